What follows belongs to an exercise in optimizing a design on an open flow for small area, a short achievable clock period and few clock cycles; a production flow would make more cautious choices.
Only simulation tests tie the RTL to the original design; equivalence was not proved.
Order is by start time. A run may have started before the one above it ended, and the first run may already hold edits.
The series may have gaps, and a smaller design here may also do less where the tests do not look.
Power and IR drop assume default switching activity.

$ cat flow/design.v
module pci_cfg_pam (
    input  wire        clk,
    input  wire        rst,           
    input  wire        req_valid,
    output wire        req_ready,
    input  wire        req_write,
    input  wire [2:0]  req_port,
    input  wire [1:0]  req_size,      
    input  wire [31:0] req_wdata,
    output wire        resp_valid,
    output wire [31:0] resp_rdata,
    output wire        fault,         
    output wire [63:0] pam,           
    output wire [15:0] prdt_base,     
    input  wire [17:0] shadow_addr,   
    output wire [3:0]  shadow_wen,    
    input  wire [7:0]  irq_slot,      
    output wire        irq_valid,
    output wire [3:0]  irq_line
);
    function [7:0] hb_dev_img(input [7:0] o);
        begin
            case (o)
                8'h50: hb_dev_img = 8'h80;
                8'h51: hb_dev_img = 8'h01;
                8'h52: hb_dev_img = 8'h02;
                8'h53: hb_dev_img = 8'h80;
                8'h55: hb_dev_img = 8'h11;
                8'h56: hb_dev_img = 8'h22;
                8'h57: hb_dev_img = 8'h01;
                8'h58: hb_dev_img = 8'h10;
                8'h5A: hb_dev_img = 8'h11;
                8'h5F: hb_dev_img = 8'h30;
                8'h60: hb_dev_img = 8'h02;
                8'h61: hb_dev_img = 8'h04;
                8'h62: hb_dev_img = 8'h06;
                8'h63: hb_dev_img = 8'h08;
                8'h64: hb_dev_img = 8'h08;
                8'h65: hb_dev_img = 8'h08;
                8'h66: hb_dev_img = 8'h08;
                8'h67: hb_dev_img = 8'h08;
                8'h71: hb_dev_img = 8'h10;
                8'h72: hb_dev_img = 8'h02;
                8'h78: hb_dev_img = 8'h23;
                default: hb_dev_img = 8'h00;
            endcase
        end
    endfunction
    function [7:0] isa_dev_img(input [7:0] o);
        begin
            case (o)
                8'h4C: isa_dev_img = 8'h4D;
                8'h4E: isa_dev_img = 8'h03;
                8'h60: isa_dev_img = 8'h80;
                8'h61: isa_dev_img = 8'h80;
                8'h62: isa_dev_img = 8'h80;
                8'h63: isa_dev_img = 8'h80;
                8'h69: isa_dev_img = 8'h02;
                8'h70: isa_dev_img = 8'h80;
                8'h71: isa_dev_img = 8'h80;
                8'h76: isa_dev_img = 8'h0C;
                8'h77: isa_dev_img = 8'h0C;
                8'h78: isa_dev_img = 8'h02;
                8'h82: isa_dev_img = 8'h0F;
                8'hA0: isa_dev_img = 8'h08;
                8'hA8: isa_dev_img = 8'h0F;
                default: isa_dev_img = 8'h00;
            endcase
        end
    endfunction
    reg         ca31;
    reg  [23:2] ca_r;
    wire [31:0] ca = {ca31, 7'd0, ca_r, 2'b00};
    reg         fault_r;
    reg         hb_cmd6;      
    reg         hb_sts7, hb_sts5;     
    reg  [7:0]  hb_0c, hb_0d;
    reg  [511:0] hb;          
    reg  [6:0]  pam_wr;       
    reg         isa_cmd3;     
    reg  [6:3]  isa_sts;      
    reg  [1023:0] isa;        
    reg         ide_cmd2, ide_cmd0;   
    reg  [5:3]  ide_sts;      
    reg  [7:0]  ide_0d;
    reg  [15:1] ide_bar4;     
    reg  [7:0]  ide_3c, ide_3d;
    reg  [15:4] prdt_r;
    wire [2:0] p  = req_port;
    wire       s1 = (req_size == 2'd0);          
    wire       s4 = req_size[1];                 
    wire [7:0] ph;                               
    genvar j;
    generate
        for (j = 0; j < 8; j = j + 1) begin : g_ph
            assign ph[j] = (p == j);
        end
    endgenerate
    wire [7:0] act;
    generate
        for (j = 0; j < 8; j = j + 1) begin : g_act
            assign act[j] = ph[j] || (j >= 1 && ph[(j + 7) % 8] && !s1)
                         || (j >= 2 && ph[(j + 6) % 8] && s4) || (j >= 3 && ph[(j + 5) % 8] && s4);
        end
    endgenerate
    wire runs_past = (ph[7] && !s1) || (s4 && (ph[5] || ph[6]));
    reg [7:0] lw [0:3];
    integer m;
    always @(*) begin
        for (m = 0; m < 4; m = m + 1)
            case (p[1:0])
                2'd0: lw[m] = req_wdata[8*m +: 8];
                2'd1: lw[m] = req_wdata[8*((m + 3) % 4) +: 8];
                2'd2: lw[m] = req_wdata[8*((m + 2) % 4) +: 8];
                default: lw[m] = req_wdata[8*((m + 1) % 4) +: 8];
            endcase
    end
    wire wr = req_valid && req_write && !fault_r;
    wire [3:0] cw = {4{wr}} & act[3:0];          
    wire [3:0] dw = {4{wr}} & act[7:4];          
    wire wb0_0 = (req_wdata[7:0] == 8'd0);
    wire ca_slot0 = (ca_r[15:8] == 8'd0);
    wire w_slot0 = ph[1] ? wb0_0 : ca_slot0;
    wire w_slot8 = ph[1] ? (req_wdata[7:0] == 8'd8) : (ca_r[15:8] == 8'd8);
    wire w_slot9 = ph[1] ? (req_wdata[7:0] == 8'd9) : (ca_r[15:8] == 8'd9);
    wire w_bus0  = ph[1] ? (req_wdata[15:8] == 8'd0) : ph[2] ? wb0_0 : (ca_r[23:16] == 8'd0);
    wire w_cyc   = ph[1] ? req_wdata[23] : ph[2] ? req_wdata[15] : ph[3] ? req_wdata[7] : ca31;
    wire wgo   = w_cyc && w_bus0;
    wire w_hb  = wgo && w_slot0;
    wire w_isa = wgo && w_slot8;
    wire w_ide = wgo && w_slot9;
    wire [5:0] dword = ca_r[7:2];
    always @(posedge clk) begin
        if (rst) begin
            ca31 <= 1'b0;
            ca_r <= 22'd0;
        end else begin
            if (cw[0]) ca_r[7:2]   <= lw[0][7:2];
            if (cw[1]) ca_r[15:8]  <= lw[1];
            if (cw[2]) ca_r[23:16] <= lw[2];
            if (cw[3]) ca31        <= lw[3][7];
        end
    end
    always @(posedge clk) begin
        if (rst)
            fault_r <= 1'b0;
        else if (req_valid && runs_past)
            fault_r <= 1'b1;
    end
    genvar b, L;
    generate
        for (b = 0; b < 64; b = b + 1) begin : g_hb
            localparam [7:0] INIT = hb_dev_img(8'h40 + b);
            wire e = dw[b % 4] && w_hb && (dword == 6'h10 + b / 4);
            always @(posedge clk)
                if (rst || e) hb[8*b +: 8] <= rst ? INIT : lw[b % 4];
        end
        for (b = 0; b < 7; b = b + 1) begin : g_pamwr
            wire e = dw[(b + 1) % 4] && w_hb && (dword == 6'h16 + (b + 1) / 4);
            always @(posedge clk)
                if (rst || e) pam_wr[b] <= !rst;
        end
        for (b = 0; b < 128; b = b + 1) begin : g_isa
            localparam [7:0] INIT = isa_dev_img(8'h40 + b);
            wire e = dw[b % 4] && w_isa && (dword == 6'h10 + b / 4);
            always @(posedge clk)
                if (rst || e) isa[8*b +: 8] <= rst ? INIT : lw[b % 4];
        end
    endgenerate
    wire hb_04  = dw[0] && w_hb  && (dword == 6'h01);
    wire hb_07  = dw[3] && w_hb  && (dword == 6'h01);
    wire hb_0cw = dw[0] && w_hb  && (dword == 6'h03);
    wire hb_0dw = dw[1] && w_hb  && (dword == 6'h03);
    wire isa_04 = dw[0] && w_isa && (dword == 6'h01);
    wire isa_07 = dw[3] && w_isa && (dword == 6'h01);
    wire ide_04 = dw[0] && w_ide && (dword == 6'h01);
    wire ide_07 = dw[3] && w_ide && (dword == 6'h01);
    wire ide_0dw = dw[1] && w_ide && (dword == 6'h03);
    wire ide_20 = dw[0] && w_ide && (dword == 6'h08);
    wire ide_21 = dw[1] && w_ide && (dword == 6'h08);
    wire ide_23 = dw[3] && w_ide && (dword == 6'h08);
    wire ide_3cw = dw[0] && w_ide && (dword == 6'h0F);
    wire ide_3dw = dw[1] && w_ide && (dword == 6'h0F);
    wire [15:4] bar4_n = {ide_21 ? lw[1] : ide_bar4[15:8],
                          ide_20 ? lw[0][7:4] : ide_bar4[7:4]};
    always @(posedge clk) begin
        if (rst || hb_04)   hb_cmd6 <= !rst && lw[0][6];
        if (rst || hb_07)   {hb_sts7, hb_sts5} <= rst ? 2'b11 : {hb_sts7 & ~lw[3][7], hb_sts5 & ~lw[3][5]};
        if (rst || hb_0cw)  hb_0c <= rst ? 8'h00 : lw[0];
        if (rst || hb_0dw)  hb_0d <= rst ? 8'h20 : lw[1];
        if (rst || isa_04)  isa_cmd3 <= !rst && lw[0][3];
        if (rst || isa_07)  isa_sts <= rst ? 4'hF : isa_sts & ~lw[3][6:3];
        if (rst || ide_04)  {ide_cmd2, ide_cmd0} <= rst ? 2'b00 : {lw[0][2], lw[0][0]};
        if (rst || ide_07)  ide_sts <= rst ? 3'b111 : ide_sts & ~lw[3][5:3];
        if (rst || ide_0dw) ide_0d <= rst ? 8'h00 : lw[1];
        if (rst || ide_20)  ide_bar4[7:1] <= rst ? 7'h00 : lw[0][7:1];
        if (rst || ide_21)  ide_bar4[15:8] <= rst ? 8'hC0 : lw[1];
        if (rst || ide_23)  prdt_r <= rst ? 12'hC00 : bar4_n;
        if (rst || ide_3cw) ide_3c <= rst ? 8'h00 : lw[0];
        if (rst || ide_3dw) ide_3d <= rst ? 8'h01 : lw[1];
    end
    wire [5:0] n_dword = cw[0] ? lw[0][7:2] : ca_r[7:2];
    wire [7:0] n_slot  = cw[1] ? lw[1] : ca_r[15:8];
    wire [7:0] n_bus   = cw[2] ? lw[2] : ca_r[23:16];
    wire       n_cyc   = cw[3] ? lw[3][7] : ca31;
    wire       n_go    = n_cyc && (n_bus == 8'd0);
    wire       r_hb    = n_go && (n_slot == 8'd0);
    wire       r_isa   = n_go && (n_slot == 8'd8);
    wire       r_ide   = n_go && (n_slot == 8'd9);
    wire [15:0] rs_hb;
    wire [31:0] rs_isa;
    generate
        for (b = 0; b < 32; b = b + 1) begin : g_rs
            wire hit = (n_dword == 6'h10 + b);
            if (b < 16) begin : g_h
                assign rs_hb[b] = r_hb && hit;
            end
            assign rs_isa[b] = r_isa && hit;
        end
    endgenerate
    wire hdr_hb  = r_hb  && (n_dword[5:4] == 2'b00);
    wire hdr_isa = r_isa && (n_dword[5:4] == 2'b00);
    wire hb_rng  = (dword[5:4] == 2'b01);
    wire isa_rng = (dword[5] != dword[4]);
    wire [3:0] byp = dw & {4{(w_hb && hb_rng) || (w_isa && isa_rng)}};
    reg  [7:0] rdq [0:3];
    wire [7:0] rd [0:7];       
    generate
        for (L = 0; L < 4; L = L + 1) begin : g_rd
            localparam [1:0] LL = L;
            reg [7:0] v, rn;
            integer i;
            always @(*) begin
                v = (r_hb || r_isa || r_ide) ? 8'h00 : 8'hFF;
                for (i = 0; i < 16; i = i + 1)
                    v = v | ({8{rs_hb[i]}} & hb[8*(4*i + L) +: 8]);
                for (i = 0; i < 32; i = i + 1)
                    v = v | ({8{rs_isa[i]}} & isa[8*(4*i + L) +: 8]);
                if (hdr_hb) case ({n_dword[3:0], LL})
                    6'h00: v = v | 8'h86;
                    6'h01: v = v | 8'h80;
                    6'h02: v = v | 8'h37;
                    6'h03: v = v | 8'h12;
                    6'h04: v = v | {1'b0, hb_cmd6, 6'h06};
                    6'h07: v = v | {hb_sts7, 1'b0, hb_sts5, 5'b00010};
                    6'h08: v = v | 8'h02;
                    6'h0B: v = v | 8'h06;
                    6'h0C: v = v | hb_0c;
                    6'h0D: v = v | hb_0d;
                    default: ;
                endcase
                if (hdr_isa) case ({n_dword[3:0], LL})
                    6'h00: v = v | 8'h86;
                    6'h01: v = v | 8'h80;
                    6'h03: v = v | 8'h70;
                    6'h04: v = v | {4'h0, isa_cmd3, 3'h7};
                    6'h07: v = v | {1'b0, isa_sts, 3'b010};
                    6'h0A: v = v | 8'h01;
                    6'h0B: v = v | 8'h06;
                    6'h0E: v = v | 8'h80;
                    default: ;
                endcase
                if (r_ide) case ({n_dword, LL})
                    8'h00: v = v | 8'h86;
                    8'h01: v = v | 8'h80;
                    8'h02: v = v | 8'h10;
                    8'h03: v = v | 8'h70;
                    8'h04: v = v | {5'h0, ide_cmd2, 1'b0, ide_cmd0};
                    8'h06: v = v | 8'h80;
                    8'h07: v = v | {2'b00, ide_sts, 3'b010};
                    8'h09: v = v | 8'h80;
                    8'h0A: v = v | 8'h01;
                    8'h0B: v = v | 8'h01;
                    8'h0D: v = v | ide_0d;
                    8'h20: v = v | {ide_bar4[7:1], 1'b1};
                    8'h21: v = v | ide_bar4[15:8];
                    8'h3C: v = v | ide_3c;
                    8'h3D: v = v | ide_3d;
                    default: ;
                endcase
                rn = v;
                if (L == 0) begin
                    if (byp[0] || hb_0cw || ide_3cw) rn = lw[0];
                    else if (hb_04)  rn = {1'b0, lw[0][6], 6'h06};
                    else if (isa_04) rn = {4'h0, lw[0][3], 3'h7};
                    else if (ide_04) rn = lw[0] & 8'h05;
                    else if (ide_20) rn = lw[0] | 8'h01;
                end else if (L == 1) begin
                    if (byp[1] || hb_0dw || ide_0dw || ide_21 || ide_3dw) rn = lw[1];
                end else if (L == 2) begin
                    if (byp[2]) rn = lw[2];
                end else begin
                    if (byp[3])      rn = lw[3];
                    else if (hb_07)  rn = v & ~(lw[3] & 8'hF9);
                    else if (isa_07) rn = v & ~(lw[3] & 8'h78);
                    else if (ide_07) rn = v & ~(lw[3] & 8'h38);
                end
            end
            always @(posedge clk)
                rdq[L] <= rst ? 8'hFF : rn;
            assign rd[4 + L] = rdq[L];
            assign rd[L] = ca[8*L +: 8];
        end
    endgenerate
    wire       ren = !fault_r && !req_write;
    wire [3:0] ken = {{2{ren && s4}}, ren && !s1, ren};
    reg [31:0] rdata;
    integer k, jj;
    always @(*) begin
        rdata = 32'd0;
        for (k = 0; k < 4; k = k + 1)
            for (jj = k; jj < 8; jj = jj + 1)
                rdata[8*k +: 8] = rdata[8*k +: 8] | ({8{ken[k] && ph[jj - k]}} & rd[jj]);
    end
    assign req_ready  = 1'b1;
    assign resp_valid = req_valid;
    assign resp_rdata = rdata;
    assign fault      = fault_r;
    assign prdt_base  = {prdt_r, 4'h0};
    wire [3:0] pam_e [0:15];
    generate
        for (b = 0; b < 6; b = b + 1) begin : g_pam
            assign pam_e[2*b]     = pam_wr[b + 1] ? hb[8*(8'h1A + b) +: 4]     : 4'h0;
            assign pam_e[2*b + 1] = pam_wr[b + 1] ? hb[8*(8'h1A + b) + 4 +: 4] : 4'h0;
        end
        for (b = 12; b < 16; b = b + 1) begin : g_pam59
            assign pam_e[b] = pam_wr[0] ? hb[8*8'h19 + 4 +: 4] : 4'h0;
        end
        for (b = 0; b < 16; b = b + 1) begin : g_pamo
            assign pam[4*b +: 4] = pam_e[b];
        end
    endgenerate
    reg [3:0]  wen;
    reg [18:0] baddr;
    integer s;
    always @(*) begin
        for (s = 0; s < 4; s = s + 1) begin
            baddr  = {1'b0, shadow_addr} + s;
            wen[s] = !baddr[18] && pam_e[baddr[17:14]][1];
        end
    end
    assign shadow_wen = wen;
    wire [7:0] route = isa[8*(8'h20 + ide_3d[1:0]) +: 8];
    assign irq_valid = (irq_slot == 8'd9) && (ide_3d >= 8'd1) && (ide_3d <= 8'd4) && !route[7];
    assign irq_line  = irq_valid ? route[3:0] : 4'h0;
endmodule
$ cat flow/run.sh
#!/bin/bash
# synth_recipe.tcl (not shown) runs the flow's synth.tcl, then flattens the netlist and writes it again
# the make line also repeats each setting of config.mk as NAME=value (left out here)
make -C /OpenROAD-flow-scripts/flow DESIGN_CONFIG=/design/flow/config.mk WORK_HOME=/design/flow/orfs CLKGATE_MAP_FILE= SYNTH_SCRIPT=/design/flow/synth_recipe.tcl finish
$ cat flow/config.mk
export PLATFORM = sky130hd
export DESIGN_NAME = pci_cfg_pam
export DESIGN_NICKNAME = pci_cfg_pam
export VERILOG_FILES = /design/flow/design.v
export SDC_FILE = /design/flow/constraint.sdc
export NUM_CORES = 4
export LEC_CHECK = 0
export CAP_MARGIN = 30
export CORE_MARGIN = 2
export CORE_UTILIZATION = 40
export PLACE_DENSITY = 0.6
export SETUP_SLACK_MARGIN = 5
export SLEW_MARGIN = 30
$ cat flow/constraint.sdc
create_clock -name core_clock -period 10.0 [get_ports {clk}]
set_input_delay 2.0000 -clock core_clock [delete_from_list [all_inputs] [get_ports {clk}]]
set_output_delay 2.0000 -clock core_clock [all_outputs]
set_load 0.01 [all_outputs]
==> impl_metrics.ini, run 1 <==
[pwr]
p_leak_nw = 31.7
powerDensity_nw_per_um2 = 189
power_frac_seq_pct = 50.5
irDropWorstVdd_mv = 0.177
p_clk_share_pct = 40.1
swShare_pct = 26.4
internal_power_mw = 12.8
p_total_mw = 17.4
power_frac_comb_pct = 9.5
p_switching_mw = 4.59

[timing]
drv_slew = 0
rsz0062_at_grt = yes
setup_slack_ps = 3800
skew_ps = 70.4
holdWs_ps = 552
fin_tns_setup_ps = 0
fmax_ghz = 0.161
worst_slew_pin_slew_ps = 1260
setup-violations-final = 0
period_share_pct = 62.0
max-slew-margin-rel_pct = 16.1
hold_viol = 0
layout_min_cycle_time_ps = 6200

[final_layout]
seqCellArea_sq_um = 49900
fin_util_pct = 53.0
final_cells = 8347
fillerInstances = 14600
multi_input_area_sq_um = 22900
area_growth_pct = 31.3
drive_gt1_share_pct = 31.0
postLayoutCellArea_sq_um = 92400
nNetsFinal = 5892

[clock_tree]
htree_levels = 4
cts_tree = built
cts_root_buffer = clkbuf_16
insertion_delay_ps = 890
clk_pin_slew_ps = 60
clock_sinks = 1679
numCtsBuffers = 180
cts_buffer_depth = 3

[route]
vias_per_cell = 7.38
top_layer_used = met5
drt_iter0_markers = 13600
dr_total_vias = 61600
finalWirelength_mm = 455
met3_length_mm = 77.7
wl_met1_mm = 165
drc = 0
wl_met2_mm = 176
drtAntennaViolNets = 0
drt_first_pass_iters = 7
routedWlPerCell_um = 54.5

[run]
drv_cap = 0

[floorplanning]
io_pins = 191
core_area_sq_um = 174000
die_w_um = 423
core.rowCount = 153
dieArea_sq_um = 179000
chipHeight_um = 423
start_util_pct = 40.4

[synthesis]
synth_fa_ha_area_share_pct = 0.0676
synth-simple-area-share_pct = 11.4
synthXorXnorAreaFrac_pct = 0.0498
synth_compound_area_share_pct = 13.4
syn_avg_cell_area_sq_um = 14.2
synth-edff-count = 1623
syn-cell-area_sq_um = 70400
synthMuxAreaShare_pct = 1.73
synth_ff_type = edfxtp_1
seq_area_frac_synth_pct = 70.8
netlist_instances = 4968
synth_seq_cells = 1679
synthArstFlopShare_pct = 0
synth_warnings = 3
synth.distinct_cells = 100
synth_comb_area_leader = compound AO/OA/AOI/OAI gates

[critical_path]
crit_fanout = 8
crit_path_start_kind = primary input
rr_worst_depth = 9
cp.required_ps = 8000
reg2reg_slack_ps = 5080
path_class = in -> out
r2r_end = rdq[1][6]
cp_data_arrival_time_ps = 4200
r2r_start = ca_r[3]
end_kind = output pin

[hold_path]
hold_start = ca_r[21]
hold_path_end = ca_r[21]
worstHoldPathCells = 2
hold_path_class = reg -> reg

[place]
post_dp_cell_area_sq_um = 77700
place_hpwl_mm = 318
gp_congestion = 1.08
place_inst = 7464
place_ws_ps = 1880
portBuffers = 185

[global_route]
antenna_found_initial = 80
grt_pass1_wl_mm = 567
grt_pass1_vias = 53500
grt_max_degree = 64
grt_usage_pct = 49.0
grt-ovfl-total = 0

[run_status]
outcome = no timing/DRC/antenna violations
-- state kept, by name (all words and copies together), names as in the netlist --
| signal | flops |
|---|---|
| ca31 | 1 |
| ca_r | 22 |
| fault_r | 1 |
| hb | 512 |
| hb_0c | 8 |
| hb_0d | 8 |
| hb_cmd6 | 1 |
| hb_sts5 | 1 |
| hb_sts7 | 1 |
| ide_0d | 8 |
| ide_3c | 8 |
| ide_3d | 8 |
| ide_bar4 | 15 |
| ide_cmd0 | 1 |
| ide_cmd2 | 1 |
| ide_sts | 3 |
| isa | 1024 |
| isa_cmd3 | 1 |
| isa_sts | 4 |
| pam_wr | 7 |
| prdt_r | 12 |
| rdq | 32 |
-- worst max-delay path by stage --
| stage | start | end | slack (ps) |
|---|---|---|---|
| 2_1_floorplan | shadow_addr[12] | shadow_wen[1] | 4090 |
| 3_3_place_gp | req_port[1] | rdq[0][6] | 1610 |
| 3_5_place_dp | req_port[2] | rdq[2][5] | 1880 |
| 4_1_cts | shadow_addr[8] | shadow_wen[1] | 3850 |
| 5_1_grt | shadow_addr[12] | shadow_wen[1] | 3670 |
| 6_report | shadow_addr[8] | shadow_wen[1] | 3800 |
-- critical path: stages --
cell	delay [ps]
buf_6	60
nand4_1	170
nor4_4	320
buf_6	180
buf_6	130
nand2_8	80
o311ai_2	290
o21ai_1	130
a211oi_2	270
a21oi_2	60
a221oi_2	300
buf_4	190
-- power by group through the flow --
stage / combinational (mW) / clock (mW) / sequential, mW
floorplan: 0.533 / 0 / 8.73
global placement: 1.31 / 0 / 8.89
detailed placement: 1.33 / 0 / 8.90
CTS: 1.50 / 6.95 / 8.76
global route: 1.62 / 7.22 / 8.82
finish: 1.65 / 6.98 / 8.79
-- area by class of cell --
type | instances | share of cell area, %
antenna | 49 | 0.133
clock buffer | 228 | 5.11
clock inverter | 105 | 1.44
inverter | 41 | 0.200
multi-input combinational | 2892 | 24.8
sequential | 1679 | 54.0
tap | 2325 | 3.15
timing repair buffer | 1028 | 11.2
-- cell usage after synthesis (all sizes together) (105+ instances only) --
cell type | count | area (sq um)
edfxtp | 1623 | 48700
nand2 | 551 | 2080
a22oi | 336 | 2520
clkbuf | 263 | 987
nor2 | 202 | 758
nand3 | 146 | 741
nand4 | 143 | 901
a222oi | 132 | 1320
o21ai | 121 | 606
a21oi | 120 | 604
and2 | 110 | 691
a22o | 105 | 920
-- routing by layer --
| layer | track usage, % | vias to the layer above |
|---|---|---|
| met5 | 0.215 | - |
| met4 | 28.1 | 36 |
| met3 | 22.9 | 1347 |
| met2 | 64.5 | 6554 |
| met1 | 65.7 | 31600 |
| li1 | - | 22000 |
-- layout by cell type, fill, tap and decap left out, types with 79 or more instances in the layout --
master / instances
nand3_1: 123
nand2_1: 480
a21oi_1: 103
a22oi_1: 292
nand4_1: 142
clkbuf_16: 188
a222oi_1: 132
buf_4: 570
clkdlybuf4s50_1: 87
and2_1: 79
a22o_1: 100
buf_12: 87
edfxtp_1: 1623
and3_1: 82
buf_6: 163
nor2_1: 132
-- timing repair --
action,CTS,global route
setup buffers,325,152
setup endpoints to repair,1628,294
hold buffers,0,0
pin swaps,178,182
hold endpoints to repair,0,0
gates resized for setup,839,403
gates cloned,15,7
-- cells by family (layout without fill, tap and decap cells) --
kind of cell,count (synthesis),count (layout)
adders and majority gates,4,4
other,2,54
AOI/OAI and AO/OA,1210,1212
buffers and inverters,406,1402
DFF,1679,1679
muxes,84,84
xor gates and xnor gates,4,4
and+or+nand+nor,1579,1583
Testbench counts, summed over its fixed seeds: cycles 12,008.
==> run 2: changes to the inputs <==
--- a/flow/design.v
+++ b/flow/design.v
@@ -96,6 +96,14 @@
             assign ph[j] = (p == j);
         end
     endgenerate
+    wire [3:0] bz, b8, b9;
+    generate
+        for (j = 0; j < 4; j = j + 1) begin : g_bz
+            assign bz[j] = (req_wdata[8*j +: 8] == 8'd0);
+            assign b8[j] = (req_wdata[8*j +: 8] == 8'd8);
+            assign b9[j] = (req_wdata[8*j +: 8] == 8'd9);
+        end
+    endgenerate
     wire [7:0] act;
     generate
         for (j = 0; j < 8; j = j + 1) begin : g_act
@@ -118,12 +126,11 @@
     wire wr = req_valid && req_write && !fault_r;
     wire [3:0] cw = {4{wr}} & act[3:0];          
     wire [3:0] dw = {4{wr}} & act[7:4];          
-    wire wb0_0 = (req_wdata[7:0] == 8'd0);
     wire ca_slot0 = (ca_r[15:8] == 8'd0);
-    wire w_slot0 = ph[1] ? wb0_0 : ca_slot0;
-    wire w_slot8 = ph[1] ? (req_wdata[7:0] == 8'd8) : (ca_r[15:8] == 8'd8);
-    wire w_slot9 = ph[1] ? (req_wdata[7:0] == 8'd9) : (ca_r[15:8] == 8'd9);
-    wire w_bus0  = ph[1] ? (req_wdata[15:8] == 8'd0) : ph[2] ? wb0_0 : (ca_r[23:16] == 8'd0);
+    wire w_slot0 = ph[1] ? bz[0] : ca_slot0;
+    wire w_slot8 = ph[1] ? b8[0] : (ca_r[15:8] == 8'd8);
+    wire w_slot9 = ph[1] ? b9[0] : (ca_r[15:8] == 8'd9);
+    wire w_bus0  = ph[1] ? bz[1] : ph[2] ? bz[0] : (ca_r[23:16] == 8'd0);
     wire w_cyc   = ph[1] ? req_wdata[23] : ph[2] ? req_wdata[15] : ph[3] ? req_wdata[7] : ca31;
     wire wgo   = w_cyc && w_bus0;
     wire w_hb  = wgo && w_slot0;
@@ -199,44 +206,44 @@
         if (rst || ide_3cw) ide_3c <= rst ? 8'h00 : lw[0];
         if (rst || ide_3dw) ide_3d <= rst ? 8'h01 : lw[1];
     end
-    wire [5:0] n_dword = cw[0] ? lw[0][7:2] : ca_r[7:2];
-    wire [7:0] n_slot  = cw[1] ? lw[1] : ca_r[15:8];
-    wire [7:0] n_bus   = cw[2] ? lw[2] : ca_r[23:16];
-    wire       n_cyc   = cw[3] ? lw[3][7] : ca31;
-    wire       n_go    = n_cyc && (n_bus == 8'd0);
-    wire       r_hb    = n_go && (n_slot == 8'd0);
-    wire       r_isa   = n_go && (n_slot == 8'd8);
-    wire       r_ide   = n_go && (n_slot == 8'd9);
-    wire [15:0] rs_hb;
-    wire [31:0] rs_isa;
-    generate
-        for (b = 0; b < 32; b = b + 1) begin : g_rs
-            wire hit = (n_dword == 6'h10 + b);
-            if (b < 16) begin : g_h
-                assign rs_hb[b] = r_hb && hit;
-            end
-            assign rs_isa[b] = r_isa && hit;
-        end
-    endgenerate
-    wire hdr_hb  = r_hb  && (n_dword[5:4] == 2'b00);
-    wire hdr_isa = r_isa && (n_dword[5:4] == 2'b00);
-    wire hb_rng  = (dword[5:4] == 2'b01);
-    wire isa_rng = (dword[5] != dword[4]);
-    wire [3:0] byp = dw & {4{(w_hb && hb_rng) || (w_isa && isa_rng)}};
-    reg  [7:0] rdq [0:3];
+    wire [5:0] n_dword = cw[0] ? req_wdata[7:2] : ca_r[7:2];
+    wire       n_slot0 = cw[1] ? (ph[0] ? bz[1] : bz[0]) : (ca_r[15:8] == 8'd0);
+    wire       n_slot8 = cw[1] ? (ph[0] ? b8[1] : b8[0]) : (ca_r[15:8] == 8'd8);
+    wire       n_slot9 = cw[1] ? (ph[0] ? b9[1] : b9[0]) : (ca_r[15:8] == 8'd9);
+    wire       n_bus0  = cw[2] ? (ph[0] ? bz[2] : ph[1] ? bz[1] : bz[0]) : (ca_r[23:16] == 8'd0);
+    wire       n_cyc   = cw[3] ? (ph[0] ? req_wdata[31] : ph[1] ? req_wdata[23] :
+                                  ph[2] ? req_wdata[15] : req_wdata[7]) : ca31;
+    wire       n_go    = n_cyc && n_bus0;
+    wire       n_hb    = n_go && n_slot0;
+    wire       n_isa   = n_go && n_slot8;
+    wire       n_ide   = n_go && n_slot9;
+    reg  [15:0] rs_hb;         
+    reg  [31:0] rs_isa;        
+    reg         rs_hbh, rs_isah, rs_ide, rs_none;
+    integer i;
+    always @(posedge clk) begin
+        for (i = 0; i < 32; i = i + 1) begin
+            if (i < 16) rs_hb[i] <= !rst && n_hb && (n_dword == 6'h10 + i);
+            rs_isa[i] <= !rst && n_isa && (n_dword == 6'h10 + i);
+        end
+        rs_hbh  <= !rst && n_hb  && (n_dword[5:4] == 2'b00);
+        rs_isah <= !rst && n_isa && (n_dword[5:4] == 2'b00);
+        rs_ide  <= !rst && n_ide;
+        rs_none <= rst || !(n_hb || n_isa || n_ide);
+    end
     wire [7:0] rd [0:7];       
     generate
         for (L = 0; L < 4; L = L + 1) begin : g_rd
             localparam [1:0] LL = L;
-            reg [7:0] v, rn;
-            integer i;
+            reg [7:0] v;
+            integer t;
             always @(*) begin
-                v = (r_hb || r_isa || r_ide) ? 8'h00 : 8'hFF;
-                for (i = 0; i < 16; i = i + 1)
-                    v = v | ({8{rs_hb[i]}} & hb[8*(4*i + L) +: 8]);
-                for (i = 0; i < 32; i = i + 1)
-                    v = v | ({8{rs_isa[i]}} & isa[8*(4*i + L) +: 8]);
-                if (hdr_hb) case ({n_dword[3:0], LL})
+                v = rs_none ? 8'hFF : 8'h00;
+                for (t = 0; t < 16; t = t + 1)
+                    v = v | ({8{rs_hb[t]}} & hb[8*(4*t + L) +: 8]);
+                for (t = 0; t < 32; t = t + 1)
+                    v = v | ({8{rs_isa[t]}} & isa[8*(4*t + L) +: 8]);
+                if (rs_hbh) case ({dword[3:0], LL})
                     6'h00: v = v | 8'h86;
                     6'h01: v = v | 8'h80;
                     6'h02: v = v | 8'h37;
@@ -249,7 +256,7 @@
                     6'h0D: v = v | hb_0d;
                     default: ;
                 endcase
-                if (hdr_isa) case ({n_dword[3:0], LL})
+                if (rs_isah) case ({dword[3:0], LL})
                     6'h00: v = v | 8'h86;
                     6'h01: v = v | 8'h80;
                     6'h03: v = v | 8'h70;
@@ -260,7 +267,7 @@
                     6'h0E: v = v | 8'h80;
                     default: ;
                 endcase
-                if (r_ide) case ({n_dword, LL})
+                if (rs_ide) case ({dword, LL})
                     8'h00: v = v | 8'h86;
                     8'h01: v = v | 8'h80;
                     8'h02: v = v | 8'h10;
@@ -278,27 +285,8 @@
                     8'h3D: v = v | ide_3d;
                     default: ;
                 endcase
-                rn = v;
-                if (L == 0) begin
-                    if (byp[0] || hb_0cw || ide_3cw) rn = lw[0];
-                    else if (hb_04)  rn = {1'b0, lw[0][6], 6'h06};
-                    else if (isa_04) rn = {4'h0, lw[0][3], 3'h7};
-                    else if (ide_04) rn = lw[0] & 8'h05;
-                    else if (ide_20) rn = lw[0] | 8'h01;
-                end else if (L == 1) begin
-                    if (byp[1] || hb_0dw || ide_0dw || ide_21 || ide_3dw) rn = lw[1];
-                end else if (L == 2) begin
-                    if (byp[2]) rn = lw[2];
-                end else begin
-                    if (byp[3])      rn = lw[3];
-                    else if (hb_07)  rn = v & ~(lw[3] & 8'hF9);
-                    else if (isa_07) rn = v & ~(lw[3] & 8'h78);
-                    else if (ide_07) rn = v & ~(lw[3] & 8'h38);
-                end
             end
-            always @(posedge clk)
-                rdq[L] <= rst ? 8'hFF : rn;
-            assign rd[4 + L] = rdq[L];
+            assign rd[4 + L] = v;
             assign rd[L] = ca[8*L +: 8];
         end
     endgenerate
@@ -309,8 +297,11 @@
     always @(*) begin
         rdata = 32'd0;
         for (k = 0; k < 4; k = k + 1)
+        begin
             for (jj = k; jj < 8; jj = jj + 1)
-                rdata[8*k +: 8] = rdata[8*k +: 8] | ({8{ken[k] && ph[jj - k]}} & rd[jj]);
+                rdata[8*k +: 8] = rdata[8*k +: 8] | ({8{ph[jj - k]}} & rd[jj]);
+            rdata[8*k +: 8] = rdata[8*k +: 8] & {8{ken[k]}};
+        end
     end
     assign req_ready  = 1'b1;
     assign resp_valid = req_valid;
@@ -330,17 +321,30 @@
             assign pam[4*b +: 4] = pam_e[b];
         end
     endgenerate
-    reg [3:0]  wen;
-    reg [18:0] baddr;
-    integer s;
-    always @(*) begin
-        for (s = 0; s < 4; s = s + 1) begin
-            baddr  = {1'b0, shadow_addr} + s;
-            wen[s] = !baddr[18] && pam_e[baddr[17:14]][1];
+    wire [15:0] pw;            
+    wire [15:0] pw_next;       
+    generate
+        for (b = 0; b < 16; b = b + 1) begin : g_pw
+            assign pw[b] = pam_e[b][1];
+            if (b < 15) begin : g_n
+                assign pw_next[b] = pam_e[b + 1][1];
+            end else begin : g_l
+                assign pw_next[b] = 1'b0;
+            end
         end
-    end
-    assign shadow_wen = wen;
+    endgenerate
+    wire       gate_here = pw[shadow_addr[17:14]];
+    wire       gate_next = pw_next[shadow_addr[17:14]];
+    wire       top = &shadow_addr[13:2];
+    wire [3:1] carry = {top && (shadow_addr[1:0] != 2'd0), top && shadow_addr[1], top && (shadow_addr[1:0] == 2'd3)};
+    assign shadow_wen[0] = gate_here;
+    assign shadow_wen[1] = carry[1] ? gate_next : gate_here;
+    assign shadow_wen[2] = carry[2] ? gate_next : gate_here;
+    assign shadow_wen[3] = carry[3] ? gate_next : gate_here;
     wire [7:0] route = isa[8*(8'h20 + ide_3d[1:0]) +: 8];
-    assign irq_valid = (irq_slot == 8'd9) && (ide_3d >= 8'd1) && (ide_3d <= 8'd4) && !route[7];
-    assign irq_line  = irq_valid ? route[3:0] : 4'h0;
+    wire       irq_ok = (ide_3d >= 8'd1) && (ide_3d <= 8'd4) && !route[7];
+    wire [3:0] irq_ln = irq_ok ? route[3:0] : 4'h0;
+    wire       slot9  = (irq_slot == 8'd9);
+    assign irq_valid = slot9 && irq_ok;
+    assign irq_line  = slot9 ? irq_ln : 4'h0;
 endmodule
--- a/flow/config.mk
+++ b/flow/config.mk
@@ -7,7 +7,10 @@
 export LEC_CHECK = 0
 export CAP_MARGIN = 30
 export CORE_MARGIN = 2
-export CORE_UTILIZATION = 40
-export PLACE_DENSITY = 0.6
+export CORE_UTILIZATION = 50
+export CTS_CLUSTER_DIAMETER = 100
+export CTS_CLUSTER_SIZE = 20
+export PLACE_DENSITY = 0.65
 export SETUP_SLACK_MARGIN = 5
 export SLEW_MARGIN = 30
+export TNS_END_PERCENT = 0
==> run 2 against run 1 <==
Effect of this change: clock skew fell by 33 ps; die area fell by 25%; clock power decreased by 41%; wire length shrank 38%; final cell count fell by 23%; critical path depth decreased by 3; fmax rose by 7.2%; first-iteration DRC count decreased by 27%; clock-buffer cell count shrank 94; combinational power decreased by 38%.
==> impl_metrics.ini, run 2 <==
[run_status]
outcome = no timing/DRC/antenna violations

[timing]
hold_viol = 0
fmax_ghz = 0.173
fin_tns_setup_ps = 0
worst_slew_pin_slew_ps = 1120
rsz0062_at_grt = yes
layout_min_cycle_time_ps = 5780
max-slew-margin-rel_pct = 25.3
drv_slew = 0
skew_ps = 37.2
period_share_pct = 57.8
setup-violations-final = 0

[route]
drt_first_pass_iters = 8
drc = 0
vias_per_cell = 7.41
drt_iter0_markers = 9977
routedWlPerCell_um = 43.7
dr_total_vias = 47500
drtAntennaViolNets = 0
finalWirelength_mm = 280

[place]
gp_congestion = 1.03
post_dp_cell_area_sq_um = 71300
place_hpwl_mm = 175
portBuffers = 185
place_inst = 6044

[final_layout]
regMostFlops = isa
area_growth_pct = 19.4
reg.largest.list = isa (1024), hb (512), rs_isa (32)
nNetsFinal = 4665
largest_reg_flops = 1024
fin_util_pct = 60.0
final_cells = 6412
postLayoutCellArea_sq_um = 78700
drive_gt1_share_pct = 21.3
mostFrequentLayoutCells = edfxtp_1 (1623), buf_4 (326), a22o_1 (267), a22oi_1 (208), nand2_1 (204)
fillerInstances = 9768
final_common_cell = edfxtp_1

[synthesis]
yosysMostFrequentCell = edfxtp_1
yosysTopAreaCell = edfxtp_1
syn_avg_cell_area_sq_um = 15.9
synthArstFlopShare_pct = 0
synth_top_area_share_pct = 74.0
seq_area_frac_synth_pct = 76.3
syn-cell-area_sq_um = 65900
netlist_instances = 4137
synth_ff_type = edfxtp_1
synth.distinct_cells = 81
synth_area_leaders = edfxtp_1 (74%), a22o_1 (3.6%), a221oi_1 (3.5%)
synth_commonest_cells = edfxtp_1 (1623), a22o_1 (268), a221oi_1 (265), a22oi_1 (229), clkbuf_1 (218)
synth_warnings = 2
synth_seq_cells = 1699
synth-edff-count = 1623

[hold_path]
hold_path_class = reg -> reg

[critical_path]
end_kind = output pin
crit_path_start_kind = flip-flop
cp_data_arrival_time_ps = 3780
path_class = reg -> out
cp.required_ps = 8000
crit_fanout = 4

[clock_tree]
cts_buffer_depth = 3
clock_sinks = 1699
htree_levels = 3
cts_root_buffer = clkbuf_16
clk_pin_slew_ps = 90
cts_tree = built
cts_hold_buf = 0
insertion_delay_ps = 790
numCtsBuffers = 95

[global_route]
grt_pass1_vias = 44100
grt_pass1_wl_mm = 373
grt-ovfl-total = 0
antenna_found_initial = 19
grt_max_degree = 156
grt_usage_pct = 40.6

[run]
drv_cap = 0

[floorplanning]
chipHeight_um = 367
die_w_um = 367
core_area_sq_um = 131000
io_pins = 191
start_util_pct = 50.2
core.rowCount = 133
dieArea_sq_um = 135000

[pwr]
p_total_mw = 13.7
powerDensity_nw_per_um2 = 174
irDropWorstVdd_mv = 0.179
p_leak_nw = 26.7
## run 2: changes by cell type after synthesis, sizes merged, moves of 38 or more
cell	previous run	this run
a22o	105	268
and4	43	5
nand3	146	55
o21ai	121	267
a221oi	47	265
nand2	551	211
a222oi	132	26
a22oi	336	229
nor4	68	25
and3	104	8
clkbuf	263	218
nor3	100	28
## run 2: critical path, stage by stage (launching register included)
cell and delay, ps:
dfxtp_4 410, buf_12 160, a22o_1 220, a221oi_2 280, nand4_1 300, or4_4 720
a222oi_1 330, nor3_1 110, a311o_1 310, buf_2 150
## run 2: stage by stage
stage          hold WS (ps)  setup WS (ps)
2_1_floorplan           493           4410
3_3_place_gp            535           2680
3_5_place_dp            539           2740
4_1_cts                 561           4330
5_1_grt                 593           4220
6_report                564           4220
## run 2: kinds of logic (layout without fill, tap and decap cells)
group,Yosys count,after routing,share of synthesized area (%)
other,2,17,0.0114
DFF,1699,1699,76.3
AOI/OAI and AO/OA,1264,1264,14.4
buffers and inverters,316,820,1.98
muxes,78,78,1.38
and+or+nand+nor,778,779,5.98
## run 2: worst paths after layout
path / startpoint / to / slack, ps / depth (start not counted)
hold reg to reg: hb_sts5 / hb_sts5 / 560 / 2
setup / recovery: rs_isa[23] / resp_rdata[17] / 4220 / 9
setup reg to reg: ca_r[12] / isa[949] / 5940 / 8
hold / removal: hb_sts5 / hb_sts5 / 560 / 2
## run 2: per-layer routing
layer	vias up	global-route usage [%]	wire (um)
met5	-	0	161
met4	12	26.6	24400
met3	1165	15.8	47100
met2	4866	58.1	117000
met1	23600	51.6	91300
li1	17900	-	-
## run 2: where the power goes
group          switching (mW)  internal (mW)  leakage, nW
registers               0.206           8.40         16.9
logic                   0.729          0.297         8.53
clock network            2.32           1.77         1.27
total                    3.25           10.5         26.7
## run 2: final cells by class
type | instances | area (sq um) | area share [%]
Tap cell | 1755 | 2200 | 2.79
Timing Repair Buffer | 651 | 6990 | 8.88
Sequential cell | 1699 | 50400 | 64.1
Inverter | 24 | 109 | 0.138
Antenna cell | 12 | 30.0 | 0.0382
Multi-Input combinational cell | 2126 | 16300 | 20.7
Clock inverter | 10 | 113 | 0.143
Clock buffer | 134 | 2520 | 3.21
Timing Repair inverter | 1 | 7.51 | 0.00954
## run 2: repair_timing
item | CTS | global route
setup buffers | 170 | 15
pin swaps | 89 | 61
cloned | 14 | 4
endpoints found under the setup margin | 967 | 623
gates resized for setup | 469 | 110
Testbench counts for the RTL of run 2, summed over its fixed seeds: cycles 12,008.
==> run 3: changes to the inputs <==
==> flow/flow/run.sh (new file) <==
#!/bin/bash
set -o pipefail
cp standard.sh standard_sh.log
export BUFFER_PORTS_ARGS="-buffer_cell sky130_fd_sc_hd__buf_2"
export CTS_ARGS="-sink_clustering_enable -repair_clock_nets -sink_clustering_size 20 -sink_clustering_max_diameter 100 -dont_use_dummy_load"
bash standard.sh > standard.log 2>&1
==> flow/standard.sh (new file) <==
#!/bin/bash
# synth_recipe.tcl (not shown) runs the flow's synth.tcl, then flattens the netlist and writes it again
# the make line also repeats each setting of config.mk as NAME=value (left out here)
make -C /OpenROAD-flow-scripts/flow DESIGN_CONFIG=/design/flow/config.mk WORK_HOME=/design/flow/orfs CLKGATE_MAP_FILE= SYNTH_SCRIPT=/design/flow/synth_recipe.tcl "${@:-finish}"
removed: flow/run.sh
==> run 3 against run 2 <==
Effect of this change: synthesized area unchanged; still clean; final cell count is 2.5% lower; critical endpoint is now resp_rdata[7]; worst hold slack worse by 11 ps; non-clock buffer count decreased by 114; critical path depth down 2.
==> impl_metrics.ini, run 3 <==
[final_layout]
fin_util_pct = 57.4
nNetsFinal = 4550
reg.largest.list = isa (1024), hb (512), rs_isa (32)
drive_gt1_share_pct = 21.1
mostFrequentLayoutCells = edfxtp_1 (1623), buf_4 (273), a22o_1 (266), a22oi_1 (211), nand2_1 (202)
multi_input_area_sq_um = 15700
regMostFlops = isa
final_common_cell = edfxtp_1
fillerInstances = 10100
area_growth_pct = 14.3
seqCellArea_sq_um = 50400
largest_reg_flops = 1024
postLayoutCellArea_sq_um = 75300

[route]
vias_per_cell = 7.50
routedWlPerCell_um = 44.3
drt_iter0_markers = 10100
dr_total_vias = 46900
drtAntennaViolNets = 0
drc = 0
drt_first_pass_iters = 7
finalWirelength_mm = 277

[critical_path]
cpPeakStageDelay_ps = 720
end_kind = output pin
crit_chain = buf_4 -> a221oi_2 -> nand4_1 -> or4_4 -> a221oi_2 -> a31oi_1 -> buf_2
reg2reg_slack_ps = 6060
r2r_start = ca_r[13]
path_class = reg -> out
crit_path_start_kind = flip-flop
slowest_stage = or4_4
critPathLaunch = rs_isa[24]
crit_fanout = 17
cp.required_ps = 8000
rr_worst_depth = 8
critical_path.top_delay_family = compound AO/OA/AOI/OAI gates
critPathMostFrequentCell = a221oi_2
crit_cells = 7
cp_num_buf_inv = 2
cp_data_arrival_time_ps = 3810

[global_route]
use_met1_pct = 51.0
grt_usage_pct = 40.1
grt_pass1_vias = 42800
use_met3_pct = 15.3
grt_max_degree = 127
antenna_found_initial = 23
grt_pass1_wl_mm = 367
grt-ovfl-total = 0
use_met2_pct = 57.6
grt-busiest-layer = met2

[place]
place_hpwl_mm = 184
portBuffers = 185
place_ws_ps = 3370
post_dp_cell_area_sq_um = 70100
gp_congestion = 1.03

[timing]
worst_slew_pin_slew_ps = 1110
hold_viol = 0
fmax_ghz = 0.172
period_share_pct = 58.1
setup_slack_ps = 4190
rsz0062_at_grt = yes
drv_slew = 0
max-slew-margin-rel_pct = 25.9
holdWs_ps = 553
setup-violations-final = 0
layout_min_cycle_time_ps = 5810
skew_ps = 57.3
fin_tns_setup_ps = 0

[clock_tree]
clock_sinks = 1699
cts_buffer_depth = 3
numCtsBuffers = 96
clk_pin_slew_ps = 90
cts_hold_buf = 0
cts_root_buffer = clkbuf_16
insertion_delay_ps = 780
cts_tree = built
htree_levels = 3

[floorplanning]
start_util_pct = 50.2
dieArea_sq_um = 135000
chipHeight_um = 367
core_area_sq_um = 131000
die_w_um = 367
core.rowCount = 133
io_pins = 191

[synthesis]
seq_area_frac_synth_pct = 76.3
synth_top_area_share_pct = 74.0
syn_avg_cell_area_sq_um = 15.9
netlist_instances = 4137
yosysMostFrequentCell = edfxtp_1
synth-edff-count = 1623
yosysTopAreaCell = edfxtp_1
synth_ff_type = edfxtp_1
synthArstFlopShare_pct = 0
syn-cell-area_sq_um = 65900
synth_seq_cells = 1699
synth_commonest_cells = edfxtp_1 (1623), a22o_1 (268), a221oi_1 (265), a22oi_1 (229), clkbuf_1 (218)
synth_warnings = 2
synth.distinct_cells = 81
synth_area_leaders = edfxtp_1 (74%), a22o_1 (3.6%), a221oi_1 (3.5%)

[run]
drv_cap = 0

[hold_path]
hold_start = ca_r[15]
hold_path_class = reg -> reg
worstHoldPathCells = 2

[pwr]
irDropWorstVdd_mv = 0.177
swShare_pct = 23.3
internal_power_mw = 10.3
p_clk_share_pct = 29.1
powerDensity_nw_per_um2 = 179
p_leak_nw = 25.6
power_frac_seq_pct = 64.2
power_frac_comb_pct = 6.7
p_switching_mw = 3.14

[run_status]
outcome = no timing/DRC/antenna violations
==> run 3: cell counts after synthesis <==
No cell type changed its count.
==> run 3: worst min-delay path: stages (launching register included) <==
cell and delay (ps):
dfxtp_1 340, nor2_1 110, a211oi_1 50
==> run 3: what timing repair did <==
action	CTS	global route
pin swaps	45	34
gates resized for setup	265	63
setup buffers	76	36
gates cloned	2	3
endpoints found under the setup margin	1034	469
==> run 3: cell type report <==
type | instances | share of cell area [%]
flip-flops and latches | 1699 | 67.0
diodes | 17 | 0.0565
repair buffers | 537 | 5.93
multi-input cells | 2125 | 20.8
inverters | 24 | 0.140
well taps | 1755 | 2.92
clock buffers | 96 | 3.19
==> run 3: cells by family (layout without fill, tap and decap cells) <==
logic type | count (synthesis) | in the layout | synth area share [%]
flip-flops | 1699 | 1699 | 76.3
multiplexers | 78 | 78 | 1.38
buffers and inverters | 316 | 657 | 1.98
other | 2 | 22 | 0.0114
AO/OA/AOI/OAI | 1264 | 1264 | 14.4
AND/OR/NAND/NOR | 778 | 778 | 5.98
==> run 3: power groups by stage <==
stage               Sequential (mW)  Clock, mW  Combinational, mW
finish                         8.65       3.92              0.903
global route                   8.68       4.10              0.922
CTS                            8.64       3.87              0.864
detailed placement             8.80          0              0.840
global placement               8.79          0              0.809
floorplan                      8.68          0              0.388
==> run 3: path summary, 6_finish.rpt <==
check / endpoint
worst max-delay path: resp_rdata[7]
worst min-delay path: ca_r[15]
worst max register to register: isa[595]
worst min register to register: ca_r[15]
==> run 3: metal layers <==
metal  routed length [um]  share of wire, %  up-vias
met2               116000                42     4828
met5                  250             0.090        -
met4                24400               8.8       22
met1                90300                33    23300
li1                     -                 -    17600
met3                45800                17     1169
==> run 3: stage by stage <==
stage,instances,total power [mW]
global route,6239,13.7
detailed placement,6018,9.64
floorplan,4140,9.07
finish,6253,13.5
global placement,6006,9.60
CTS,6192,13.4
==> run 4: changes to the inputs <==
==> flow/flow/run.sh (replaced) <==
#!/bin/bash
set -o pipefail
cp standard.sh standard_sh.log
export BUFFER_PORTS_ARGS="-buffer_cell sky130_fd_sc_hd__buf_2"
export CTS_ARGS="-sink_clustering_enable -repair_clock_nets -sink_clustering_size 20 -sink_clustering_max_diameter 100 -dont_use_dummy_load"
bash standard.sh MATCH_CELL_FOOTPRINT=0 finish > standard.log 2>&1
==> run 4 against run 3 <==
Effect of this change: via count increased by 0.62%; non-clock buffer count increased by 15; flip-flop and latch count did not move; register-to-register slack worse by 40 ps; synthesized cell count unchanged; first-iteration DRC count down 1.5%; final cell count is 0.27% higher; largest cell class unchanged.
==> impl_metrics.ini, run 4 <==
[route]
routedWlPerCell_um = 44.6
finalWirelength_mm = 279
dr_total_vias = 47200
drt_first_pass_iters = 8
drc = 0
drt_iter0_markers = 9925
drtAntennaViolNets = 0
vias_per_cell = 7.53

[synthesis]
synth_area_leaders = edfxtp_1 (74%), a22o_1 (3.6%), a221oi_1 (3.5%)
netlist_instances = 4137
synth_commonest_cells = edfxtp_1 (1623), a22o_1 (268), a221oi_1 (265), a22oi_1 (229), clkbuf_1 (218)
synth-edff-count = 1623
yosysMostFrequentCell = edfxtp_1
synth_seq_cells = 1699
syn-cell-area_sq_um = 65900
synth_top_area_share_pct = 74.0
yosysTopAreaCell = edfxtp_1
syn_avg_cell_area_sq_um = 15.9
synth.distinct_cells = 81
synth_warnings = 2
synth_ff_type = edfxtp_1
seq_area_frac_synth_pct = 76.3
synthArstFlopShare_pct = 0

[timing]
rsz0062_at_grt = yes
max-slew-margin-rel_pct = 26.0
setup-violations-final = 0
drv_slew = 0
worst_slew_pin_slew_ps = 1110
fin_tns_setup_ps = 0
period_share_pct = 57.9
layout_min_cycle_time_ps = 5790
hold_viol = 0
skew_ps = 54.7
holdWs_ps = 557
fmax_ghz = 0.173

[global_route]
grt_pass1_vias = 42800
grt_usage_pct = 40.1
grt_pass1_wl_mm = 368
antenna_found_initial = 23
grt-ovfl-total = 0
grt_max_degree = 127

[place]
post_dp_cell_area_sq_um = 70100
place_hpwl_mm = 184
gp_congestion = 1.03
portBuffers = 185

[clock_tree]
cts_buffer_depth = 3
numCtsBuffers = 96
cts_hold_buf = 0
clk_pin_slew_ps = 80
cts_root_buffer = clkbuf_16
cts_tree = built
insertion_delay_ps = 750
clock_sinks = 1699
htree_levels = 3

[floorplanning]
chipHeight_um = 367
start_util_pct = 50.2
core.rowCount = 133
dieArea_sq_um = 135000
io_pins = 191
die_w_um = 367
core_area_sq_um = 131000

[critical_path]
crit_chain = a22oi_2 -> nand4_1 -> a2111oi_4 -> nand4_1 -> buf_6 -> a222oi_1 -> a21oi_1 -> a311o_1 -> buf_2
critPathMostFrequentCell = nand4_1
crit_path_start_kind = flip-flop
rr_worst_depth = 8
path_class = reg -> out
critical_path.top_delay_family = compound AO/OA/AOI/OAI gates
cp_num_buf_inv = 2
end_kind = output pin
crit_fanout = 2
cp_data_arrival_time_ps = 3790
slowest_stage = edfxtp_1
cp.required_ps = 8000
cpPeakStageDelay_ps = 550
crit_cells = 9

[final_layout]
drive_gt1_share_pct = 21.6
regMostFlops = isa
mostFrequentLayoutCells = edfxtp_1 (1623), buf_4 (279), a22o_1 (266), a22oi_1 (212), nand2_1 (201)
final_common_cell = edfxtp_1
area_growth_pct = 14.9
postLayoutCellArea_sq_um = 75700
reg.largest.list = isa (1024), hb (512), rs_isa (32)
nNetsFinal = 4565
fillerInstances = 10100
largest_reg_flops = 1024

[run_status]
outcome = no timing/DRC/antenna violations

[run]
drv_cap = 0

[hold_path]
worstHoldPathCells = 2
hold_path_class = reg -> reg

[pwr]
p_leak_nw = 25.8
irDropWorstVdd_mv = 0.178
powerDensity_nw_per_um2 = 178
run 4: changes by cell type in the layout (fill, tap and decap cells not counted), sizes merged:
| cell | change |
|---|---|
| clkinvlp | +1 |
| bufbuf | -2 |
| buf | +9 |
| clkbuf | +8 |
| inv | -1 |
| diode | +2 |
run 4: per-layer routing:
layer,up-vias,wire [um],share of wire [%],GRT usage (%)
li1,17600,-,-,-
met1,23500,91300,33,51.2
met2,4843,117000,42,57.8
met3,1175,46300,17,15.3
met4,28,24400,8.7,25.0
met5,-,267,0.096,0.178
run 4: worst paths after layout:
path,from,endpoint,slack (ps)
max,isa[375],resp_rdata[23],4210
min,ca_r[15],ca_r[15],560
max reg2reg,ca_r[13],isa[595],6020
min reg2reg,ca_r[15],ca_r[15],560
run 4: where the power goes:
part	leakage, nW	switching (mW)	internal, mW
clock	1.18	2.22	1.70
combinational	7.66	0.689	0.225
sequential	16.9	0.247	8.41
run 4: worst reg2reg max path, cell delays in order, from the launching register on:
cell	delay, ps
dfxtp_1	370
or4_1	600
nor3_1	350
nand3b_1	200
nor2_1	180
o21ai_1	260
or3_2	480
buf_4	310
o21ai_1	860
run 4: repair_timing:
item                       in CTS  in global routing
pin swaps                      45                 40
gates resized for setup       279                 94
setup buffers                  75                 47
setup endpoints to repair    1034                584
gates cloned                    2                  8
run 4: logic make-up after synthesis:
| family | after synthesis | share of synthesized area (%) |
|---|---|---|
| mux | 78 | 1.38 |
| other cells | 2 | 0.0114 |
| simple gates | 778 | 5.98 |
| compound gates | 1264 | 14.4 |
| buf+inv | 316 | 1.98 |
| flops | 1699 | 76.3 |
run 4: cell type report:
class | count | area [sq um] | area share (%)
Clock buffer | 96 | 2400 | 3.17
Timing Repair Buffer | 552 | 4720 | 6.24
Sequential cell | 1699 | 50400 | 66.6
Inverter | 24 | 109 | 0.144
Tap cell | 1755 | 2200 | 2.90
Multi-Input combinational cell | 2125 | 15800 | 20.8
Antenna cell | 19 | 47.5 | 0.0628
run 4: stage by stage:
stage / utilization (%) / power, mW / cells / setup slack, ps
after floorplan: - / 9.07 / 4140 / 4410
after global placement: 53.2 / 9.60 / 6006 / 3270
after detailed placement: 53.5 / 9.64 / 6018 / 3370
after CTS: 56.8 / 13.4 / 6191 / 4320
after global routing: 57.7 / 13.7 / 6256 / 4310
final: 57.7 / 13.5 / 6270 / 4210
==> run 5: changes to the inputs <==
==> flow/flow/run.sh (replaced) <==
#!/bin/bash
set -o pipefail
cp standard.sh standard_sh.log
export BUFFER_PORTS_ARGS="-buffer_cell sky130_fd_sc_hd__buf_2"
export CTS_ARGS="-sink_clustering_enable -repair_clock_nets -sink_clustering_size 20 -sink_clustering_max_diameter 100 -dont_use_dummy_load"
bash standard.sh > standard.log 2>&1
==> flow/config.mk (replaced) <==
export PLATFORM = sky130hd
export DESIGN_NAME = pci_cfg_pam
export DESIGN_NICKNAME = pci_cfg_pam
export VERILOG_FILES = /design/flow/design.v
export SDC_FILE = /design/flow/constraint.sdc
export NUM_CORES = 4
export LEC_CHECK = 0
export CAP_MARGIN = 20
export CORE_MARGIN = 2
export CORE_UTILIZATION = 50
export CTS_CLUSTER_DIAMETER = 100
export CTS_CLUSTER_SIZE = 20
export PLACE_DENSITY = 0.75
export SETUP_SLACK_MARGIN = 5
export SLEW_MARGIN = 20
export TNS_END_PERCENT = 0
==> run 5 against run 4 <==
Effect of this change: global-route usage shrank 0.96 points; sequential power is essentially flat; power is essentially flat; worst setup slack lost 54 ps; clock skew grew 81 ps; critical path type unchanged; critical endpoint is now resp_rdata[4].
==> impl_metrics.ini, run 5 <==
[run_status]
outcome = no timing/DRC/antenna violations

[synthesis]
synth_top_area_share_pct = 74.0
synthXorXnorAreaFrac_pct = 0
synth_compound_area_share_pct = 14.4
synth_ff_type = edfxtp_1
synth-edff-count = 1623
synthArstFlopShare_pct = 0
synth_fa_ha_area_share_pct = 0
syn_avg_cell_area_sq_um = 15.9
synth_seq_cells = 1699
synth_area_leaders = edfxtp_1 (74%), a22o_1 (3.6%), a221oi_1 (3.5%)
netlist_instances = 4137
synth-simple-area-share_pct = 5.98
synth_comb_area_leader = compound AO/OA/AOI/OAI gates
yosysTopAreaCell = edfxtp_1
synth_warnings = 2
seq_area_frac_synth_pct = 76.3
synth.distinct_cells = 81
yosysMostFrequentCell = edfxtp_1
syn-cell-area_sq_um = 65900
synthMuxAreaShare_pct = 1.38
synth_commonest_cells = edfxtp_1 (1623), a22o_1 (268), a221oi_1 (265), a22oi_1 (229), clkbuf_1 (218)

[timing]
hold_viol = 0
holdWs_ps = 569
max-slew-margin-rel_pct = 10.2
worst_slew_pin_slew_ps = 1330
period_share_pct = 58.4
fmax_ghz = 0.171
drv_slew = 0
setup_slack_ps = 4160
rsz0062_at_grt = yes
fin_tns_setup_ps = 0
layout_min_cycle_time_ps = 5840
skew_ps = 136
setup-violations-final = 0

[critical_path]
end_kind = output pin
cp_data_arrival_time_ps = 3840
r2r_start = ca_r[12]
rr_worst_depth = 7
path_class = reg -> out
slowest_stage = a221oi_1
reg2reg_slack_ps = 5610
cpPeakStageDelay_ps = 510
critical_path.top_delay_family = compound AO/OA/AOI/OAI gates
r2r_end = isa[596]
cp_num_buf_inv = 2
critPathMostFrequentCell = a221oi_1
crit_fanout = 24
cp.required_ps = 8000
crit_chain = buf_12 -> a22o_1 -> a221oi_1 -> nand4_1 -> a221oi_1 -> and3_2 -> o32ai_1 -> o21a_1 -> buf_2
crit_path_start_kind = flip-flop

[hold_path]
hold_start = isa_sts[4]
worstHoldPathCells = 2
hold_path_class = reg -> reg
hold_path_end = isa_sts[4]

[final_layout]
drive_gt1_share_pct = 22.2
regMostFlops = isa
reg.largest.list = isa (1024), hb (512), rs_isa (32)
final_common_cell = edfxtp_1
largest_reg_flops = 1024
nNetsFinal = 4609
final_cells = 6310
mostFrequentLayoutCells = edfxtp_1 (1623), buf_4 (301), a22o_1 (263), a22oi_1 (211), nand2_1 (206)
area_growth_pct = 15.8

[global_route]
grt_max_degree = 164
antenna_found_initial = 12
grt_pass1_wl_mm = 362
grt_usage_pct = 39.2
grt-ovfl-total = 0
grt_pass1_vias = 43800

[pwr]
powerDensity_nw_per_um2 = 177
p_leak_nw = 26.1
irDropWorstVdd_mv = 0.135
p_total_mw = 13.5

[route]
vias_per_cell = 7.67
met3_length_mm = 52.3
finalWirelength_mm = 276
routedWlPerCell_um = 43.7
top_layer_used = met5
dr_total_vias = 48400
wl_met2_mm = 113
wl_met1_mm = 83.5
drt_iter0_markers = 10800
drt_first_pass_iters = 9
drtAntennaViolNets = 0
drc = 0

[clock_tree]
clock_sinks = 1699
insertion_delay_ps = 760
clk_pin_slew_ps = 90
cts_root_buffer = clkbuf_16
cts_tree = built
htree_levels = 3
cts_hold_buf = 0
cts_buffer_depth = 3
numCtsBuffers = 97

[run]
drv_cap = 0

[floorplanning]
core.rowCount = 133
chipHeight_um = 367
dieArea_sq_um = 135000
io_pins = 191
die_w_um = 367
core_area_sq_um = 131000
start_util_pct = 50.2

[place]
gp_congestion = 1.06
place_hpwl_mm = 177
place_inst = 6014
place_ws_ps = 3290
portBuffers = 185
-- run 5: cell counts after synthesis --
Identical to the previous run, type by type.
-- run 5: worst max-delay path by stage --
stage	startpoint	endpoint	slack, ps	depth (start not counted)
after global placement	req_port[2]	resp_rdata[15]	3250	7
after CTS	irq_slot[1]	irq_line[3]	4280	6
final	rs_isa[3]	resp_rdata[4]	4160	9
after detailed placement	req_port[2]	resp_rdata[15]	3290	7
after global routing	rs_isa[8]	resp_rdata[6]	4310	11
after floorplan	req_port[0]	resp_rdata[5]	4410	8
-- run 5: metal layers --
| layer | GRT usage, % | vias up |
|---|---|---|
| met1 | 47.5 | 23400 |
| met5 | 0 | - |
| met4 | 27.5 | 20 |
| met3 | 18.4 | 1458 |
| li1 | - | 17700 |
| met2 | 55.1 | 5765 |
-- run 5: final cells by class --
| class | count | area [sq um] |
|---|---|---|
| diodes | 15 | 37.5 |
| clock buffers | 97 | 2430 |
| fillers | 9733 | 54800 |
| inverters | 24 | 109 |
| multi-input cells | 2125 | 15700 |
| flip-flops and latches | 1699 | 50400 |
| well taps | 1755 | 2200 |
| repair buffers | 594 | 5340 |
| repair inverters | 1 | 7.51 |
-- run 5: tightest hold or removal path: cells and delay by family (launching register included) --
| kind | cells | cell delay, ps |
|---|---|---|
| flip-flops | 1 | 350 |
| AND/OR/NAND/NOR | 2 | 110 |
-- run 5: kinds of logic after synthesis --
group                  after synthesis
muxes                               78
DFF                               1699
other                                2
AOI/OAI and AO/OA                 1264
and+or+nand+nor                    778
buffers and inverters              316
-- run 5: power breakdown --
| part | internal, mW | total, mW | leakage [nW] | switching [mW] |
|---|---|---|---|---|
| Combinational | 0.233 | 0.926 | 7.98 | 0.693 |
| Clock | 1.72 | 3.91 | 1.20 | 2.19 |
| Sequential | 8.41 | 8.66 | 16.9 | 0.256 |
-- run 5: through the flow --
stage / cell area, sq um / utilization [%]
after floorplan: 65900 / -
after global placement: 69800 / 53.2
after detailed placement: 69800 / 53.3
after CTS: 74100 / 56.5
after global routing: 76300 / 58.2
final: 76300 / 58.2
-- run 5: timing repair --
item                                    CTS  global route
cloned                                    2            11
pin swaps                                36            62
setup buffers                            72            83
endpoints found under the setup margin  881           727
gates resized for setup                 247           152
==> run 6: changes to the inputs <==
--- a/flow/config.mk
+++ b/flow/config.mk
@@ -5,12 +5,12 @@
 export SDC_FILE = /design/flow/constraint.sdc
 export NUM_CORES = 4
 export LEC_CHECK = 0
-export CAP_MARGIN = 20
+export CAP_MARGIN = 30
 export CORE_MARGIN = 2
 export CORE_UTILIZATION = 50
 export CTS_CLUSTER_DIAMETER = 100
 export CTS_CLUSTER_SIZE = 20
 export PLACE_DENSITY = 0.75
 export SETUP_SLACK_MARGIN = 5
-export SLEW_MARGIN = 20
+export SLEW_MARGIN = 30
 export TNS_END_PERCENT = 0
==> run 6 against run 5 <==
Effect of this change: critical path depth up 1; final cell count down 0.52%; flip-flop and latch count unchanged; critical endpoint is now resp_rdata[16]; synthesized area unchanged; largest cell class unchanged; core utilization down 0.41 points; fmax down 0.48%; worst setup slack worse by 28 ps; sequential power about the same.
==> impl_metrics.ini, run 6 <==
[floorplanning]
die_w_um = 367
dieArea_sq_um = 135000
io_pins = 191
chipHeight_um = 367
core.rowCount = 133
start_util_pct = 50.2
core_area_sq_um = 131000

[global_route]
grt_max_degree = 164
use_met1_pct = 47.9
grt_usage_pct = 39.2
grt_pass1_wl_mm = 362
use_met2_pct = 55.6
grt-ovfl-total = 0
use_met3_pct = 17.6
grt_pass1_vias = 43900
antenna_found_initial = 26
grt-busiest-layer = met2

[hold_path]
hold_path_class = reg -> reg

[clock_tree]
numCtsBuffers = 96
cts_buffer_depth = 3
cts_tree = built
clock_sinks = 1699
insertion_delay_ps = 780
clk_pin_slew_ps = 100
cts_root_buffer = clkbuf_16
htree_levels = 3

[final_layout]
fin_util_pct = 57.8
final_common_cell = edfxtp_1
reg.largest.list = isa (1024), hb (512), rs_isa (32)
mostFrequentLayoutCells = edfxtp_1 (1623), buf_4 (279), a22o_1 (264), a221oi_1 (208), a22oi_1 (208)
regMostFlops = isa
drive_gt1_share_pct = 21.4
nNetsFinal = 4575
area_growth_pct = 15.0
largest_reg_flops = 1024

[timing]
skew_ps = 77.1
max-slew-margin-rel_pct = 18.6
worst_slew_pin_slew_ps = 1220
fin_tns_setup_ps = 0
fmax_ghz = 0.170
rsz0062_at_grt = yes
drv_slew = 0
period_share_pct = 58.7
setup-violations-final = 0
layout_min_cycle_time_ps = 5870
hold_viol = 0

[run]
drv_cap = 0

[critical_path]
path_class = reg -> out
slowest_stage = or4_4
cpPeakStageDelay_ps = 720
end_kind = output pin
crit_cells = 10
reg2reg_slack_ps = 5630
cp_data_arrival_time_ps = 3870
crit_path_start_kind = flip-flop
critical_path.top_delay_family = simple AND/OR/NAND/NOR gates
r2r_start = ca_r[12]
crit_fanout = 18
crit_chain = buf_12 -> buf_12 -> buf_4 -> a221oi_1 -> nand4_1 -> or4_4 -> o31ai_1 -> o22a_1 -> a21oi_1 -> buf_2
cp_num_buf_inv = 4
cp.required_ps = 8000
rr_worst_depth = 7
critPathLaunch = rs_isa[20]
crit_path_end = resp_rdata[16]
r2r_end = isa[594]
critPathMostFrequentCell = buf_12

[route]
finalWirelength_mm = 272
drt_first_pass_iters = 9
drc = 0
dr_total_vias = 47800
vias_per_cell = 7.62
drt_iter0_markers = 10700
drtAntennaViolNets = 0
routedWlPerCell_um = 43.3

[place]
gp_congestion = 1.06
portBuffers = 185
place_hpwl_mm = 179

[synthesis]
synth_ff_type = edfxtp_1
synth_commonest_cells = edfxtp_1 (1623), a22o_1 (268), a221oi_1 (265), a22oi_1 (229), clkbuf_1 (218)
synth_area_leaders = edfxtp_1 (74%), a22o_1 (3.6%), a221oi_1 (3.5%)
synth-edff-count = 1623
seq_area_frac_synth_pct = 76.3
synth.distinct_cells = 81
synth_seq_cells = 1699
netlist_instances = 4137
syn_avg_cell_area_sq_um = 15.9
syn-cell-area_sq_um = 65900
synth_warnings = 2
synthArstFlopShare_pct = 0
synth_top_area_share_pct = 74.0
yosysTopAreaCell = edfxtp_1
yosysMostFrequentCell = edfxtp_1

[pwr]
p_leak_nw = 25.8
p_total_mw = 13.5
irDropWorstVdd_mv = 0.130
powerDensity_nw_per_um2 = 178

[run_status]
outcome = no timing/DRC/antenna violations
[run 6: timing repair]
| action | CTS | global route |
|---|---|---|
| setup buffers | 71 | 56 |
| resized for setup | 252 | 89 |
| hold buffers | 0 | 0 |
| endpoints found under the setup margin | 927 | 346 |
| pin swaps | 39 | 49 |
| hold endpoints to repair | 0 | 0 |
| cloned | 6 | 1 |
[run 6: cell families after synthesis]
group	after synthesis	synth area share, %
AO/OA/AOI/OAI	1264	14.4
other	2	0.0114
AND/OR/NAND/NOR	778	5.98
multiplexers	78	1.38
flip-flops	1699	76.3
buffers and inverters	316	1.98
[run 6: worst min path at each step]
| stage | start | slack [ps] | cells after the start | endpoint |
|---|---|---|---|---|
| after global routing | isa_sts[5] | 600 | 2 | isa_sts[5] |
| final | isa_sts[5] | 570 | 2 | isa_sts[5] |
| after floorplan | ca_r[9] | 490 | 2 | ca_r[9] |
| after detailed placement | isa_sts[5] | 540 | 2 | isa_sts[5] |
| after global placement | isa_sts[6] | 530 | 2 | isa_sts[6] |
| after CTS | isa_sts[5] | 560 | 2 | isa_sts[5] |
[run 6: stage by stage]
step                      std cells  hold slack (ps)  instance area (sq um)  setup WS, ps
after floorplan                4140              493                  65900          4410
after global placement         6010              531                  69800          3250
after detailed placement       6029              538                  70400          3280
after CTS                      6202              559                  74700          4270
after global routing           6265              597                  75700          4230
final                          6277              572                  75800          4130
[run 6: worst min-delay path: cells and delay by family (launching register included)]
family,cells,cell delay [ps]
flops,1,360
simple gates,2,110
[run 6: layout make-up]
class,instances,area [sq um]
clock buffer,96,2400
fill,9834,55400
antenna,16,40.0
timing repair inverter,1,7.51
inverter,24,109
multi-input combinational,2125,15600
tap,1755,2200
timing repair buffer,561,4940
sequential,1699,50400
[run 6: power breakdown]
group / switching (mW) / leakage [nW] / internal, mW
clock: 2.20 / 1.18 / 1.70
sequential: 0.252 / 16.9 / 8.41
combinational: 0.692 / 7.74 / 0.239
[run 6: metal layers]
| layer | vias up | wire length (um) |
|---|---|---|
| li1 | 17700 | - |
| met1 | 23100 | 82800 |
| met2 | 5575 | 112000 |
| met3 | 1459 | 50300 |
| met4 | 34 | 26800 |
| met5 | - | 356 |

separate check: timing with driven ports:
No port has a modelled driver above. Below, the same layouts with a new extraction and two added sets of constraints. Step 1 sets driving cells, clkbuf_16 on the clock port and buf_2 on the other inputs (assumed; they add their load-dependent delay and slew). Step 2 adds t to the input delays and takes it off the output delays; t is the mean of the earliest and latest rising clock arrival at the registers after step 1. Input paths then give back, and output paths get back, about the clock's delay inside the block. Three values: ideal, step 1, step 2; two values: the first two.
| run | t, ns | slack for setup (ns) | worst register clock-pin slew, ns |
|---|---|---|---|
| run 1 | 0.938 | 3.803 / 3.755 / 3.738 | 0.07 / 0.07 |
| run 2 | 0.859 | 4.219 / 4.130 / 3.642 | 0.10 / 0.10 |
| run 3 | 0.838 | 4.186 / 4.091 / 4.140 | 0.09 / 0.09 |
| run 4 | 0.818 | 4.212 / 4.121 / 4.077 | 0.09 / 0.09 |
| run 5 | 0.778 | 4.158 / 4.082 / 3.684 | 0.09 / 0.09 |
| run 6 | 0.824 | 4.130 / 4.045 / 3.954 | 0.10 / 0.10 |
After both steps every run listed still meets setup and hold. The setup slack of run 2, which loses most, moves by -0.089 ns with the drivers and by -0.577 ns with both steps.
